This is an optimization exercise on Yosys and OpenROAD, whose aim is small area, not a production implementation.
Where RTL was checked, it was by simulation tests only, not by an equivalence proof against the original.
The runs stand in the order in which they began. Some may have run side by side, so a run need not build on the results above it, and the first need not be the original design.
Not every run is shown, and edits may drop behaviour that the tests do not exercise.
Only the layout flow was run in run 6; the RTL was not checked for function there.
Power is estimated from default activity; no workload was simulated.

## design.v

```verilog
module ym7128b (
    input  wire        clk,
    input  wire        rst,
    input  wire        cmd_valid,
    output wire        cmd_ready,
    input  wire [31:0] cmd,
    output reg         rd_valid,
    output wire [7:0]  rd_data,
    output reg         smp_valid,
    output reg  [13:0] smp_l0,    
    output reg  [13:0] smp_r0,
    output reg  [13:0] smp_l1,    
    output reg  [13:0] smp_r1     
);
    wire [3:0] op     = cmd[31:28];
    wire is_reset     = (cmd == 32'h1000_0000);
    wire is_start     = (cmd == 32'h2000_0000);
    wire is_stop      = (cmd == 32'h3000_0000);
    wire is_pwron     = (cmd == 32'h8000_0000);
    wire is_write     = (op == 4'h4) && (cmd[27:16] == 12'd0);
    wire is_read      = (op == 4'h5) && (cmd[27:16] == 12'd0) && (cmd[7:0] == 8'd0);
    wire is_proc2     = (op == 4'h7);
    wire is_proc      = ((op == 4'h6) && (cmd[27:14] == 14'd0)) || is_proc2;
    wire [7:0] addr   = cmd[15:8];
    reg  [3:0] ph;       
    reg  [1:0] seg;      
    reg        fact;     
    reg        ftype;    
    reg        gate;
    wire [5:0] st = {seg, ph};
    wire pframe  = fact & ~ftype;
    wire cframe  = fact &  ftype;
    wire st47    = (seg == 2'd2) & (ph == 4'd15);
    wire st32    = (seg == 2'd2) & (ph == 4'd0);
    reg [5:0] ra [0:15];
    reg [5:0] rb [0:15];
    reg       a_ring;
    reg [3:0] a_slot;
    always @* begin
        a_ring = 1'b1; a_slot = 4'd4;            
        if (addr[7:5] == 3'd0) begin
            case (addr[4:0])
                5'd0:  begin a_ring = 1'b0; a_slot = 4'd8;  end   
                5'd1:  begin a_ring = 1'b0; a_slot = 4'd6;  end
                5'd2:  begin a_ring = 1'b0; a_slot = 4'd4;  end
                5'd3:  begin a_ring = 1'b0; a_slot = 4'd2;  end
                5'd4:  begin a_ring = 1'b0; a_slot = 4'd1;  end
                5'd5:  begin a_ring = 1'b0; a_slot = 4'd15; end
                5'd6:  begin a_ring = 1'b0; a_slot = 4'd13; end
                5'd7:  begin a_ring = 1'b0; a_slot = 4'd11; end   
                5'd8:  begin a_ring = 1'b0; a_slot = 4'd9;  end   
                5'd9:  begin a_ring = 1'b0; a_slot = 4'd7;  end
                5'd10: begin a_ring = 1'b0; a_slot = 4'd5;  end
                5'd11: begin a_ring = 1'b0; a_slot = 4'd3;  end   
                5'd12: begin a_ring = 1'b1; a_slot = 4'd0;  end   
                5'd13: begin a_ring = 1'b1; a_slot = 4'd14; end
                5'd14: begin a_ring = 1'b1; a_slot = 4'd12; end
                5'd15: begin a_ring = 1'b1; a_slot = 4'd10; end   
                5'd16: begin a_ring = 1'b0; a_slot = 4'd12; end   
                5'd17: begin a_ring = 1'b0; a_slot = 4'd10; end   
                5'd18: begin a_ring = 1'b1; a_slot = 4'd8;  end   
                5'd19: begin a_ring = 1'b1; a_slot = 4'd6;  end   
                5'd20: begin a_ring = 1'b0; a_slot = 4'd14; end   
                5'd21: begin a_ring = 1'b0; a_slot = 4'd0;  end   
                5'd22: begin a_ring = 1'b1; a_slot = 4'd2;  end   
                5'd23: begin a_ring = 1'b1; a_slot = 4'd9;  end   
                5'd24: begin a_ring = 1'b1; a_slot = 4'd7;  end
                5'd25: begin a_ring = 1'b1; a_slot = 4'd5;  end
                5'd26: begin a_ring = 1'b1; a_slot = 4'd3;  end
                5'd27: begin a_ring = 1'b1; a_slot = 4'd1;  end
                5'd28: begin a_ring = 1'b1; a_slot = 4'd15; end
                5'd29: begin a_ring = 1'b1; a_slot = 4'd13; end
                5'd30: begin a_ring = 1'b1; a_slot = 4'd11; end   
                default: begin a_ring = 1'b1; a_slot = 4'd4; end
            endcase
        end
    end
    wire slot_here = ((ph ^ a_slot) == 4'hF);
    wire lo31 = (addr[7:5] == 3'd0) && (addr[4:0] != 5'd31);
    wire lo22 = (addr[7:5] == 3'd0) && (addr[4:0] < 5'd22);
    wire [5:0] wval = {cmd[5] & lo22, cmd[4:0] & {5{lo31}}} & {6{~fact}};
    reg ready;
    always @* begin
        if (is_proc)
            ready = gate ? (pframe & st47) : ~fact;
        else if (is_read || is_write)
            ready = ~fact & slot_here;
        else if (is_pwron || is_reset)
            ready = cframe & st32;
        else
            ready = ~fact;
    end
    assign cmd_ready = ready;
    wire fire  = cmd_valid & ready;
    wire wfire = fire & is_write;
    wire zfire = fire & is_proc & ~gate;        
    wire insA = (cframe & (seg == 2'd0)) | (wfire & ~a_ring);
    wire insB = (cframe & (seg == 2'd0)) | (wfire &  a_ring);
    integer i;
    always @(posedge clk) begin
        for (i = 15; i > 0; i = i - 1) begin
            ra[i] <= ra[i-1];
            rb[i] <= rb[i-1];
        end
        ra[0] <= insA ? wval : ra[15];
        rb[0] <= insB ? wval : rb[15];
    end
    reg rsel;
    always @(posedge clk) if (fire) rsel <= a_ring;
    assign rd_data = {2'b00, rsel ? rb[0] : ra[0]};
    wire go_clr  = cmd_valid & (is_pwron | is_reset);
    wire go_proc = cmd_valid & is_proc & gate;
    always @(posedge clk) begin
        if (rst) begin
            ph <= 4'd0; seg <= 2'd0; fact <= 1'b1; ftype <= 1'b1; gate <= 1'b0;
        end else begin
            ph <= ph + 4'd1;
            if (!fact) begin
                if (ph == 4'd15 && (go_clr || go_proc)) begin
                    fact  <= 1'b1;
                    ftype <= go_clr;
                end
            end else if ((ftype & st32) | (~ftype & st47)) begin
                fact <= 1'b0;
                seg  <= 2'd0;
            end else if (ph == 4'd15) begin
                seg <= seg + 2'd1;
            end
            if (fire & (is_pwron | is_stop)) gate <= 1'b0;
            else if (fire & is_start)        gate <= 1'b1;
        end
    end
    wire [4:0] j    = st[5:1];
    wire       half = ph[0];
    wire       p_fb   = pframe & (j == 5'd1);
    wire       p_tap  = pframe & (j >= 5'd4) & (j <= 5'd19);
    reg [5:0] gf;
    always @* begin
        case (seg)
            2'd0:    gf = half ? ra[1] : ra[0];
            2'd1:    gf = half ? ra[2] : ra[1];
            default: gf = (ph[3:2] == 2'b11) ? (half ? rb[5] : rb[4]) : (half ? rb[1] : rb[0]);
        endcase
    end
    wire [4:0] tap = (st[5:2] == 4'd0) ? (half ? rb[5][4:0] : rb[4][4:0])
                                       : (half ? rb[2][4:0] : rb[1][4:0]);
    reg [13:0] dly [0:31];
    reg [4:0]  q;                    
    wire dwr = cframe ? (st != 6'd0)
                      : (pframe & (st >= 6'd8) & (st <= 6'd39) & (q == 5'd31));
    always @(posedge clk) begin
        for (i = 31; i > 0; i = i - 1) dly[i] <= dly[i-1];
        dly[0] <= dwr ? smp_l0 : dly[31];
        q <= q + 5'd1 + {4'd0, pframe & st47};
    end
    wire [4:0]  raddr = q - tap - {4'd0, p_fb};
    wire [13:0] drd   = dly[raddr];
    wire        tap0  = p_tap & (tap == 5'd0);
    reg [13:0] ylp, prevl, prevr;
    wire sel_y  = pframe & ((j == 5'd0) | (j == 5'd3));
    wire sel_d  = p_fb | (p_tap & ~tap0);
    wire sel_a  = tap0;
    wire sel_x  = pframe & (j == 5'd2);
    wire sel_l  = pframe & ((j == 5'd20) | (j == 5'd22));
    wire sel_r  = pframe & ((j == 5'd21) | (j == 5'd23));
    wire sel_xr = sel_x & is_proc2;
    wire sel_pl = pframe & (j == 5'd22);
    wire sel_pr = pframe & (j == 5'd23);
    wire avg    = sel_xr | sel_pl | sel_pr;
    wire [13:0] opa = ({14{sel_y}} & ylp)    | ({14{sel_d}} & drd)    | ({14{sel_a}} & smp_l0)
                    | ({14{sel_x}} & cmd[13:0]) | ({14{sel_l}} & smp_l1) | ({14{sel_r}} & smp_r1);
    wire [13:0] opb = ({14{sel_xr}} & cmd[27:14]) | ({14{sel_pl}} & prevl) | ({14{sel_pr}} & prevr);
    wire [14:0] u   = {opa[13], opa} + {opb[13], opb};
    wire        us  = u[14];
    wire [14:0] um  = us ? (~u + 15'd1) : u;
    wire [13:0] opm = avg ? um[14:1] : um[13:0];
    reg [12:0] mag;
    always @* begin
        case (gf[4:0])
            5'd0:  mag = 13'd0;    5'd1:  mag = 13'd8;    5'd2:  mag = 13'd10;   5'd3:  mag = 13'd12;
            5'd4:  mag = 13'd16;   5'd5:  mag = 13'd20;   5'd6:  mag = 13'd25;   5'd7:  mag = 13'd32;
            5'd8:  mag = 13'd41;   5'd9:  mag = 13'd51;   5'd10: mag = 13'd65;   5'd11: mag = 13'd81;
            5'd12: mag = 13'd103;  5'd13: mag = 13'd129;  5'd14: mag = 13'd163;  5'd15: mag = 13'd205;
            5'd16: mag = 13'd259;  5'd17: mag = 13'd326;  5'd18: mag = 13'd410;  5'd19: mag = 13'd516;
            5'd20: mag = 13'd650;  5'd21: mag = 13'd819;  5'd22: mag = 13'd1031; 5'd23: mag = 13'd1298;
            5'd24: mag = 13'd1634; 5'd25: mag = 13'd2057; 5'd26: mag = 13'd2590; 5'd27: mag = 13'd3261;
            5'd28: mag = 13'd4105; 5'd29: mag = 13'd5168; 5'd30: mag = 13'd6507; default: mag = 13'd8191;
        endcase
    end
    wire [6:0] dig = half ? {1'b0, mag[12:7]} : mag[6:0];
    reg  [13:0] pp;
    wire [20:0] x  = (half ? {7'd0, pp} : 21'd0) + opm * dig;
    always @(posedge clk) pp <= x[20:7];
    wire [12:0] qm  = x[18:6];                
    wire        neg = us ^ gf[5];
    wire d_a = pframe & ((j == 5'd1) | (j == 5'd3));
    wire d_l = pframe & (j >= 5'd5)  & (j <= 5'd11);
    wire d_r = pframe & (j >= 5'd13) & (j <= 5'd19);
    wire [13:0] dst = ({14{d_a}} & smp_l0) | ({14{d_l}} & smp_l1) | ({14{d_r}} & smp_r1);
    wire [13:0] add = {1'b0, qm} ^ {14{neg}};
    wire [14:0] sum = {dst[13], dst} + {add[13], add} + {14'd0, neg};
    wire        zero = cframe | zfire;
    reg  [13:0] res;
    always @* begin
        if (zero)                         res = 14'd0;
        else if (sum[14] != sum[13])      res = sum[14] ? 14'h2000 : 14'h1FFF;
        else                              res = sum[13:0];
    end
    wire c0  = cframe & (st == 6'd0);
    wire c1  = cframe & (st == 6'd1);
    wire h2  = pframe & half;
    wire we_a  = c0 | zfire | (h2 & ((j == 5'd0) | (j == 5'd2) | (j == 5'd3) | (j == 5'd20)));
    wire we_y  = c0 | (h2 & (j == 5'd1));
    wire we_l  = c0 | zfire | (h2 & (((j >= 5'd4) & (j <= 5'd11)) | (j == 5'd22)));
    wire we_r  = c0 | zfire | (h2 & (((j >= 5'd12) & (j <= 5'd19)) | (j == 5'd23)));
    wire we_r0 = c0 | zfire | (h2 & (j == 5'd21));
    wire we_pl = c1 | (h2 & (j == 5'd22));
    wire we_pr = c1 | (h2 & (j == 5'd23));
    always @(posedge clk) begin
        if (we_a)  smp_l0 <= res;
        if (we_y)  ylp    <= res;
        if (we_l)  smp_l1 <= res;
        if (we_r)  smp_r1 <= res;
        if (we_r0) smp_r0 <= res;
        if (we_pl) prevl  <= smp_l1;
        if (we_pr) prevr  <= smp_r1;
    end
    always @(posedge clk) begin
        if (rst) begin
            rd_valid  <= 1'b0;
            smp_valid <= 1'b0;
        end else begin
            rd_valid  <= fire & is_read;
            smp_valid <= fire & is_proc;
        end
    end
endmodule
```

## run.sh

```bash
#!/bin/bash
# synth_recipe.tcl (not shown) runs the flow's synth.tcl, then flattens the netlist and writes it again
# the make line also repeats each setting of config.mk as NAME=value (left out here)
make -C /OpenROAD-flow-scripts/flow DESIGN_CONFIG=/design/flow/config.mk WORK_HOME=/design/flow/orfs CLKGATE_MAP_FILE= SYNTH_SCRIPT=/design/flow/synth_recipe.tcl finish
```

## config.mk

```make
export PLATFORM = sky130hd
export DESIGN_NAME = ym7128b
export DESIGN_NICKNAME = ym7128b
export VERILOG_FILES = /design/flow/design.v
export SDC_FILE = /design/flow/constraint.sdc
export NUM_CORES = 8
export LEC_CHECK = 0
export CAP_MARGIN = 20
export CORE_MARGIN = 2
export CORE_UTILIZATION = 40
export SLEW_MARGIN = 20
```

## constraint.sdc

```tcl
create_clock -name core_clock -period 100.0 [get_ports {clk}]
set_input_delay 20.0000 -clock core_clock [delete_from_list [all_inputs] [get_ports {clk}]]
set_output_delay 20.0000 -clock core_clock [all_outputs]
set_load 0.01 [all_outputs]
```

==> metrics.csv, run 1 <==
stage,metric,value,unit
run_status,status,finished clean,
synth,syn_area,28510,µm²
sta,slew_viol_final,0,
critical_path,cp_slowest_cell,clkdlybuf4s50_1,
grt,grt_pass1_wl,132200,µm
die,die_h,271.0,µm
die,die-area,73420,µm²
detailed_routing,route.antenna.remaining_nets,0,
critical_path,cp-end-kind,primary output,
critical_path,criticalPathCategory,in -> out,
detailed_routing,drc,0,
clocking,clk_pin_slew,0.06,ns
clocking,cts.repair.resized,0,
die,rows,97,
clocking,cts.sinks,769,
detailed_routing,via_per_inst,5.717,
critical_path,crit_top_cell,clkdlybuf4s50_1,
sta,relSlewSlack,20.51,%
finish,multi_input_area,11230,µm²
finish,drive_gt1_share,11.00,%
finish,regArea,16390,µm²
sta,rsz0062_at_grt,no,
run,cap_violations,0,
critical_path,worstSetupStartpointType,primary input,
grt,grt_overflow,0,
sta,tns,0,ns
power,fin_total_pwr,0.7299,mW
synth,synth-main-ff-cell,dfxtp_1,
finish,fillers,6234,
critical_path,worstReg2RegEnd,smp_l0[10],
placement,io_buffer_count,99,
sta,min_period,43.89,ns
synth,synthTopCellsByArea,"dfxtp_1, edfxtp_1, fa_1",
grt,grt_pass1_vias,20398,
clocking,cts.path.max_buffers,3,
critical_path,worst_r2r_startpoint,seg[0],
detailed_routing,wl,88860,µm
critical_path,crit_arrival,23.89,ns
synth,synth_commonest_cells,"dfxtp_1, nor2_1, inv_1, a22oi_1, nand2_1",
hold_path,min-delay-start,ra[8][2],
sta,tightestPinTransition,1.188,ns
sta,clock.fmax,0.02279,GHz
synth,postSynthAreaPerCell,11.67,µm²
critical_path,timing.critical_path.buf_inv,2,
die,core_area,70270,µm²
grt,grt.total_usage,24.00,%
synth,synth-edff-count,99,
synth,yosysUniqueCellTypes,85,
synth,syn_inst,2442,
synth,yosys.area.top_type,dfxtp_1,
finish,synthToLayoutAreaGrowth,17.57,%
die,ios,102,
grt,grt_max_degree,48,
detailed_routing,drtIter0Drc,2504,
power,peakVddDrop,0.01635,mV
clocking,cts_made_buffers,77,
clocking,post_cts_buffers,0,
detailed_routing,num_vias,20512,
critical_path,cpPeakStageDelay,0.69,ns
critical_path,cp_top_family,simple AND/OR/NAND/NOR gates,
critical_path,worstPathMaxFanout,3,
detailed_routing,wire_per_inst,24.77,µm
finish,fin_nets,2794,
sta,skew,0.04408,ns
power,leakage,13.52,nW
placement,place_hpwl,62860,µm
placement,globalplace.congestion,0.9699,
die,start_util,40.57,%
synth,synth_most_common_cell,dfxtp_1,
hold_path,holdPathEnd,ra[9][2],
hold_path,holdCritPathClass,reg -> reg,
clocking,cts_tree,built,
detailed_routing,first_pass_iters,7,
synth,ys_seq_area_share,57.48,%
critical_path,r2r_cells,57,
power,p_per_area,21.78,nW/µm²
synth,ys_seq_elements,769,
hold_path,worstHoldPathCells,0,
synth,synthArstFlopShare,0,%
clocking,root_buffer,clkbuf_16,
synth,yosysTopAreaCellShare,47.05,%
sta,fin_crit_sh,43.89,%
critical_path,required,80.00,ns
critical_path,cp.depth,9,
clocking,hold_buffers,0,
grt,antenna_found_initial,9,
sta,final-setup-viol-count,0,
clocking,cts_max_level,3,
die,die_w,271.0,µm
critical_path,r2r_slack,82.93,ns
synth,ys.warnings.count,4,
sta,finalHoldViolations,0,
clocking,clock_latency,0.66,ns
critical_path,path_cells,"clkdlybuf4s50_1, nor4_1, nand3_1, or4_1, or3_1, mux2i_1, nand2_1, a31oi_1, clkdlybuf4s50_1",
per-stage QoR:
stage	hold slack [ns]	utilization [%]	setup WS, ns	cells	cell area (µm²)
4_1_cts	0.3072	47.67	56.23	3585	33500
2_1_floorplan	0.3096	-	58.25	2443	28510
3_3_place_gp	0.3101	43.88	56.24	3448	30840
3_5_place_dp	0.3121	43.89	56.24	3448	30840
6_report	0.3089	47.69	56.11	3588	33510
5_1_grt	0.3042	47.68	56.04	3586	33510
placed cells by master, fill, tap and decap left out, types with 12 or more instances in the layout:
cell type	n
a222oi_1	24
nand3_1	43
a22o_1	50
or2_2	32
nand2_1	115
or3_1	14
and2_1	18
a211oi_1	16
a21o_1	20
mux2_2	23
a21oi_1	86
clkdlybuf4s50_1	99
nor3_1	30
o211ai_1	15
a22oi_1	130
xnor2_1	52
o21a_1	21
fa_1	76
clkbuf_1	18
inv_1	151
a31oi_1	14
nand4_1	44
a221oi_1	58
ha_1	95
buf_4	66
nor2_1	155
nor2_2	12
o21ai_0	42
clkbuf_16	79
xor2_1	24
mux2i_1	36
dfxtp_1	669
edfxtp_1	99
report_power, final:
part	internal (mW)	switching, mW	total [mW]	leakage (nW)
Sequential	0.345	0.0202	0.366	6.51
Combinational	0.0237	0.0449	0.0685	5.73
Clock	0.170	0.126	0.296	1.28
Total	0.539	0.191	0.730	13.5
flip-flops by register name, summed over array words and instances, names as in the netlist, 5 cells and up:
register / count
dly: 448
ra: 96
rb: 96
pp: 14
prevl: 14
prevr: 14
smp_l0: 14
smp_l1: 14
smp_r0: 14
smp_r1: 14
ylp: 14
q: 5
worst max-delay path by stage:
stage	end	start	slack (ns)
3_3_place_gp	cmd_ready	cmd[22]	56.24
6_report	cmd_ready	cmd[22]	56.11
3_5_place_dp	cmd_ready	cmd[22]	56.24
4_1_cts	cmd_ready	cmd[22]	56.23
2_1_floorplan	cmd_ready	cmd[26]	58.25
5_1_grt	cmd_ready	cmd[22]	56.04
layer usage:
layer  global-route usage [%]  vias up  share of wire [%]
met5                        0        -              0.036
met2                    36.38     1092                 43
met3                    6.941      205                 11
met4                    9.043        6                3.8
met1                    32.40    10082                 41
li1                         -     9127                  -
final cells by class:
cell class,instances,share of cell area [%]
Timing Repair Buffer,165,4.435
Tap cell,940,3.509
Multi-Input combinational cell,1421,33.50
Antenna cell,2,0.01493
Sequential cell,769,48.90
Clock inverter,27,1.333
Clock buffer,110,6.582
Inverter,154,1.732
cell families (layout without fill, tap and decap cells):
group	Yosys count	count (layout)	share of synthesized area, %
AO/OA/AOI/OAI	577	577	15.21
XOR/XNOR	78	78	2.445
buffers and inverters	253	456	3.485
adder cells (fa/ha/maj)	171	171	9.507
multiplexers	70	70	2.998
AND/OR/NAND/NOR	523	523	8.862
flip-flops	769	769	57.48
other	1	4	0.01316
==> run 2, diff against run 1 <==
--- a/design.v
+++ b/design.v
@@ -13,4 +13,5 @@
     output reg  [13:0] smp_r1     
 );
+    integer i, b;
     wire [3:0] op     = cmd[31:28];
     wire is_reset     = (cmd == 32'h1000_0000);
@@ -97,5 +98,4 @@
     wire insA = (cframe & (seg == 2'd0)) | (wfire & ~a_ring);
     wire insB = (cframe & (seg == 2'd0)) | (wfire &  a_ring);
-    integer i;
     always @(posedge clk) begin
         for (i = 15; i > 0; i = i - 1) begin
@@ -132,7 +132,7 @@
     end
     wire [4:0] j    = st[5:1];
+    wire [5:0] st1  = st + 6'd1;
+    wire [4:0] jn   = st1[5:1];                
     wire       half = ph[0];
-    wire       p_fb   = pframe & (j == 5'd1);
-    wire       p_tap  = pframe & (j >= 5'd4) & (j <= 5'd19);
     reg [5:0] gf;
     always @* begin
@@ -143,6 +143,6 @@
         endcase
     end
-    wire [4:0] tap = (st[5:2] == 4'd0) ? (half ? rb[5][4:0] : rb[4][4:0])
-                                       : (half ? rb[2][4:0] : rb[1][4:0]);
+    wire [4:0] tap = (st[5:2] == 4'd0) ? (half ? rb[3][4:0] : rb[4][4:0])
+                                       : (half ? rb[0][4:0] : rb[1][4:0]);
     reg [13:0] dly [0:31];
     reg [4:0]  q;                    
@@ -154,25 +154,56 @@
         q <= q + 5'd1 + {4'd0, pframe & st47};
     end
-    wire [4:0]  raddr = q - tap - {4'd0, p_fb};
-    wire [13:0] drd   = dly[raddr];
-    wire        tap0  = p_tap & (tap == 5'd0);
+    wire n_fb  = pframe & (jn == 5'd1);
+    wire n_tap = pframe & (jn >= 5'd4) & (jn <= 5'd19);
+    reg [4:0] raddr; reg rc;
+    always @* begin
+        rc = ~n_fb;
+        for (b = 0; b < 5; b = b + 1) begin
+            raddr[b] = q[b] ^ ~tap[b] ^ rc;
+            rc = (q[b] & ~tap[b]) | (q[b] & rc) | (~tap[b] & rc);
+        end
+    end
+    reg [13:0] drd;
+    always @* begin
+        drd = 14'd0;
+        for (i = 0; i < 16; i = i + 1)
+            if (raddr[4:1] == i[3:0]) drd = dly[2*i];
+    end
+    wire tzero = (tap == 5'd0);
     reg [13:0] ylp, prevl, prevr;
-    wire sel_y  = pframe & ((j == 5'd0) | (j == 5'd3));
-    wire sel_d  = p_fb | (p_tap & ~tap0);
-    wire sel_a  = tap0;
-    wire sel_x  = pframe & (j == 5'd2);
-    wire sel_l  = pframe & ((j == 5'd20) | (j == 5'd22));
-    wire sel_r  = pframe & ((j == 5'd21) | (j == 5'd23));
+    wire sel_y  = pframe & ((jn == 5'd0) | (jn == 5'd3));
+    wire sel_d  = n_fb | (n_tap & ~tzero);
+    wire sel_a  = n_tap & tzero;
+    wire sel_x  = pframe & (jn == 5'd2);
+    wire sel_l  = pframe & ((jn == 5'd20) | (jn == 5'd22));
+    wire sel_r  = pframe & (jn == 5'd21);
     wire sel_xr = sel_x & is_proc2;
-    wire sel_pl = pframe & (j == 5'd22);
-    wire sel_pr = pframe & (j == 5'd23);
-    wire avg    = sel_xr | sel_pl | sel_pr;
+    wire sel_pl = pframe & (jn == 5'd22);
+    wire sel_pr = pframe & ((jn == 5'd21) | (jn == 5'd23));
+    wire avg    = sel_xr | sel_r | sel_pl;
     wire [13:0] opa = ({14{sel_y}} & ylp)    | ({14{sel_d}} & drd)    | ({14{sel_a}} & smp_l0)
                     | ({14{sel_x}} & cmd[13:0]) | ({14{sel_l}} & smp_l1) | ({14{sel_r}} & smp_r1);
     wire [13:0] opb = ({14{sel_xr}} & cmd[27:14]) | ({14{sel_pl}} & prevl) | ({14{sel_pr}} & prevr);
-    wire [14:0] u   = {opa[13], opa} + {opb[13], opb};
+    reg [14:0] u; reg uc, ua, ub;
+    always @* begin
+        uc = 1'b0;
+        for (b = 0; b < 15; b = b + 1) begin
+            ua = opa[(b < 14) ? b : 13];
+            ub = opb[(b < 14) ? b : 13];
+            u[b] = ua ^ ub ^ uc;
+            uc = (ua & ub) | (ua & uc) | (ub & uc);
+        end
+    end
     wire        us  = u[14];
-    wire [14:0] um  = us ? (~u + 15'd1) : u;
-    wire [13:0] opm = avg ? um[14:1] : um[13:0];
+    wire [14:0] uv  = u ^ {15{us}};
+    wire [12:0] opm = avg ? uv[13:1] : uv[12:0];
+    wire        oc  = us & (~avg | uv[0]);
+    wire caseb = (sel_d & (raddr[0] ^ ~half)) | sel_a | (pframe & (jn == 5'd0));
+    wire ld    = pframe & (half ? ~caseb : caseb);
+    wire byp   = pframe & ~half & caseb;
+    reg  [13:0] opr;
+    always @(posedge clk) if (ld) opr <= {oc, opm};
+    wire [12:0] mopm = byp ? opm : opr[12:0];
+    wire        moc  = byp ? oc  : opr[13];
     reg [12:0] mag;
     always @* begin
@@ -189,9 +220,33 @@
     end
     wire [6:0] dig = half ? {1'b0, mag[12:7]} : mag[6:0];
-    reg  [13:0] pp;
-    wire [20:0] x  = (half ? {7'd0, pp} : 21'd0) + opm * dig;
-    always @(posedge clk) pp <= x[20:7];
+    reg  [12:0] pp;
+    wire [12:0] acc = half ? pp : (mag & {13{moc}});
+    reg  [19:0] x;
+    reg  [12:0] row;
+    reg  [13:0] win;    
+    reg         mc, r0, r1;
+    always @* begin
+        x = 20'd0;
+        win = {1'b0, acc};
+        for (i = 0; i < 7; i = i + 1) begin
+            row = mopm & {13{dig[i]}};
+            mc = 1'b0;
+            for (b = 0; b < 13; b = b + 1) begin
+                r0 = win[b] ^ row[b] ^ mc;
+                r1 = (win[b] & row[b]) | (win[b] & mc) | (row[b] & mc);
+                win[b] = r0;
+                mc = r1;
+            end
+            x[i] = win[0];
+            win = {1'b0, win[13] ^ mc, win[12:1]};
+        end
+        x[19:7] = win[12:0];
+    end
+    always @(posedge clk) pp <= x[19:7];
     wire [12:0] qm  = x[18:6];                
-    wire        neg = us ^ gf[5];
+    reg         us_s;
+    always @(posedge clk) if (ld) us_s <= us;
+    wire        us_m = byp ? us : us_s;
+    wire        neg = us_m ^ gf[5];
     wire d_a = pframe & ((j == 5'd1) | (j == 5'd3));
     wire d_l = pframe & (j >= 5'd5)  & (j <= 5'd11);
@@ -199,5 +254,14 @@
     wire [13:0] dst = ({14{d_a}} & smp_l0) | ({14{d_l}} & smp_l1) | ({14{d_r}} & smp_r1);
     wire [13:0] add = {1'b0, qm} ^ {14{neg}};
-    wire [14:0] sum = {dst[13], dst} + {add[13], add} + {14'd0, neg};
+    reg  [14:0] sum; reg sc, sa, sb;
+    always @* begin
+        sc = neg;
+        for (b = 0; b < 15; b = b + 1) begin
+            sa = dst[(b < 14) ? b : 13];
+            sb = add[(b < 14) ? b : 13];
+            sum[b] = sa ^ sb ^ sc;
+            sc = (sa & sb) | (sa & sc) | (sb & sc);
+        end
+    end
     wire        zero = cframe | zfire;
     reg  [13:0] res;
@@ -213,8 +277,7 @@
     wire we_y  = c0 | (h2 & (j == 5'd1));
     wire we_l  = c0 | zfire | (h2 & (((j >= 5'd4) & (j <= 5'd11)) | (j == 5'd22)));
-    wire we_r  = c0 | zfire | (h2 & (((j >= 5'd12) & (j <= 5'd19)) | (j == 5'd23)));
-    wire we_r0 = c0 | zfire | (h2 & (j == 5'd21));
+    wire we_r  = c0 | zfire | (h2 & (((j >= 5'd12) & (j <= 5'd19)) | (j == 5'd21)));
     wire we_pl = c1 | (h2 & (j == 5'd22));
-    wire we_pr = c1 | (h2 & (j == 5'd23));
+    wire we_pr = c1 | (h2 & (j == 5'd21));
     always @(posedge clk) begin
         if (we_a)  smp_l0 <= res;
@@ -222,5 +285,5 @@
         if (we_l)  smp_l1 <= res;
         if (we_r)  smp_r1 <= res;
-        if (we_r0) smp_r0 <= res;
+        smp_r0 <= res;                        
         if (we_pl) prevl  <= smp_l1;
         if (we_pr) prevr  <= smp_r1;
--- a/config.mk
+++ b/config.mk
@@ -9,3 +9,5 @@
 export CORE_MARGIN = 2
 export CORE_UTILIZATION = 40
+export CTS_BUF_LIST = sky130_fd_sc_hd__clkbuf_8
+export CTS_CLUSTER_SIZE = 30
 export SLEW_MARGIN = 20
==> run 2 against run 1 <==
Net effect:
- via count fell by 19%
- cell area fell by 7.0%
- combinational power rose by 28%
- non-clock buffer count fell by 21
- maximum frequency barely moved
- sequential share of layout area rose by 4.6 points
- die area fell by 7.0%
- total power rose by 1.5%
- worst setup slack got worse by 0.010 ns
- routed wire length fell by 23%
- register-to-register slack got worse by 12 ns
- largest power group unchanged
==> metrics.csv, run 2 <==
stage,metric,value,unit,change
run_status,status,finished clean,,
detailed_routing,wire_per_inst,21.71,µm,-12%
synth,ys_seq_area_share,63.01,%,+5.5 points
placement,dp_cells,2947,,-15%
synth,synth_most_common_cell,dfxtp_1,,
grt,grt_pass1_vias,16956,,-17%
run,cap_violations,0,,unchanged
power,leakage,12.78,nW,-5.5%
finish,n_antenna_cell,0,,-2
finish,final_cells,3165,,-12%
critical_path,crit_arrival,44.25,ns,+20.36 ns
critical_path,criticalPathCategory,in -> reg,,
synth,ys_seq_elements,783,,+1.8%
finish,top_register,dly,,
die,die-area,68240,µm²,-7.0%
sta,slew_viol_final,0,,unchanged
synth,yosysTopAreaCellShare,51.66,%,+4.6 points
critical_path,worstSetupStartpointType,primary input,,
die,rows,94,,-3.1%
hold_path,holdCritPathClass,reg -> reg,,
power,switching_share,26.08,%,-0.086 points
clocking,cts_tree,built,,
grt,antenna_found_initial,4,,-5
finish,fin_nets,2375,,-15%
critical_path,timing.critical_path.buf_inv,6,,+4
power,p_sw,0.1931,mW,+1.1%
finish,synthToLayoutAreaGrowth,17.74,%,
synth,synth-edff-count,100,,+1.0%
detailed_routing,drtIter0Drc,1480,,-41%
finish,largest_reg_flops,448,,unchanged
finish,reg_top3,"dly: 448 flops, ra: 96 flops, rb: 96 flops",,
die,start_util,40.33,%,-0.24 points
synth,ys.warnings.count,4,,unchanged
detailed_routing,wl,68720,µm,-23%
synth,synth_commonest_cells,"dfxtp_1, nor2_1, fa_1, nand2_1, edfxtp_1",,
critical_path,cp_top_family,adder cells,,
critical_path,worstPathMaxFanout,26,,+23
sta,fin_crit_sh,43.90,%,about the same
power,p_clk_share,38.4,%,-2.1 points
clocking,cts.repair.resized,0,,unchanged
die,die_h,261.2,µm,-3.6%
synth,synthArstFlopShare,0,%,unchanged
detailed_routing,num_vias,16661,,-19%
power,p_int,0.5475,mW,+1.6%
clocking,hold_buffers,0,,unchanged
clocking,clock_latency,0.72,ns,+0.06 ns
finish,layout_common_cells,"dfxtp_1, nor2_1, clkbuf_8, fa_1, inv_1",,
clocking,cts.path.max_buffers,3,,unchanged
sta,tns,0,ns,unchanged
grt,grt_overflow,0,,unchanged
power,p_per_area,23.77,nW/µm²,+9.1%
placement,io_buffer_count,99,,unchanged
sta,relSlewSlack,24.83,%,+4.3 points
clocking,cts.sinks,783,,+1.8%
synth,postSynthAreaPerCell,12.97,µm²,+11%
finish,drive_gt1_share,14.34,%,+3.3 points
grt,grt.total_usage,20.18,%,-3.8 points
placement,place_hpwl,49030,µm,-22%
synth,yosysUniqueCellTypes,79,,-7.1%
detailed_routing,first_pass_iters,10,,+3
critical_path,r2r_slack,70.86,ns,-12.07 ns
grt,grt_pass1_wl,104100,µm,-21%
power,peakVddDrop,0.01632,mV,-0.23%
die,die_w,261.2,µm,-3.6%
synth,yosys.area.top_type,dfxtp_1,,
clocking,cts_max_level,3,,unchanged
synth,syn_inst,2041,,-16%
sta,final-setup-viol-count,0,,unchanged
sta,skew,0.03940,ns,-0.004681 ns
sta,min_period,43.90,ns,+0.01040 ns
critical_path,required,100.36,ns,+20.36 ns
sta,clock.fmax,0.02278,GHz,about the same
critical_path,cp-end-kind,flop,,
power,p_comb_share,11.8,%,+2.4 points
critical_path,cpPeakStageDelay,0.95,ns,+0.26 ns
critical_path,cp_slowest_cell,a21boi_0,,
grt,grt_max_degree,47,,-2.1%
finish,final_common_cell,dfxtp_1,,
clocking,root_buffer,clkbuf_8,,
die,core_area,65630,µm²,-6.6%
clocking,clk_pin_slew,0.07,ns,about the same
clocking,post_cts_buffers,0,,unchanged
detailed_routing,via_per_inst,5.264,,-7.9%
synth,synthTopCellsByArea,"dfxtp_1, edfxtp_1, fa_1",,
detailed_routing,drc,0,,unchanged
critical_path,crit_top_cell,fa_1,,
placement,globalplace.congestion,0.9281,,-4.3%
synth,synth-main-ff-cell,dfxtp_1,,
power,power_frac_seq,49.8,%,-0.3 points
sta,rsz0062_at_grt,no,,
synth,syn_area,26470,µm²,-7.2%
detailed_routing,route.antenna.remaining_nets,0,,unchanged
sta,tightestPinTransition,1.118,ns,-0.07035 ns
sta,finalHoldViolations,0,,unchanged
clocking,cts_made_buffers,115,,+49%
die,ios,102,,unchanged
==> run 2: cell types whose count changed after synthesis, sizes merged, moves of 23 or more <==
| cell | previous run | this run |
|---|---|---|
| a22o | 50 | 10 |
| ha | 95 | 24 |
| a22oi | 130 | 43 |
| inv | 153 | 76 |
| buf | 12 | 35 |
| nand4 | 44 | 4 |
| xnor2 | 53 | 14 |
| a221oi | 61 | 19 |
| fa | 76 | 114 |
==> run 2: area by class of cell <==
cell class / instances / area, µm²
clock buffers: 150 / 2064
clock inverters: 66 / 604.3
fillers: 5790 / 34470
inverters: 81 / 304.0
multi-input cells: 1077 / 9105
flip-flops and latches: 783 / 16680
well taps: 864 / 1081
repair buffers: 144 / 1326
==> run 2: final timing paths <==
path | startpoint | endpoint | depth (start not counted)
setup / recovery | cmd[29] | smp_l1[0] | 59
hold / removal | rb[14][0] | rb[15][0] | 0
setup reg to reg | seg[0] | smp_l1[0] | 72
hold reg to reg | rb[14][0] | rb[15][0] | 0
==> run 2: power by group through the flow <==
stage               registers, mW  logic, mW  clock network (mW)
finish                      0.369     0.0876               0.284
global placement            0.374     0.0872                   0
CTS                         0.369     0.0883               0.290
detailed placement          0.375     0.0876                   0
floorplan                   0.368     0.0525                   0
global route                0.372     0.0952               0.304
==> run 2: stage by stage <==
| stage | utilization, % | setup WS, ns | cell area [µm²] | total power, mW | hold WS [ns] |
|---|---|---|---|---|---|
| 2_1_floorplan | - | 58.30 | 26470 | 0.4208 | 0.3096 |
| 3_3_place_gp | 43.40 | 55.60 | 28480 | 0.4608 | 0.3095 |
| 3_5_place_dp | 43.40 | 55.42 | 28480 | 0.4624 | 0.3121 |
| 4_1_cts | 47.46 | 56.13 | 31150 | 0.7472 | 0.2986 |
| 5_1_grt | 47.48 | 55.15 | 31160 | 0.7713 | 0.3051 |
| 6_report | 47.48 | 56.10 | 31160 | 0.7406 | 0.2969 |
==> run 2: cells by family after synthesis <==
kind of cell,count (synthesis),share of synthesized area [%]
xor+xnor,29,0.9881
simple gates,435,7.744
mux,101,5.224
other cells,1,0.01417
compound gates,372,10.47
fa+ha+maj,138,9.757
flops,783,63.01
buf+inv,182,2.799
==> run 2: metal layers <==
layer	wire (µm)	vias up	global-route usage (%)
met5	0	-	0
met4	1728	0	5.840
met3	5718	123	5.226
met2	30790	658	31.33
met1	30490	8302	27.89
li1	-	7578	-
==> run 3, diff against run 2 <==
--- a/config.mk
+++ b/config.mk
@@ -9,5 +9,4 @@
 export CORE_MARGIN = 2
 export CORE_UTILIZATION = 40
-export CTS_BUF_LIST = sky130_fd_sc_hd__clkbuf_8
-export CTS_CLUSTER_SIZE = 30
+export CTS_BUF_LIST = sky130_fd_sc_hd__clkbuf_4
 export SLEW_MARGIN = 20
==> run 3 against run 2 <==
Net effect:
- still clean
- sequential power about the same
- combinational power about the same
- die area is the same
- critical path depth is the same
- critical path type unchanged
- critical endpoint is now ylp[0]
- largest power group unchanged
==> metrics.csv, run 3 <==
stage,metric,value,unit,change
run_status,status,finished clean,,
power,fin_total_pwr,0.7102,mW,-4.1%
synth,synth-main-ff-cell,dfxtp_1,,
detailed_routing,drtIter0Drc,1581,,+6.8%
die,die-area,68240,µm²,unchanged
critical_path,worstPathMaxFanout,26,,unchanged
sta,relSlewSlack,23.06,%,-1.8 points
finish,fillers,5932,,+2.5%
die,core_area,65630,µm²,unchanged
sta,min_period,43.66,ns,-0.2403 ns
synth,yosys.area.top_type,dfxtp_1,,
placement,place_hpwl,49030,µm,unchanged
grt,grt_overflow,0,,unchanged
synth,postSynthAreaPerCell,12.97,µm²,unchanged
critical_path,cpPeakStageDelay,0.97,ns,+0.02 ns
grt,grt.total_usage,20.64,%,+0.45 points
synth,synth_most_common_cell,dfxtp_1,,
die,start_util,40.33,%,unchanged
detailed_routing,via_per_inst,5.232,,-0.62%
critical_path,crit_top_cell,fa_1,,
grt,grt_pass1_vias,17637,,+4.0%
placement,globalplace.congestion,0.9281,,unchanged
clocking,post_cts_buffers,0,,unchanged
finish,layout_common_cells,"dfxtp_1, clkbuf_4, nor2_1, fa_1, nand2_1",,
clocking,cts_tree,built,,
power,peakVddDrop,0.01612,mV,-1.2%
clocking,cts_made_buffers,185,,+61%
power,leakage,12.71,nW,-0.57%
sta,rsz0062_at_grt,no,,
sta,holdWs,0.2841,ns,-0.01286 ns
critical_path,cp-end-kind,flop,,
clocking,cts.path.max_buffers,3,,unchanged
die,ios,102,,unchanged
critical_path,worstSetupStartpointType,primary input,,
sta,finalHoldViolations,0,,unchanged
sta,clock.fmax,0.02291,GHz,+0.55%
clocking,clock_latency,1.01,ns,+0.29 ns
critical_path,crit_start,cmd[29],,
clocking,clk_pin_slew,0.06,ns,about the same
finish,multi_input_area,9105,µm²,unchanged
die,rows,94,,unchanged
critical_path,criticalPathCategory,in -> reg,,
finish,fin_nets,2445,,+2.9%
detailed_routing,route.antenna.remaining_nets,0,,unchanged
finish,synthToLayoutAreaGrowth,16.60,%,
die,die_w,261.2,µm,unchanged
synth,synthArstFlopShare,0,%,unchanged
power,p_per_area,23.01,nW/µm²,-3.2%
clocking,hold_buffers,0,,unchanged
critical_path,worst_r2r_startpoint,seg[0],,
finish,reg_top3,"dly: 448 flops, ra: 96 flops, rb: 96 flops",,
detailed_routing,drc,0,,unchanged
clocking,cts_max_level,4,,+1
sta,tns,0,ns,unchanged
run,cap_violations,0,,unchanged
grt,antenna_found_initial,4,,unchanged
clocking,cts.sinks,783,,unchanged
synth,yosysUniqueCellTypes,79,,unchanged
sta,fin_crit_sh,43.66,%,-0.24 points
finish,design_area,30860,µm²,-0.97%
grt,grt_pass1_wl,105800,µm,+1.6%
placement,dpl_cell_area,28480,µm²,unchanged
synth,syn_area,26470,µm²,unchanged
sta,skew,0.07292,ns,+0.03352 ns
synth,synthTopCellsByArea,"dfxtp_1, edfxtp_1, fa_1",,
critical_path,cp_slowest_cell,a21boi_0,,
finish,largest_reg_flops,448,,unchanged
detailed_routing,first_pass_iters,9,,-1
sta,slew_viol_final,0,,unchanged
synth,syn_inst,2041,,unchanged
hold_path,min-delay-start,rb[2][3],,
synth,ys_seq_area_share,63.01,%,unchanged
hold_path,holdCritPathClass,reg -> reg,,
critical_path,crit_arrival,44.28,ns,+0.03 ns
placement,io_buffer_count,99,,unchanged
synth,ys.warnings.count,4,,unchanged
synth,yosysTopAreaCellShare,51.66,%,unchanged
synth,synth-edff-count,100,,unchanged
clocking,cts.repair.resized,0,,unchanged
clocking,root_buffer,clkbuf_4,,
finish,regArea,16680,µm²,unchanged
detailed_routing,wl,69430,µm,+1.0%
die,die_h,261.2,µm,unchanged
detailed_routing,num_vias,17123,,+2.8%
detailed_routing,wire_per_inst,21.21,µm,-2.3%
finish,final_common_cell,dfxtp_1,,
critical_path,required,100.62,ns,+0.26 ns
grt,grt_max_degree,47,,unchanged
synth,ys_seq_elements,783,,unchanged
sta,final-setup-viol-count,0,,unchanged
sta,tightestPinTransition,1.144,ns,+0.02632 ns
finish,drive_gt1_share,18.20,%,+3.9 points
synth,synth_commonest_cells,"dfxtp_1, nor2_1, fa_1, nand2_1, edfxtp_1",,
finish,top_register,dly,,
==> run 3: cell counts after synthesis <==
No cell type changed its count.
==> run 3: per-stage QoR <==
stage	cells	utilization (%)	setup WS (ns)
2_1_floorplan	2042	-	58.30
3_3_place_gp	2947	43.40	55.60
3_5_place_dp	2947	43.40	55.42
4_1_cts	3269	47.00	56.44
5_1_grt	3272	47.02	55.47
6_report	3273	47.02	56.34
==> run 3: where the power goes <==
part	internal (mW)	switching, mW	total [mW]
Sequential	0.352	0.0163	0.369
Combinational	0.0334	0.0541	0.0875
Clock	0.131	0.123	0.254
Total	0.517	0.193	0.710
==> run 3: worst paths after layout <==
path	endpoint	slack, ns	cells past startpoint
min reg2reg	rb[3][3]	0.28	0
min	rb[3][3]	0.28	0
max	ylp[0]	56.34	59
max reg2reg	ylp[0]	70.82	72
==> run 3: worst max-delay path: cells and delay by family <==
kind,cells,cell delay (ns)
AOI/OAI and AO/OA,4,2.27
xor gates and xnor gates,1,0.23
adders and majority gates,40,18.60
buffers and inverters,6,1.41
and+or+nand+nor,8,1.74
==> run 3: area by class of cell <==
type	instances	area share (%)
repair buffers	144	4.298
clock buffers	274	6.665
multi-input cells	1077	29.50
inverters	81	0.9852
well taps	864	3.503
clock inverters	48	0.9893
diodes	2	0.01622
flip-flops and latches	783	54.04
==> run 3: routing by layer <==
layer  global-route usage, %  part of all wire [%]  up-vias
li1                        -                     -     7806
met1                   27.89                    44     8468
met2                   31.50                    45      730
met3                   6.175                   8.4      119
met4                   7.323                   2.5        0
met5                       0                     0        -
==> run 3: logic make-up after synthesis <==
kind of cell	after synthesis	synth area share (%)
DFF	783	63.01
and+or+nand+nor	435	7.744
AOI/OAI and AO/OA	372	10.47
buffers and inverters	182	2.799
adders and majority gates	138	9.757
muxes	101	5.224
xor gates and xnor gates	29	0.9881
other	1	0.01417
==> run 4, diff against run 3 <==
--- a/config.mk
+++ b/config.mk
@@ -8,5 +8,7 @@
 export CAP_MARGIN = 20
 export CORE_MARGIN = 2
-export CORE_UTILIZATION = 40
-export CTS_BUF_LIST = sky130_fd_sc_hd__clkbuf_4
+export CORE_UTILIZATION = 65
+export CTS_BUF_LIST = sky130_fd_sc_hd__clkbuf_16
+export CTS_CLUSTER_DIAMETER = 80
+export CTS_CLUSTER_SIZE = 30
 export SLEW_MARGIN = 20
==> run 4 against run 3 <==
Net effect:
- still clean on timing, DRC and antenna
- area after synthesis is the same
- final cell count shrank 19%
- clock power shrank 35%
- highest routed layer unchanged
==> metrics.csv, run 4 <==
stage,metric,value,unit,change
sta,skew,0.03287,ns,-0.04004 ns
sta,tightestPinTransition,1.214,ns,+0.07032 ns
finish,layout_common_cells,"dfxtp_1, nor2_1, fa_1, nand2_1, edfxtp_1",,
sta,min_period,43.55,ns,-0.1110 ns
power,peakVddDrop,0.02643,mV,+64%
finish,final_common_cell,dfxtp_1,,
synth,synth_most_common_cell,dfxtp_1,,
die,ios,102,,unchanged
finish,drive_gt1_share,8.651,%,-9.5 points
finish,fillers,2630,,-56%
grt,grt_overflow,0,,unchanged
detailed_routing,num_vias,16221,,-5.3%
grt,grt_pass1_vias,16514,,-6.4%
hold_path,holdCritPathClass,reg -> reg,,
detailed_routing,wl,64690,µm,-6.8%
clocking,post_cts_buffers,0,,unchanged
synth,synthTopCellsByArea,"dfxtp_1, edfxtp_1, fa_1",,
clocking,root_buffer,clkbuf_16,,
sta,fin_crit_sh,43.55,%,-0.11 points
clocking,cts.path.max_buffers,3,,unchanged
critical_path,required,100.24,ns,-0.38 ns
clocking,hold_buffers,0,,unchanged
critical_path,crit_arrival,43.78,ns,-0.50 ns
critical_path,cp-endpoint,smp_l0[0],,
grt,grt.total_usage,31.36,%,+11 points
synth,yosysUniqueCellTypes,79,,unchanged
clocking,cts_tree,built,,
synth,ys.warnings.count,4,,unchanged
sta,final-setup-viol-count,0,,unchanged
sta,slew_viol_final,0,,unchanged
critical_path,r2r_cells,70,,-2.8%
power,fin_total_pwr,0.6245,mW,-12%
placement,globalplace.congestion,0.9667,,+4.2%
critical_path,criticalPathCategory,in -> reg,,
detailed_routing,first_pass_iters,11,,+2
grt,antenna_found_initial,0,,-4
finish,design_area,29080,µm²,-5.8%
sta,holdWs,0.3177,ns,+0.03365 ns
placement,io_buffer_count,99,,unchanged
synth,ys_seq_elements,783,,unchanged
critical_path,worstReg2RegEnd,smp_l0[0],,
sta,relSlewSlack,16.96,%,-6.1 points
sta,clock.fmax,0.02296,GHz,+0.25%
critical_path,worstPathMaxFanout,26,,unchanged
synth,syn_inst,2041,,unchanged
placement,dpl_cell_area,28020,µm²,-1.6%
run,cap_violations,0,,unchanged
power,p_per_area,21.47,nW/µm²,-6.7%
die,rows,73,,-22%
die,die-area,42350,µm²,-38%
critical_path,cp-end-kind,flop,,
placement,place_hpwl,46620,µm,-4.9%
critical_path,worst_r2r_startpoint,seg[0],,
detailed_routing,route.antenna.remaining_nets,0,,unchanged
sta,rsz0062_at_grt,no,,
die,die_w,205.8,µm,-21%
synth,synth-main-ff-cell,dfxtp_1,,
detailed_routing,wire_per_inst,24.38,µm,+15%
critical_path,cpPeakStageDelay,0.95,ns,-0.02 ns
sta,finalHoldViolations,0,,unchanged
synth,synth_commonest_cells,"dfxtp_1, nor2_1, fa_1, nand2_1, edfxtp_1",,
finish,synthToLayoutAreaGrowth,9.880,%,
detailed_routing,drtIter0Drc,1948,,+23%
detailed_routing,via_per_inst,6.114,,+17%
clocking,cts_max_level,2,,-2
critical_path,worstSetupStartpointType,primary input,,
critical_path,r2r_slack,70.92,ns,+0.10 ns
clocking,cts.sinks,783,,unchanged
clocking,clk_pin_slew,0.11,ns,+0.05 ns
detailed_routing,drc,0,,unchanged
clocking,cts.repair.resized,0,,unchanged
run_status,status,finished clean,,
synth,yosys.area.top_type,dfxtp_1,,
finish,final_cells,2653,,-19%
power,leakage,11.78,nW,-7.3%
finish,top_register,dly,,
die,die_h,205.8,µm,-21%
grt,grt_max_degree,74,,+57%
finish,largest_reg_flops,448,,unchanged
synth,synthArstFlopShare,0,%,unchanged
die,start_util,66.16,%,+26 points
finish,fin_nets,2291,,-6.3%
finish,reg_top3,"dly: 448 flops, ra: 96 flops, rb: 96 flops",,
clocking,cts_made_buffers,34,,-82%
synth,synth-edff-count,100,,unchanged
clocking,clock_latency,0.60,ns,-0.41 ns
critical_path,crit_start,cmd[29],,
critical_path,cp_slowest_cell,a21boi_0,,
placement,dp_cells,2605,,-12%
synth,yosysTopAreaCellShare,51.66,%,unchanged
synth,syn_area,26470,µm²,unchanged
critical_path,crit_top_cell,fa_1,,
synth,ys_seq_area_share,63.01,%,unchanged
die,core_area,40010,µm²,-39%
grt,grt_pass1_wl,99090,µm,-6.4%
sta,tns,0,ns,unchanged
synth,postSynthAreaPerCell,12.97,µm²,unchanged
-- run 4: changes by cell type in the layout (fill, tap and decap cells not counted), moves of 2 or more --
cell,previous run,this run
inv_8,2,0
inv_2,3,1
clkbuf_16,0,35
inv_16,0,3
clkinv_8,2,0
clkinv_1,34,5
buf_4,43,41
clkinv_4,3,0
clkbuf_4,275,0
inv_1,75,77
clkinv_2,6,0
-- run 4: worst min-delay path by stage --
stage | startpoint | endpoint | depth (start not counted)
detailed placement | dly[1][8] | dly[2][8] | 0
floorplan | dly[9][0] | dly[10][0] | 0
finish | rb[3][5] | rb[4][5] | 0
CTS | rb[3][5] | rb[4][5] | 0
global route | rb[3][5] | rb[4][5] | 0
global placement | rb[11][0] | rb[12][0] | 0
-- run 4: power by group --
group	internal [mW]	leakage, nW	switching [mW]
Combinational	0.0335	4.65	0.0559
Clock	0.0692	0.509	0.0965
Sequential	0.352	6.62	0.0174
Total	0.455	11.8	0.170
-- run 4: per-layer routing --
layer | global-route usage, % | up-vias | routed length, µm
met4 | 14.16 | 0 | 2996
met2 | 50.17 | 687 | 30330
met3 | 5.923 | 153 | 4984
li1 | - | 7340 | -
met5 | 0 | - | 0
met1 | 41.87 | 8041 | 26380
-- run 4: final cells by class --
class | count | area (µm²) | area share [%]
clock inverters | 10 | 160.2 | 0.5507
diodes | 1 | 2.502 | 0.008605
repair buffers | 141 | 1304 | 4.483
clock buffers | 35 | 875.8 | 3.012
flip-flops and latches | 783 | 16680 | 57.35
well taps | 525 | 656.9 | 2.259
multi-input cells | 1077 | 9101 | 31.30
inverters | 81 | 304.0 | 1.045
-- run 4: critical path: cells and delay by family --
kind | cells | cell delay, ns
AOI/OAI and AO/OA | 4 | 2.27
adders and majority gates | 40 | 18.38
xor gates and xnor gates | 1 | 0.16
and+or+nand+nor | 8 | 1.56
buffers and inverters | 7 | 1.41
-- run 4: kinds of logic (layout without fill, tap and decap cells) --
logic type	Yosys count	in the layout	share of synthesized area [%]
buf+inv	182	267	2.799
simple gates	435	435	7.744
xor+xnor	29	29	0.9881
other cells	1	3	0.01417
mux	101	101	5.224
compound gates	372	372	10.47
flops	783	783	63.01
fa+ha+maj	138	138	9.757
-- run 4: through the flow --
step / worst slack [ns] / utilization (%)
2_1_floorplan: 58.30 / -
3_3_place_gp: 56.28 / 70.04
3_5_place_dp: 56.00 / 70.05
4_1_cts: 56.57 / 72.64
5_1_grt: 55.44 / 72.69
6_report: 56.45 / 72.69
==> run 5, diff against run 4 <==
==> flow/run.sh (new file) <==
#!/bin/bash
# The standard layout (standard.sh: standard synthesis, floorplan, power
# grid, placement, CTS, routing), built with two changes:
#  * port buffers use the smallest buffer, buf_1, instead of clkdlybuf4s50_1
#    (every port still gets its own buffer);
#  * clock tree: clkbuf_4 leaf clusters of up to 10 sinks within 40 um, and no
#    dummy loads.  The clock is not delayed or skewed on purpose.
# Each tool's full output is in standard.log.
set -euo pipefail
export BUFFER_PORTS_ARGS="-buffer_cell sky130_fd_sc_hd__buf_1"
export CTS_ARGS="-sink_clustering_enable -repair_clock_nets -dont_use_dummy_load -buf_list sky130_fd_sc_hd__clkbuf_4 -sink_clustering_size 10 -sink_clustering_max_diameter 40"
bash standard.sh > standard.log 2>&1
==> standard.sh (new file) <==
#!/bin/bash
# synth_recipe.tcl (not shown) runs the flow's synth.tcl, then flattens the netlist and writes it again
# the make line also repeats each setting of config.mk as NAME=value (left out here)
make -C /OpenROAD-flow-scripts/flow DESIGN_CONFIG=/design/flow/config.mk WORK_HOME=/design/flow/orfs CLKGATE_MAP_FILE= SYNTH_SCRIPT=/design/flow/synth_recipe.tcl "${@:-finish}"
--- a/config.mk
+++ b/config.mk
@@ -9,6 +9,3 @@
 export CORE_MARGIN = 2
 export CORE_UTILIZATION = 65
-export CTS_BUF_LIST = sky130_fd_sc_hd__clkbuf_16
-export CTS_CLUSTER_DIAMETER = 80
-export CTS_CLUSTER_SIZE = 30
 export SLEW_MARGIN = 20
removed: run.sh
==> run 5 against run 4 <==
Net effect:
- sequential power is essentially flat
- first-iteration DRC count shrank 11%
- count of clock-buffer cells in the layout grew 61
- synthesized cell count is the same
- final cell count grew 1.8%
- critical endpoint is now cmd_ready
- largest cell class unchanged
- largest power group unchanged
==> metrics.csv, run 5 <==
stage,metric,value,unit,change
placement,place_hpwl,46330,µm,-0.64%
die,die_w,205.8,µm,unchanged
clocking,cts.sinks,783,,unchanged
finish,final_cells,2702,,+1.8%
sta,rsz0062_at_grt,no,,
critical_path,crit_start,cmd[9],,
critical_path,cpPeakStageDelay,0.45,ns,-0.50 ns
hold_path,worstHoldPathCells,0,,unchanged
synth,synth-main-ff-cell,dfxtp_1,,
detailed_routing,num_vias,16374,,+0.94%
detailed_routing,first_pass_iters,7,,-4
synth,ys_seq_elements,783,,unchanged
detailed_routing,wl,63160,µm,-2.4%
finish,top_register,dly,,
clocking,cts.repair.resized,0,,unchanged
grt,antenna_found_initial,3,,+3
die,die_h,205.8,µm,unchanged
detailed_routing,route.antenna.remaining_nets,0,,unchanged
critical_path,required,80.00,ns,-20.24 ns
critical_path,worstReg2RegEnd,smp_l0[0],,
finish,reg_top3,"dly: 448 flops, ra: 96 flops, rb: 96 flops",,
clocking,cts.path.max_buffers,3,,unchanged
detailed_routing,wl_met2,28500,µm,-6.0%
synth,synth_commonest_cells,"dfxtp_1, nor2_1, fa_1, nand2_1, edfxtp_1",,
detailed_routing,wl_met3,5683,µm,+14%
detailed_routing,wire_per_inst,23.37,µm,-4.1%
finish,drive_gt1_share,10.63,%,+2.0 points
finish,synthToLayoutAreaGrowth,6.221,%,
synth,yosysTopAreaCellShare,51.66,%,unchanged
critical_path,worstSetupStartpointType,primary input,,
critical_path,cp-endpoint,cmd_ready,,
run,cap_violations,0,,unchanged
sta,final-setup-viol-count,0,,unchanged
sta,finalHoldViolations,0,,unchanged
synth,ys_seq_area_share,63.01,%,unchanged
critical_path,r2r_cells,71,,+1.4%
grt,grt_pass1_vias,16780,,+1.6%
finish,fin_nets,2349,,+2.5%
critical_path,cp-end-kind,primary output,,
placement,globalplace.congestion,0.9326,,-3.5%
clocking,cts_made_buffers,96,,+180%
die,core_area,40010,µm²,unchanged
finish,layout_common_cells,"dfxtp_1, nor2_1, fa_1, nand2_1, edfxtp_1",,
sta,setup_ws,57.59,ns,+1.134 ns
synth,yosysUniqueCellTypes,79,,unchanged
sta,tightestPinTransition,1.171,ns,-0.04325 ns
synth,syn_inst,2041,,unchanged
detailed_routing,drc,0,,unchanged
critical_path,r2r_slack,71.22,ns,+0.30 ns
hold_path,holdCritPathClass,reg -> reg,,
hold_path,min-delay-start,dly[28][8],,
critical_path,path_cells,"buf_1, inv_1, ha_1, mux2i_1, a21oi_1, nor2_1, mux2i_1, o311ai_0, a211o_1, and2_1, buf_1",,
critical_path,criticalPathCategory,in -> out,,
finish,design_area,28110,µm²,-3.3%
die,start_util,66.16,%,unchanged
critical_path,worst_r2r_startpoint,seg[0],,
synth,yosys.area.top_type,dfxtp_1,,
clocking,hold_buffers,0,,unchanged
placement,io_buffer_count,99,,unchanged
power,p_per_area,20.95,nW/µm²,-2.4%
sta,skew,0.09255,ns,+0.05967 ns
placement,place_ws,56.93,ns,+0.9286 ns
finish,final_common_cell,dfxtp_1,,
synth,synthArstFlopShare,0,%,unchanged
clocking,clock_latency,0.89,ns,+0.29 ns
placement,dpl_cell_area,27380,µm²,-2.3%
critical_path,worstPathMaxFanout,8,,-69%
critical_path,crit_arrival,22.41,ns,-21.37 ns
detailed_routing,drtIter0Drc,1735,,-11%
clocking,post_cts_buffers,0,,unchanged
synth,syn_area,26470,µm²,unchanged
detailed_routing,wl_met1,25860,µm,-2.0%
synth,ys.warnings.count,4,,unchanged
synth,synth-edff-count,100,,unchanged
clocking,root_buffer,clkbuf_4,,
clocking,cts_max_level,3,,+1
grt,grt_pass1_wl,96840,µm,-2.3%
critical_path,cp_top_family,compound AO/OA/AOI/OAI gates,,
die,ios,102,,unchanged
clocking,cts_tree,built,,
power,peakVddDrop,0.01655,mV,-37%
sta,relSlewSlack,21.94,%,+5.0 points
run_status,status,finished clean,,
synth,synth_most_common_cell,dfxtp_1,,
grt,grt_max_degree,74,,unchanged
sta,clock.fmax,0.02358,GHz,+2.7%
sta,fin_crit_sh,42.41,%,-1.1 points
sta,min_period,42.41,ns,-1.134 ns
detailed_routing,top_layer,met4,,
critical_path,timing.critical_path.buf_inv,3,,-4
grt,grt.total_usage,30.79,%,-0.56 points
critical_path,cp_slowest_cell,buf_1,,
die,die-area,42350,µm²,unchanged
critical_path,cp.depth,11,,-82%
placement,dp_cells,2602,,-0.12%
power,leakage,11.44,nW,-2.9%
finish,final_util,70.27,%,-2.4 points
grt,grt_overflow,0,,unchanged
synth,postSynthAreaPerCell,12.97,µm²,unchanged
finish,largest_reg_flops,448,,unchanged
detailed_routing,via_per_inst,6.060,,-0.89%
synth,synthTopCellsByArea,"dfxtp_1, edfxtp_1, fa_1",,
clocking,clk_pin_slew,0.10,ns,about the same
die,rows,73,,unchanged
sta,slew_viol_final,0,,unchanged
sta,tns,0,ns,unchanged
-- run 5: cell counts after synthesis --
Identical to the previous run, type by type.
-- run 5: stage by stage --
| step | hold WS, ns | power [mW] |
|---|---|---|
| after floorplan | 0.3096 | 0.4208 |
| after global routing | 0.2871 | 0.6144 |
| after global placement | 0.3095 | 0.4575 |
| final | 0.2874 | 0.5891 |
| after detailed placement | 0.3121 | 0.4602 |
| after CTS | 0.2866 | 0.5927 |
-- run 5: worst min-delay path by stage --
stage                       to  slack [ns]
global route          rb[4][5]        0.29
finish              dly[29][8]        0.29
detailed placement  dly[10][9]        0.31
CTS                 dly[22][6]        0.29
floorplan           dly[10][0]        0.31
global placement      ra[8][0]        0.31
-- run 5: cell families after synthesis --
| family | count (synthesis) | synth area share (%) |
|---|---|---|
| adder cells (fa/ha/maj) | 138 | 9.757 |
| AO/OA/AOI/OAI | 372 | 10.47 |
| flip-flops | 783 | 63.01 |
| other | 1 | 0.01417 |
| buffers and inverters | 182 | 2.799 |
| AND/OR/NAND/NOR | 435 | 7.744 |
| XOR/XNOR | 29 | 0.9881 |
| multiplexers | 101 | 5.224 |
-- run 5: area by class of cell --
type / instances / area (µm²)
Inverter: 81 / 304.0
Antenna cell: 3 / 7.507
Fill cell: 2812 / 11890
Multi-Input combinational cell: 1077 / 9090
Tap cell: 525 / 656.9
Sequential cell: 783 / 16680
Timing Repair Buffer: 137 / 656.9
Clock buffer: 96 / 720.7
-- run 5: metal layers --
layer	vias up	GRT usage [%]
met3	166	8.679
met1	8076	40.23
met4	0	14.87
met2	673	47.63
met5	-	0
li1	7459	-
-- run 5: report_power, final --
part / internal [mW] / switching (mW) / total, mW
clock network: 0.0440 / 0.0908 / 0.135
logic: 0.0301 / 0.0554 / 0.0856
registers: 0.352 / 0.0168 / 0.369
==> run 6, diff against run 5 <==
--- a/design.v
+++ b/design.v
@@ -164,10 +164,13 @@
         end
     end
-    reg [13:0] drd;
-    always @* begin
-        drd = 14'd0;
-        for (i = 0; i < 16; i = i + 1)
-            if (raddr[4:1] == i[3:0]) drd = dly[2*i];
-    end
+    wire [15:0] rsel1h = 16'd1 << raddr[4:1];
+    wire [13:0] drd;
+    ym7128b_rdmux u_rdmux (
+        .sel(rsel1h),
+        .d0(dly[0]),   .d1(dly[2]),   .d2(dly[4]),   .d3(dly[6]),
+        .d4(dly[8]),   .d5(dly[10]),  .d6(dly[12]),  .d7(dly[14]),
+        .d8(dly[16]),  .d9(dly[18]),  .d10(dly[20]), .d11(dly[22]),
+        .d12(dly[24]), .d13(dly[26]), .d14(dly[28]), .d15(dly[30]),
+        .y(drd));
     wire tzero = (tap == 5'd0);
     reg [13:0] ylp, prevl, prevr;
@@ -299,2 +302,13 @@
     end
 endmodule
+module ym7128b_rdmux (
+    input  wire [15:0] sel,
+    input  wire [13:0] d0, d1, d2, d3, d4, d5, d6, d7,
+    input  wire [13:0] d8, d9, d10, d11, d12, d13, d14, d15,
+    output wire [13:0] y
+);
+    assign y = ({14{sel[0]}}  & d0)  | ({14{sel[1]}}  & d1)  | ({14{sel[2]}}  & d2)  | ({14{sel[3]}}  & d3)
+             | ({14{sel[4]}}  & d4)  | ({14{sel[5]}}  & d5)  | ({14{sel[6]}}  & d6)  | ({14{sel[7]}}  & d7)
+             | ({14{sel[8]}}  & d8)  | ({14{sel[9]}}  & d9)  | ({14{sel[10]}} & d10) | ({14{sel[11]}} & d11)
+             | ({14{sel[12]}} & d12) | ({14{sel[13]}} & d13) | ({14{sel[14]}} & d14) | ({14{sel[15]}} & d15);
+endmodule
--- a/config.mk
+++ b/config.mk
@@ -10,2 +10,3 @@
 export CORE_UTILIZATION = 65
 export SLEW_MARGIN = 20
+export SYNTH_HIERARCHICAL = 1
==> run 6 against run 5 <==
Net effect:
- worst setup slack worse by 0.38 ns
- register-to-register slack better by 1.1 ns
- area after synthesis is 2.0% lower
- total power is 13% higher
- critical path type unchanged
- largest cell class unchanged
- routed wire length is 2.1% lower
- first-iteration DRC count is 16% lower
==> metrics.csv, run 6 <==
stage,metric,value,unit,change
grt,grt_max_degree,51,,-31%
finish,top_register,dly,,
sta,tns,0,ns,unchanged
sta,holdWs,0.2755,ns,-0.01190 ns
grt,grt_pass1_vias,15763,,-6.1%
clocking,cts.path.max_buffers,3,,unchanged
critical_path,crit_arrival,22.79,ns,+0.38 ns
clocking,clk_pin_slew,0.10,ns,about the same
detailed_routing,num_vias,15615,,-4.6%
finish,layout_common_cells,"dfxtp_1, nor2_1, fa_1, edfxtp_1",,
sta,min_period,42.79,ns,+0.3757 ns
sta,rsz0062_at_grt,no,,
finish,largest_reg_flops,448,,unchanged
critical_path,timing.critical_path.buf_inv,2,,-1
clocking,cts.repair.resized,0,,unchanged
synth,yosysTopAreaCellShare,52.70,%,+1.0 points
critical_path,cp-end-kind,primary output,,
run,cap_violations,0,,unchanged
die,core_area,39550,µm²,-1.1%
detailed_routing,first_pass_iters,9,,+2
critical_path,worstPathMaxFanout,3,,-5
finish,drive_gt1_share,10.65,%,+0.027 points
synth,synth-main-ff-cell,dfxtp_1,,
sta,relSlewSlack,23.94,%,+2.0 points
synth,yosysUniqueCellTypes,85,,+7.6%
power,p_clk_share,20.4,%,-2.5 points
synth,ys_seq_elements,783,,unchanged
critical_path,required,80.00,ns,about the same
critical_path,cpPeakStageDelay,0.93,ns,+0.48 ns
power,p_sw,0.2042,mW,+25%
power,leakage,11.03,nW,-3.6%
die,start_util,65.61,%,-0.55 points
detailed_routing,route.antenna.remaining_nets,0,,unchanged
power,peakVddDrop,0.01834,mV,+11%
grt,grt_overflow,0,,unchanged
run_status,status,finished clean,,
synth,synth_most_common_cell,dfxtp_1,,
grt,gr-usage-met1,37.48,%,-2.8 points
power,power_frac_seq,55.5,%,-7.1 points
sta,clock.fmax,0.02337,GHz,-0.88%
sta,tightestPinTransition,1.138,ns,-0.03252 ns
detailed_routing,drtIter0Drc,1452,,-16%
synth,synthArstFlopShare,0,%,unchanged
synth,synthTopCellsByArea,"dfxtp_1, edfxtp_1, fa_1",,
sta,finalHoldViolations,0,,unchanged
synth,postSynthAreaPerCell,13.43,µm²,+3.6%
clocking,post_cts_buffers,0,,unchanged
die,die_h,203.8,µm,-0.97%
critical_path,worstSetupStartpointType,primary input,,
sta,slew_viol_final,0,,unchanged
synth,syn_area,25950,µm²,-2.0%
power,p_comb_share,24.1,%,+9.6 points
critical_path,criticalPathCategory,in -> out,,
sta,fin_crit_sh,42.79,%,+0.38 points
placement,place_hpwl,44230,µm,-4.5%
power,p_int,0.4637,mW,+8.8%
detailed_routing,via_per_inst,5.976,,-1.4%
detailed_routing,wl,61830,µm,-2.1%
synth,synth-edff-count,100,,unchanged
synth,synth_commonest_cells,"dfxtp_1, nor2_1, fa_1, edfxtp_1, nand2_1",,
grt,top_usage_layer,met2,,
die,die_w,203.8,µm,-0.97%
finish,synthToLayoutAreaGrowth,6.505,%,
synth,yosys.area.top_type,dfxtp_1,,
placement,globalplace.congestion,0.9903,,+6.2%
die,ios,102,,unchanged
power,switching_share,30.57,%,+2.9 points
clocking,cts_made_buffers,99,,+3.1%
die,die-area,41530,µm²,-1.9%
sta,skew,0.1111,ns,+0.01859 ns
grt,use_met3,6.408,%,-2.3 points
critical_path,crit_top_cell,buf_1,,
clocking,cts_max_level,3,,unchanged
clocking,clock_latency,0.87,ns,-0.02 ns
power,fin_total_pwr,0.6680,mW,+13%
synth,ys.warnings.count,13,,+9
finish,final_common_cell,dfxtp_1,,
clocking,cts.sinks,783,,unchanged
finish,reg_top3,"dly: 448 flops, ra: 96 flops, rb: 96 flops",,
detailed_routing,drc,0,,unchanged
finish,final_util,69.88,%,-0.40 points
grt,met2_usage,52.09,%,+4.5 points
clocking,root_buffer,clkbuf_4,,
die,rows,73,,unchanged
clocking,hold_buffers,0,,unchanged
placement,io_buffer_count,99,,unchanged
sta,final-setup-viol-count,0,,unchanged
critical_path,path_cells,"buf_1, nor3b_1, and4_1, nand2_1, a2111oi_0, a31oi_1, a21oi_1, buf_1",,
critical_path,cp_slowest_cell,nor3b_1,,
grt,grt.total_usage,30.51,%,-0.28 points
grt,grt_pass1_wl,93520,µm,-3.4%
clocking,cts_tree,built,,
hold_path,holdCritPathClass,reg -> reg,,
synth,syn_inst,1932,,-5.3%
finish,fin_nets,2259,,-3.8%
critical_path,cp_top_family,simple AND/OR/NAND/NOR gates,,
detailed_routing,wire_per_inst,23.66,µm,+1.2%
power,p_per_area,24.17,nW/µm²,+15%
grt,antenna_found_initial,4,,+1
synth,ys_seq_area_share,64.27,%,+1.3 points
## run 6: changes by cell type in the layout (fill, tap and decap cells not counted), sizes merged, moves of 14 or more
| cell | delta |
|---|---|
| o21ai | -21 |
| a21oi | -29 |
| nand4 | +28 |
| a22o | +50 |
| a222oi | -29 |
| nor2 | -26 |
| nand2 | -14 |
| nand3 | -17 |
| a221oi | +43 |
| xnor2 | +23 |
| mux4 | -20 |
| mux2i | +17 |
## run 6: layout make-up
| class | instances | area [µm²] |
|---|---|---|
| Fill cell | 2841 | 11910 |
| Tap cell | 525 | 656.9 |
| Multi-Input combinational cell | 994 | 8621 |
| Timing Repair Buffer | 138 | 664.4 |
| Clock buffer | 99 | 743.2 |
| Antenna cell | 4 | 10.01 |
| Sequential cell | 783 | 16680 |
| Inverter | 70 | 262.8 |
## run 6: final timing paths
kind	start	endpoint	slack (ns)	cells past startpoint
setup / recovery	cmd[30]	cmd_ready	57.21	8
setup reg to reg	seg[1]	smp_r1[12]	72.30	66
hold reg to reg	ra[14][5]	ra[15][5]	0.28	0
hold / removal	ra[14][5]	ra[15][5]	0.28	0
## run 6: kinds of logic after synthesis
| kind of cell | after synthesis | share of synthesized area [%] |
|---|---|---|
| AND/OR/NAND/NOR | 386 | 7.344 |
| multiplexers | 90 | 4.132 |
| AO/OA/AOI/OAI | 337 | 10.19 |
| other | 1 | 0.01445 |
| flip-flops | 783 | 64.27 |
| buffers and inverters | 156 | 2.681 |
| XOR/XNOR | 41 | 1.413 |
| adder cells (fa/ha/maj) | 138 | 9.953 |
## run 6: metal layers
layer  vias to the layer above  part of all wire [%]  routed length, µm
met1                      7753                    39              24350
li1                       7137                     -                  -
met2                       562                    50              30940
met3                       159                   6.0               3706
met4                         4                   4.6               2814
met5                         -                 0.037                 23
## run 6: power by group through the flow
stage	Clock [mW]	Combinational [mW]	Sequential [mW]
after detailed placement	0	0.157	0.378
after CTS	0.141	0.160	0.371
final	0.136	0.161	0.371
after global routing	0.153	0.176	0.374
after floorplan	0	0.105	0.371
after global placement	0	0.158	0.376
## run 6: modules after synthesis (local to each module, per instance)
| module | flops+latches | cells |
|---|---|---|
| ym7128b | 783 | 1790 |
| ym7128b_rdmux | 0 | 142 |
## run 6: worst register-to-register path, delay by kind of cell, from the launching register on
| kind | cells | cell delay [ns] |
|---|---|---|
| flops | 1 | 0.49 |
| mux | 2 | 0.93 |
| fa+ha+maj | 45 | 20.81 |
| simple gates | 6 | 1.40 |
| compound gates | 5 | 2.07 |
| xor+xnor | 4 | 0.83 |
| buf+inv | 4 | 0.89 |
## run 6: stage by stage
stage,cells,worst slack [ns],cell area [µm²]
floorplan,1933,58.14,25950
global placement,2510,57.31,26870
detailed placement,2510,57.10,26870
CTS,2609,57.24,27610
global route,2613,57.08,27640
finish,2613,57.21,27640
==> run 7, diff against run 6 <==
--- a/design.v
+++ b/design.v
@@ -185,21 +185,11 @@
     wire sel_pr = pframe & ((jn == 5'd21) | (jn == 5'd23));
     wire avg    = sel_xr | sel_r | sel_pl;
-    wire [13:0] opa = ({14{sel_y}} & ylp)    | ({14{sel_d}} & drd)    | ({14{sel_a}} & smp_l0)
-                    | ({14{sel_x}} & cmd[13:0]) | ({14{sel_l}} & smp_l1) | ({14{sel_r}} & smp_r1);
-    wire [13:0] opb = ({14{sel_xr}} & cmd[27:14]) | ({14{sel_pl}} & prevl) | ({14{sel_pr}} & prevr);
-    reg [14:0] u; reg uc, ua, ub;
-    always @* begin
-        uc = 1'b0;
-        for (b = 0; b < 15; b = b + 1) begin
-            ua = opa[(b < 14) ? b : 13];
-            ub = opb[(b < 14) ? b : 13];
-            u[b] = ua ^ ub ^ uc;
-            uc = (ua & ub) | (ua & uc) | (ub & uc);
-        end
-    end
-    wire        us  = u[14];
-    wire [14:0] uv  = u ^ {15{us}};
-    wire [12:0] opm = avg ? uv[13:1] : uv[12:0];
-    wire        oc  = us & (~avg | uv[0]);
+    wire [12:0] opm;
+    wire        oc, us;
+    ym7128b_operand u_op (
+        .sel_y(sel_y), .sel_d(sel_d), .sel_a(sel_a), .sel_x(sel_x), .sel_l(sel_l), .sel_r(sel_r),
+        .sel_xr(sel_xr), .sel_pl(sel_pl), .sel_pr(sel_pr), .avg(avg),
+        .ylp(ylp), .drd(drd), .w(smp_l0), .xl(cmd[13:0]), .xr(cmd[27:14]), .lacc(smp_l1), .racc(smp_r1),
+        .prevl(prevl), .prevr(prevr), .opm(opm), .oc(oc), .us(us));
     wire caseb = (sel_d & (raddr[0] ^ ~half)) | sel_a | (pframe & (jn == 5'd0));
     wire ld    = pframe & (half ? ~caseb : caseb);
@@ -313,2 +303,28 @@
              | ({14{sel[12]}} & d12) | ({14{sel[13]}} & d13) | ({14{sel[14]}} & d14) | ({14{sel[15]}} & d15);
 endmodule
+module ym7128b_operand (
+    input  wire sel_y, sel_d, sel_a, sel_x, sel_l, sel_r, sel_xr, sel_pl, sel_pr, avg,
+    input  wire [13:0] ylp, drd, w, xl, xr, lacc, racc, prevl, prevr,
+    output wire [12:0] opm,
+    output wire        oc,
+    output wire        us
+);
+    integer b;
+    wire [13:0] opa = ({14{sel_y}} & ylp)    | ({14{sel_d}} & drd)    | ({14{sel_a}} & w)
+                    | ({14{sel_x}} & xl) | ({14{sel_l}} & lacc) | ({14{sel_r}} & racc);
+    wire [13:0] opb = ({14{sel_xr}} & xr) | ({14{sel_pl}} & prevl) | ({14{sel_pr}} & prevr);
+    reg [14:0] u; reg uc, ua, ub;
+    always @* begin
+        uc = 1'b0;
+        for (b = 0; b < 15; b = b + 1) begin
+            ua = opa[(b < 14) ? b : 13];
+            ub = opb[(b < 14) ? b : 13];
+            u[b] = ua ^ ub ^ uc;
+            uc = (ua & ub) | (ua & uc) | (ub & uc);
+        end
+    end
+    assign      us  = u[14];
+    wire [14:0] uv  = u ^ {15{us}};
+    assign opm = avg ? uv[13:1] : uv[12:0];
+    assign oc  = us & (~avg | uv[0]);
+endmodule
==> run 7 against run 6 <==
Net effect:
- still clean on timing, DRC and antenna
- worst hold slack got worse by 0.013 ns
- area after synthesis is 0.57% lower
- combinational power fell by 43%
- clock power barely moved
- non-clock buffer count fell by 2
- utilization increased by 0.55 points
- worst setup slack worse by 0.25 ns
- sequential cell count unchanged
- clock skew rose by 0.014 ns
- sequential share of layout area up 0.50 points
- maximum frequency decreased by 0.59%
- critical endpoint unchanged
==> metrics.csv, run 7 <==
stage,metric,value,unit,change
run_status,status,finished clean,,
power,p_int,0.4317,mW,-6.9%
grt,antenna_found_initial,4,,unchanged
grt,grt_pass1_wl,92120,µm,-1.5%
power,p_comb_share,15.4,%,-8.7 points
die,ios,102,,unchanged
sta,setup_ws,56.96,ns,-0.2523 ns
placement,io_buffer_count,99,,unchanged
critical_path,cp-end-kind,primary output,,
grt,grt_max_degree,38,,-25%
power,peakVddDrop,0.01597,mV,-13%
critical_path,r2r_cells,72,,+9.1%
synth,syn_area,25800,µm²,-0.57%
detailed_routing,num_vias,15372,,-1.6%
sta,relSlewSlack,16.66,%,-7.3 points
sta,tightestPinTransition,1.239,ns,+0.1002 ns
detailed_routing,drc,0,,unchanged
critical_path,worstSetupStartpointType,primary input,,
sta,clock.fmax,0.02323,GHz,-0.59%
sta,skew,0.1256,ns,+0.01448 ns
synth,syn_inst,1898,,-1.8%
power,leakage,11.01,nW,-0.17%
synth,synth.area.mux_share,3.904,%,-0.23 points
detailed_routing,first_pass_iters,8,,-1
finish,largest_reg_flops,448,,unchanged
sta,finalHoldViolations,0,,unchanged
power,p_per_area,21.86,nW/µm²,-9.5%
synth,synthArstFlopShare,0,%,unchanged
grt,grt_overflow,0,,unchanged
finish,synthToLayoutAreaGrowth,6.237,%,
clocking,cts_tree,built,,
sta,fin_crit_sh,43.04,%,+0.25 points
power,fin_total_pwr,0.5992,mW,-10%
die,core_area,38920,µm²,-1.6%
detailed_routing,wire_per_inst,23.50,µm,-0.69%
sta,min_period,43.04,ns,+0.2523 ns
placement,globalplace.congestion,0.9280,,-6.3%
die,rows,72,,-1.4%
synth,synth-main-ff-cell,dfxtp_1,,
critical_path,worstPathMaxFanout,4,,+1
sta,slew_viol_final,0,,unchanged
finish,fin_nets,2218,,-1.8%
finish,reg_top3,"dly: 448 flops, ra: 96 flops, rb: 96 flops",,
clocking,hold_buffers,0,,unchanged
finish,layout_common_cells,"dfxtp_1, nor2_1, fa_1, edfxtp_1, buf_1",,
finish,regArea,16680,µm²,unchanged
synth,synth-edff-count,100,,unchanged
clocking,clk_pin_slew,0.11,ns,about the same
power,p_clk_share,22.7,%,+2.3 points
clocking,cts_made_buffers,96,,-3.0%
finish,top_register,dly,,
synth,yosysTopAreaCellShare,53.00,%,+0.30 points
synth,synth_compound_area_share,10.45,%,+0.25 points
finish,multi_input_area,8393,µm²,-2.6%
clocking,clock_latency,0.85,ns,-0.02 ns
power,p_sw,0.1675,mW,-18%
clocking,cts.sinks,783,,unchanged
critical_path,crit_arrival,23.04,ns,+0.25 ns
detailed_routing,route.antenna.remaining_nets,0,,unchanged
placement,place_ws,57.10,ns,+0.003600 ns
synth,synthTopCellsByArea,"dfxtp_1, edfxtp_1, fa_1",,
clocking,post_cts_buffers,0,,unchanged
detailed_routing,via_per_inst,5.995,,+0.33%
synth,ys.warnings.count,14,,+1
finish,drive_gt1_share,10.28,%,-0.37 points
die,die-area,41300,µm²,-0.56%
placement,dpl_cell_area,26660,µm²,-0.79%
synth,synth_commonest_cells,"dfxtp_1, nor2_1, fa_1, edfxtp_1, inv_1",,
grt,grt_pass1_vias,15649,,-0.72%
run,cap_violations,0,,unchanged
clocking,cts.repair.resized,0,,unchanged
die,start_util,66.29,%,+0.68 points
sta,final-setup-viol-count,0,,unchanged
die,die_h,203.2,µm,-0.28%
synth,synth_most_common_cell,dfxtp_1,,
synth,yosys.area.top_type,dfxtp_1,,
clocking,cts.path.max_buffers,3,,unchanged
sta,rsz0062_at_grt,no,,
die,die_w,203.2,µm,-0.28%
synth,postSynthAreaPerCell,13.59,µm²,+1.2%
power,switching_share,27.96,%,-2.6 points
critical_path,required,80.00,ns,about the same
synth,synth_fa_ha_area_share,10.01,%,+0.057 points
synth,synth-xor-area-share,1.702,%,+0.29 points
power,power_frac_seq,61.8,%,+6.3 points
synth,ys_seq_elements,783,,unchanged
sta,tns,0,ns,unchanged
finish,design_area,27410,µm²,-0.82%
finish,final_common_cell,dfxtp_1,,
clocking,root_buffer,clkbuf_4,,
detailed_routing,wl,60250,µm,-2.5%
synth,yosysUniqueCellTypes,77,,-9.4%
grt,grt.total_usage,29.91,%,-0.60 points
synth,ys_seq_area_share,64.64,%,+0.37 points
clocking,cts_max_level,3,,unchanged
synth,synth_comb_area_leader,compound AO/OA/AOI/OAI gates,,
detailed_routing,drtIter0Drc,1500,,+3.3%
synth,yosys.area_share.simple,6.169,%,-1.2 points
critical_path,criticalPathCategory,in -> out,,
hold_path,holdCritPathClass,reg -> reg,,
hold_path,worstHoldPathCells,0,,unchanged
finish,fillers,2785,,-2.0%
placement,place_hpwl,41930,µm,-5.2%
## run 7: cell types whose count changed after synthesis, sizes merged, moves of 10 or more
cell and change:
inv +13, xor2 +10, nand3 +11, a222oi +14, clkbuf -13, nand4 -12, nand2 -20, buf +15
## run 7: power groups by stage
| stage | Clock (mW) | Combinational (mW) | Sequential [mW] |
|---|---|---|---|
| 2_1_floorplan | 0 | 0.0618 | 0.370 |
| 3_3_place_gp | 0 | 0.0904 | 0.376 |
| 3_5_place_dp | 0 | 0.0927 | 0.377 |
| 4_1_cts | 0.140 | 0.0931 | 0.370 |
| 5_1_grt | 0.151 | 0.101 | 0.374 |
| 6_report | 0.136 | 0.0925 | 0.370 |
## run 7: critical path: stages
cell and delay (ns):
buf_1 0.08, nor4_1 1.03, nand4_1 0.56, a21o_1 0.33
a211o_1 0.23, nor4_1 0.28, nor2_1 0.10, nor2_1 0.23
buf_1 0.19
## run 7: per-module statistics from Yosys, one instance, submodules excluded
| module | copies in the design | cells |
|---|---|---|
| ym7128b | 1 | 1617 |
| ym7128b_rdmux | 1 | 142 |
| ym7128b_operand | 1 | 139 |
## run 7: per-layer routing
| layer | part of all wire, % | wire, µm | track usage [%] |
|---|---|---|---|
| met5 | 0 | 0 | 0 |
| met4 | 2.5 | 1523 | 10.22 |
| met3 | 9.5 | 5702 | 6.967 |
| met2 | 44 | 26410 | 44.53 |
| met1 | 44 | 26620 | 43.48 |
## run 7: area by class of cell
cell class	instances	area share, %
antenna	3	0.02739
clock buffer	96	2.630
inverter	83	1.137
multi-input combinational	945	30.62
sequential	783	60.85
tap	518	2.365
timing repair buffer	136	2.369
## run 7: final timing paths
| path | slack [ns] | start | endpoint |
|---|---|---|---|
| setup / recovery | 56.96 | cmd[26] | cmd_ready |
| hold / removal | 0.26 | dly[0][5] | dly[1][5] |
| setup reg to reg | 72.77 | seg[0] | smp_r1[11] |
| hold reg to reg | 0.26 | dly[0][5] | dly[1][5] |
## run 7: logic make-up (layout without fill, tap and decap cells)
group	count (synthesis)	count (layout)
flip-flops	783	783
AO/OA/AOI/OAI	345	345
AND/OR/NAND/NOR	333	333
buffers and inverters	171	315
adder cells (fa/ha/maj)	138	138
multiplexers	85	85
XOR/XNOR	42	42
other	1	5
## run 7: per-stage QoR
step	instances	util, %	hold slack [ns]
after floorplan	1899	-	0.3096
after CTS	2561	70.35	0.2711
final	2564	70.43	0.2630
after global placement	2465	68.50	0.3095
after detailed placement	2465	68.50	0.3121
after global routing	2564	70.43	0.2523
==> run 8, diff against run 7 <==
--- a/design.v
+++ b/design.v
@@ -135,14 +135,20 @@
     wire [4:0] jn   = st1[5:1];                
     wire       half = ph[0];
-    reg [5:0] gf;
-    always @* begin
-        case (seg)
-            2'd0:    gf = half ? ra[1] : ra[0];
-            2'd1:    gf = half ? ra[2] : ra[1];
-            default: gf = (ph[3:2] == 2'b11) ? (half ? rb[5] : rb[4]) : (half ? rb[1] : rb[0]);
-        endcase
-    end
-    wire [4:0] tap = (st[5:2] == 4'd0) ? (half ? rb[3][4:0] : rb[4][4:0])
-                                       : (half ? rb[0][4:0] : rb[1][4:0]);
+    wire tph  = (st[5:2] == 4'd0);
+    wire g_hi = (seg == 2'd2) & (ph[3:2] == 2'b11);
+    wire [6:0] gsel = {
+        (seg == 2'd2) &  g_hi &  half,                   
+        (seg == 2'd2) &  g_hi & ~half,                   
+        (seg == 2'd2) & ~g_hi &  half,                   
+        (seg == 2'd2) & ~g_hi & ~half,                   
+        (seg == 2'd1) &  half,                           
+        ((seg == 2'd1) & ~half) | ((seg == 2'd0) & half),  
+        (seg == 2'd0) & ~half};                          
+    wire [3:0] tsel = {tph & ~half, tph & half, ~tph & ~half, ~tph & half};   
+    wire [5:0] gf;
+    wire [4:0] tap;
+    ym7128b_regrd u_regrd (.gsel(gsel), .tsel(tsel),
+        .a0(ra[0]), .a1(ra[1]), .a2(ra[2]), .b0(rb[0]), .b1(rb[1]), .b3(rb[3]), .b4(rb[4]), .b5(rb[5]),
+        .gf(gf), .tap(tap));
     reg [13:0] dly [0:31];
     reg [4:0]  q;                    
@@ -329,2 +335,13 @@
     assign oc  = us & (~avg | uv[0]);
 endmodule
+module ym7128b_regrd (
+    input  wire [6:0] gsel,
+    input  wire [3:0] tsel,
+    input  wire [5:0] a0, a1, a2, b0, b1, b3, b4, b5,
+    output wire [5:0] gf,
+    output wire [4:0] tap
+);
+    assign gf  = ({6{gsel[0]}} & a0) | ({6{gsel[1]}} & a1) | ({6{gsel[2]}} & a2) | ({6{gsel[3]}} & b0)
+               | ({6{gsel[4]}} & b1) | ({6{gsel[5]}} & b4) | ({6{gsel[6]}} & b5);
+    assign tap = ({5{tsel[0]}} & b0[4:0]) | ({5{tsel[1]}} & b1[4:0]) | ({5{tsel[2]}} & b3[4:0]) | ({5{tsel[3]}} & b4[4:0]);
+endmodule
==> run 8 against run 7 <==
Net effect:
- global-route usage increased by 0.43 points
- total power decreased by 11%
- final cell count increased by 0.16%
- cell area decreased by 0.41%
- register-to-register slack improved by 0.48 ns
- non-clock buffer count decreased by 1
- sequential cell count unchanged
==> metrics.csv, run 8 <==
stage,metric,value,unit,change
run_status,status,finished clean,,
detailed_routing,wire_per_inst,23.87,µm,+1.6%
power,p_per_area,19.57,nW/µm²,-10%
power,fin_total_pwr,0.5342,mW,-11%
synth,synthTopCellsByArea,"dfxtp_1, edfxtp_1, fa_1",,
finish,reg_top3,"dly: 448 flops, ra: 96 flops, rb: 96 flops",,
critical_path,worstReg2RegEnd,smp_r1[11],,
sta,slew_viol_final,0,,unchanged
detailed_routing,via_per_inst,6.069,,+1.2%
clocking,cts.repair.resized,0,,unchanged
critical_path,required,80.00,ns,about the same
die,die-area,41100,µm²,-0.49%
clocking,hold_buffers,0,,unchanged
clocking,post_cts_buffers,0,,unchanged
synth,synth_most_common_cell,dfxtp_1,,
synth,synthArstFlopShare,0,%,unchanged
synth,yosys.area.top_type,dfxtp_1,,
synth,syn_area,25670,µm²,-0.50%
synth,ys_seq_area_share,64.96,%,+0.32 points
power,p_comb_share,6.3,%,-9.1 points
critical_path,cp-endpoint,cmd_ready,,
sta,finalHoldViolations,0,,unchanged
clocking,clk_pin_slew,0.10,ns,about the same
clocking,cts_max_level,3,,unchanged
grt,grt_max_degree,39,,+2.6%
critical_path,crit_arrival,22.79,ns,-0.25 ns
power,power_frac_seq,68.3,%,+6.5 points
clocking,root_buffer,clkbuf_4,,
sta,min_period,42.79,ns,-0.2529 ns
finish,fin_nets,2225,,+0.32%
critical_path,r2r_slack,73.25,ns,+0.48 ns
power,p_sw,0.1304,mW,-22%
synth,ys_seq_elements,783,,unchanged
clocking,cts.sinks,783,,unchanged
power,p_int,0.4038,mW,-6.5%
power,peakVddDrop,0.01666,mV,+4.3%
synth,yosysUniqueCellTypes,77,,unchanged
grt,antenna_found_initial,2,,-2
clocking,cts_tree,built,,
clocking,cts.path.max_buffers,3,,unchanged
detailed_routing,drc,0,,unchanged
critical_path,worst_r2r_startpoint,seg[1],,
sta,relSlewSlack,25.67,%,+9.0 points
power,p_clk_share,25.4,%,+2.7 points
clocking,cts_made_buffers,96,,unchanged
critical_path,worstSetupStartpointType,primary input,,
sta,rsz0062_at_grt,no,,
grt,grt_pass1_vias,15707,,+0.37%
grt,grt_overflow,0,,unchanged
detailed_routing,first_pass_iters,9,,+1
detailed_routing,wl,61300,µm,+1.7%
sta,final-setup-viol-count,0,,unchanged
synth,syn_inst,1898,,unchanged
placement,io_buffer_count,99,,unchanged
sta,clock.fmax,0.02337,GHz,+0.59%
finish,layout_common_cells,"dfxtp_1, nor2_1, fa_1, edfxtp_1, buf_1",,
grt,grt.total_usage,30.34,%,+0.43 points
power,switching_share,24.41,%,-3.5 points
synth,yosysTopAreaCellShare,53.27,%,+0.27 points
sta,tightestPinTransition,1.108,ns,-0.1304 ns
placement,place_hpwl,42810,µm,+2.1%
detailed_routing,drtIter0Drc,1680,,+12%
critical_path,criticalPathCategory,in -> out,,
detailed_routing,route.antenna.remaining_nets,0,,unchanged
finish,top_register,dly,,
die,die_h,202.7,µm,-0.25%
die,start_util,66.11,%,-0.18 points
synth,synth-edff-count,100,,unchanged
finish,largest_reg_flops,448,,unchanged
sta,tns,0,ns,unchanged
finish,drive_gt1_share,9.907,%,-0.37 points
critical_path,r2r_cells,70,,-2.8%
finish,synthToLayoutAreaGrowth,6.337,%,about the same
sta,skew,0.1340,ns,+0.008405 ns
synth,ys.warnings.count,14,,unchanged
hold_path,holdCritPathClass,reg -> reg,,
synth,postSynthAreaPerCell,13.52,µm²,-0.50%
critical_path,worstPathMaxFanout,4,,unchanged
placement,globalplace.congestion,0.9745,,+5.0%
clocking,clock_latency,0.87,ns,+0.02 ns
critical_path,crit_start,cmd[5],,
sta,fin_crit_sh,42.79,%,-0.25 points
die,core_area,38830,µm²,-0.23%
synth,synth-main-ff-cell,dfxtp_1,,
detailed_routing,num_vias,15585,,+1.4%
run,cap_violations,0,,unchanged
die,rows,72,,unchanged
die,die_w,202.7,µm,-0.25%
grt,grt_pass1_wl,92360,µm,+0.26%
die,ios,102,,unchanged
critical_path,cp-end-kind,primary output,,
finish,final_common_cell,dfxtp_1,,
synth,synth_commonest_cells,"dfxtp_1, nor2_1, fa_1, edfxtp_1, nand2_1",,
power,leakage,10.89,nW,-1.1%
[run 8: cell families after synthesis]
logic type                 Yosys count  share of synthesized area (%)
AOI/OAI and AO/OA                  340                          10.55
xor gates and xnor gates            42                          1.462
adders and majority gates          140                          10.15
buffers and inverters              155                          2.866
DFF                                783                          64.96
muxes                               68                          2.866
other                                1                        0.01461
and+or+nand+nor                    369                          7.126
[run 8: worst min-delay path by stage]
stage,slack (ns),start,cells after the start,to
2_1_floorplan,0.31,dly[9][0],0,dly[10][0]
3_3_place_gp,0.31,rb[12][3],0,rb[13][3]
3_5_place_dp,0.31,dly[11][11],0,dly[12][11]
4_1_cts,0.24,dly[28][3],0,dly[29][3]
5_1_grt,0.23,dly[28][3],0,dly[29][3]
6_report,0.24,dly[28][3],0,dly[29][3]
[run 8: cell type report]
class / count / area, µm²
sequential: 783 / 16680
timing repair buffer: 135 / 649.4
tap: 518 / 648.1
inverter: 74 / 277.8
clock buffer: 96 / 720.7
antenna: 1 / 2.502
fill: 2827 / 11530
multi-input combinational: 961 / 8322
[run 8: stage by stage]
| step | cell area, µm² | hold slack [ns] | utilization (%) | std cells | worst slack, ns |
|---|---|---|---|---|---|
| 2_1_floorplan | 25670 | 0.3096 | - | 1899 | 58.18 |
| 3_3_place_gp | 26530 | 0.3096 | 68.32 | 2468 | 57.06 |
| 3_5_place_dp | 26540 | 0.3121 | 68.36 | 2469 | 57.01 |
| 4_1_cts | 27260 | 0.2383 | 70.21 | 2565 | 56.99 |
| 5_1_grt | 27300 | 0.2327 | 70.30 | 2568 | 57.03 |
| 6_report | 27300 | 0.2371 | 70.30 | 2568 | 57.21 |
[run 8: worst max-delay path: stages]
cell,delay [ns]
buf_1,0.13
nor4_2,0.68
nand2_1,0.25
or4_4,0.61
nor3_4,0.23
mux2i_1,0.28
a211oi_2,0.13
a21oi_1,0.29
buf_1,0.19
[run 8: modules after synthesis, one instance, submodules excluded]
module,flip-flops and latches,times used,cells
ym7128b,783,1,1578
ym7128b_operand,0,1,139
ym7128b_rdmux,0,1,142
ym7128b_regrd,0,1,39
[run 8: metal layers]
| layer | vias up | track usage, % | routed length (µm) |
|---|---|---|---|
| li1 | 7018 | - | - |
| met1 | 7692 | 43.12 | 26070 |
| met2 | 773 | 45.72 | 27120 |
| met3 | 100 | 8.860 | 6874 |
| met4 | 2 | 8.733 | 1233 |
| met5 | - | 0 | 13 |
[run 8: power groups by stage]
stage / Combinational, mW / Clock, mW / Sequential [mW]
after floorplan: 0.0184 / 0 / 0.365
after global placement: 0.0327 / 0 / 0.370
after detailed placement: 0.0333 / 0 / 0.371
after CTS: 0.0334 / 0.139 / 0.365
after global routing: 0.0359 / 0.151 / 0.368
final: 0.0338 / 0.136 / 0.365

[re-timing with driven ports]
The flow's constraints put no driver on any port. The routed layouts listed below were extracted and timed again, unchanged, in two steps. Step 1, drivers: a clkbuf_16 drives clk and a buf_2 each remaining input, both assumed. Step 2, shift: input delay + t, output delay - t, t = (earliest + latest rising clock arrival at the registers) / 2. This alone moves slack from input paths to output paths. a / b / c = ideal ports / drivers / drivers and shift; a / b = the first two.
run	shift t [ns]	slack for setup (ns)	slew at the worst register clock pin (ns)
run 1	0.697	56.114 / 56.093 / 56.093	0.06 / 0.06
run 2	0.758	56.103 / 56.130 / 55.372	0.07 / 0.07
run 3	1.034	56.343 / 56.371 / 55.337	0.09 / 0.09
run 4	0.641	56.454 / 56.488 / 55.847	0.12 / 0.12
run 5	0.893	57.588 / 57.557 / 56.795	0.11 / 0.11
run 6	0.872	57.213 / 57.188 / 57.086	0.11 / 0.11
run 7	0.847	56.960 / 56.937 / 56.937	0.11 / 0.11
run 8	0.854	57.213 / 57.193 / 57.193	0.11 / 0.11
After both steps setup and hold are still met in every run listed. The setup slack of run 3, which loses most, moves by +0.028 ns with the drivers and by -1.006 ns with both steps.
